Background: an optimization exercise with open tools, aiming at small area, a short achievable clock period and few clock cycles. Do not read the settings as production practice. Only simulation tests tie the RTL to the original design; equivalence was not proved. Order is by start time. A run may have started before the one above it ended, and the first run may already hold edits. The series may have gaps, and a smaller design here may also do less where the tests do not look. Power figures rest on the tool's default switching activity, not on a simulated workload.

File: flow/run.sh
#!/bin/bash
# synth_recipe.tcl (not shown) runs the flow's synth.tcl, then flattens the netlist and writes it again
# the make line also repeats each setting of config.mk as NAME=value (left out here)
make -C /OpenROAD-flow-scripts/flow DESIGN_CONFIG=/design/flow/config.mk WORK_HOME=/design/flow/orfs CLKGATE_MAP_FILE= SYNTH_SCRIPT=/design/flow/synth_recipe.tcl finish
File: flow/config.mk
export PLATFORM = sky130hd
export DESIGN_NAME = md5fp
export DESIGN_NICKNAME = md5fp
export VERILOG_FILES = /design/flow/design.v
export SDC_FILE = /design/flow/constraint.sdc
export NUM_CORES = 4
export LEC_CHECK = 0
export CAP_MARGIN = 20
export CORE_MARGIN = 2
export CORE_UTILIZATION = 40
export SLEW_MARGIN = 20
File: flow/constraint.sdc
create_clock -name core_clock -period 11.0 [get_ports {clk}]
set_input_delay 2.2000 -clock core_clock [delete_from_list [all_inputs] [get_ports {clk}]]
set_output_delay 2.2000 -clock core_clock [all_outputs]
set_load 0.01 [all_outputs]
File: flow/design.v
module md5fp (
    input  wire        clk,
    input  wire        rst,           
    input  wire        req_valid,
    output wire        req_ready,
    input  wire        req_we,
    input  wire [7:0]  req_addr,
    input  wire [31:0] req_wdata,
    output reg         resp_valid,
    output reg         resp_err,
    output reg  [3:0]  resp_code,
    output reg  [31:0] resp_rdata
);
    localparam [31:0] IV0 = 32'h67452301;
    localparam [31:0] IV1 = 32'hEFCDAB89;
    localparam [31:0] IV2 = 32'h98BADCFE;
    localparam [31:0] IV3 = 32'h10325476;
    localparam [31:0] ID_VALUE = 32'h4D443501;
    localparam [3:0] E_NONE   = 4'd0;
    localparam [3:0] E_DGLEN  = 4'd1;    
    localparam [3:0] E_INDEX  = 4'd2;    
    localparam [3:0] E_ILLCMD = 4'd3;    
    localparam [3:0] E_ACCESS = 4'd4;    
    localparam [3:0] E_LOCKED = 4'd5;    
    localparam PACK_TAIL = 0;
    localparam [1:0] ST_IDLE = 2'd0;
    localparam [1:0] ST_STEP = 2'd1;
    localparam [1:0] ST_FIN  = 2'd2;
    reg [127:0] h_q;       
    reg [511:0] m_q;       
    reg [127:0] dg_q;      
    reg [7:0]   dlen_q;
    reg [19:0]  rnib_q;
    reg [23:0]  pk_q;
    reg [39:0]  fpc_q;     
    reg         fault_q;
    reg [3:0]   cause_q;
    reg [7:0]   info_q;
    reg         fpvalid_q;
    reg [1:0]   state_q;
    reg [5:0]   step_q;
    reg [31:0]  a_q, b_q, c_q, d_q;
    assign req_ready = (state_q == ST_IDLE);
    wire accept = req_valid && req_ready;
    reg [31:0] k_val;
    always @* begin
        case (step_q)
            6'd0:  k_val = 32'hd76aa478;  6'd1:  k_val = 32'he8c7b756;
            6'd2:  k_val = 32'h242070db;  6'd3:  k_val = 32'hc1bdceee;
            6'd4:  k_val = 32'hf57c0faf;  6'd5:  k_val = 32'h4787c62a;
            6'd6:  k_val = 32'ha8304613;  6'd7:  k_val = 32'hfd469501;
            6'd8:  k_val = 32'h698098d8;  6'd9:  k_val = 32'h8b44f7af;
            6'd10: k_val = 32'hffff5bb1;  6'd11: k_val = 32'h895cd7be;
            6'd12: k_val = 32'h6b901122;  6'd13: k_val = 32'hfd987193;
            6'd14: k_val = 32'ha679438e;  6'd15: k_val = 32'h49b40821;
            6'd16: k_val = 32'hf61e2562;  6'd17: k_val = 32'hc040b340;
            6'd18: k_val = 32'h265e5a51;  6'd19: k_val = 32'he9b6c7aa;
            6'd20: k_val = 32'hd62f105d;  6'd21: k_val = 32'h02441453;
            6'd22: k_val = 32'hd8a1e681;  6'd23: k_val = 32'he7d3fbc8;
            6'd24: k_val = 32'h21e1cde6;  6'd25: k_val = 32'hc33707d6;
            6'd26: k_val = 32'hf4d50d87;  6'd27: k_val = 32'h455a14ed;
            6'd28: k_val = 32'ha9e3e905;  6'd29: k_val = 32'hfcefa3f8;
            6'd30: k_val = 32'h676f02d9;  6'd31: k_val = 32'h8d2a4c8a;
            6'd32: k_val = 32'hfffa3942;  6'd33: k_val = 32'h8771f681;
            6'd34: k_val = 32'h6d9d6122;  6'd35: k_val = 32'hfde5380c;
            6'd36: k_val = 32'ha4beea44;  6'd37: k_val = 32'h4bdecfa9;
            6'd38: k_val = 32'hf6bb4b60;  6'd39: k_val = 32'hbebfbc70;
            6'd40: k_val = 32'h289b7ec6;  6'd41: k_val = 32'heaa127fa;
            6'd42: k_val = 32'hd4ef3085;  6'd43: k_val = 32'h04881d05;
            6'd44: k_val = 32'hd9d4d039;  6'd45: k_val = 32'he6db99e5;
            6'd46: k_val = 32'h1fa27cf8;  6'd47: k_val = 32'hc4ac5665;
            6'd48: k_val = 32'hf4292244;  6'd49: k_val = 32'h432aff97;
            6'd50: k_val = 32'hab9423a7;  6'd51: k_val = 32'hfc93a039;
            6'd52: k_val = 32'h655b59c3;  6'd53: k_val = 32'h8f0ccc92;
            6'd54: k_val = 32'hffeff47d;  6'd55: k_val = 32'h85845dd1;
            6'd56: k_val = 32'h6fa87e4f;  6'd57: k_val = 32'hfe2ce6e0;
            6'd58: k_val = 32'ha3014314;  6'd59: k_val = 32'h4e0811a1;
            6'd60: k_val = 32'hf7537e82;  6'd61: k_val = 32'hbd3af235;
            6'd62: k_val = 32'h2ad7d2bb;  default: k_val = 32'heb86d391;
        endcase
    end
    reg [4:0] s_val;
    always @* begin
        case ({step_q[5:4], step_q[1:0]})
            4'b00_00: s_val = 5'd7;   4'b00_01: s_val = 5'd12;
            4'b00_10: s_val = 5'd17;  4'b00_11: s_val = 5'd22;
            4'b01_00: s_val = 5'd5;   4'b01_01: s_val = 5'd9;
            4'b01_10: s_val = 5'd14;  4'b01_11: s_val = 5'd20;
            4'b10_00: s_val = 5'd4;   4'b10_01: s_val = 5'd11;
            4'b10_10: s_val = 5'd16;  4'b10_11: s_val = 5'd23;
            4'b11_00: s_val = 5'd6;   4'b11_01: s_val = 5'd10;
            4'b11_10: s_val = 5'd15;  default:  s_val = 5'd21;
        endcase
    end
    reg [3:0]  g_idx;
    reg [31:0] f_val;
    always @* begin
        case (step_q[5:4])
            2'd0: begin
                g_idx = step_q[3:0];
                f_val = (b_q & c_q) | (~b_q & d_q);
            end
            2'd1: begin
                g_idx = step_q[3:0] * 4'd5 + 4'd1;
                f_val = (d_q & b_q) | (~d_q & c_q);
            end
            2'd2: begin
                g_idx = step_q[3:0] * 4'd3 + 4'd5;
                f_val = b_q ^ c_q ^ d_q;
            end
            default: begin
                g_idx = step_q[3:0] * 4'd7;
                f_val = c_q ^ (b_q | ~d_q);
            end
        endcase
    end
    wire [31:0] m_sel   = m_q[32*g_idx +: 32];
    wire [31:0] sum     = a_q + f_val + k_val + m_sel;
    wire [31:0] rotated = (sum << s_val) | (sum >> (6'd32 - {1'b0, s_val}));
    wire [31:0] new_b   = b_q + rotated;
    reg [131:0] nib_flat;
    integer nk;
    always @* begin
        nib_flat = 132'd0;
        for (nk = 0; nk < 16; nk = nk + 1) begin
            nib_flat[4*(2*nk)   +: 4] = dg_q[8*nk + 4 +: 4];
            nib_flat[4*(2*nk+1) +: 4] = dg_q[8*nk     +: 4];
        end
    end
    localparam [39:0] TBL_INDEX = {8'd2, 8'd8, 8'd6, 8'd3, 8'd14};   
    localparam [39:0] TBL_MULT  = {8'd3, 8'd4, 8'd5, 8'd2, 8'd2};
    localparam [39:0] TBL_ADD   = {8'd5, 8'd11, 8'd16, 8'd13, 8'd0};
    reg [19:0]  fp_r;           
    reg         fp_oor;         
    reg [7:0]   fp_oor_info;    
    reg [3:0]   fp_n;
    reg [15:0]  fp_t;
    reg [15:0]  fp_c;
    reg [15:0]  fp_prod;
    integer     fi;
    always @* begin
        fp_r        = 20'd0;
        fp_oor      = 1'b0;
        fp_oor_info = 8'd0;
        fp_n        = 4'd0;
        fp_t        = 16'd0;
        fp_c        = 16'd0;
        fp_prod     = 16'd0;
        for (fi = 0; fi < 5; fi = fi + 1) begin
            fp_n = nib_flat[4*TBL_INDEX[8*fi +: 8] +: 4];
            fp_t = {8'd0, TBL_ADD[8*fi +: 8]} + {12'd0, fp_n};
            if (fp_t > 16'd30 || (fp_t[0] && fp_t > 16'd29)) begin
                if (!fp_oor) begin
                    fp_oor      = 1'b1;
                    fp_oor_info = {fi[2:0], fp_t[4:0]};
                end
            end else begin
                fp_c    = {8'd0, nib_flat[4*fp_t[4:0] +: 4], nib_flat[4*(fp_t[4:0] + 5'd1) +: 4]};
                fp_prod = fp_c * {8'd0, TBL_MULT[8*fi +: 8]};
                fp_r[4*fi +: 4] = fp_prod[7:0] & 8'h0F;
            end
        end
    end
    wire [7:0]  pk_p2 = {fp_r[15:12], fp_r[19:16]};    
    wire [7:0]  pk_p1 = {fp_r[7:4],   fp_r[11:8]};     
    wire [7:0]  pk_p0 = (PACK_TAIL != 0) ? {4'd0, fp_r[3:0]} : 8'd0;
    wire [23:0] pk_new = {pk_p0, pk_p1, pk_p2};
    reg [39:0] fpc_new;
    reg [3:0]  hex_nib;
    integer    hk;
    always @* begin
        fpc_new = 40'd0;
        hex_nib = 4'd0;
        for (hk = 0; hk < 5; hk = hk + 1) begin
            hex_nib = pk_new[19 - 4*hk -: 4];
            if (hex_nib < 4'd10)
                fpc_new[8*hk +: 8] = 8'h30 + {4'd0, hex_nib};
            else
                fpc_new[8*hk +: 8] = 8'h61 + {4'd0, hex_nib} - 8'd10;
        end
    end
    wire addr_aligned = (req_addr[1:0] == 2'b00);
    wire addr_mapped  = (req_addr <= 8'h80);
    wire is_m         = (req_addr >= 8'h40) && (req_addr <= 8'h7C);
    wire is_h         = (req_addr >= 8'h10) && (req_addr <= 8'h1C);
    wire addr_readable = (req_addr == 8'h04) || (req_addr == 8'h08) ||
                         ((req_addr >= 8'h10) && (req_addr <= 8'h3C)) ||
                         is_m || (req_addr == 8'h80);
    wire addr_writable = (req_addr == 8'h00) || (req_addr == 8'h0C) || is_h || is_m;
    wire access_error  = !addr_aligned || !addr_mapped ||
                         (req_we ? !addr_writable : !addr_readable);
    reg [31:0] rd_data;
    always @* begin
        rd_data = 32'd0;
        if (is_m) begin
            rd_data = m_q[32*req_addr[5:2] +: 32];
        end else begin
            case (req_addr)
                8'h04: rd_data = {8'd0, info_q, 4'd0, cause_q, 5'd0,
                                  (dlen_q == 8'd16), fpvalid_q, fault_q};
                8'h08: rd_data = {24'd0, dlen_q};
                8'h10: rd_data = h_q[31:0];
                8'h14: rd_data = h_q[63:32];
                8'h18: rd_data = h_q[95:64];
                8'h1C: rd_data = h_q[127:96];
                8'h20: rd_data = dg_q[31:0];
                8'h24: rd_data = dg_q[63:32];
                8'h28: rd_data = dg_q[95:64];
                8'h2C: rd_data = dg_q[127:96];
                8'h30: rd_data = {12'd0, rnib_q};
                8'h34: rd_data = {8'd0, pk_q};
                8'h38: rd_data = fpc_q[31:0];
                8'h3C: rd_data = {24'd0, fpc_q[39:32]};
                8'h80: rd_data = ID_VALUE;
                default: rd_data = 32'd0;
            endcase
        end
    end
    task reset_state;
        begin
            h_q       <= {IV3, IV2, IV1, IV0};
            m_q       <= 512'd0;
            dg_q      <= 128'd0;
            dlen_q    <= 8'd0;
            rnib_q    <= 20'd0;
            pk_q      <= 24'd0;
            fpc_q     <= 40'd0;
            fault_q   <= 1'b0;
            cause_q   <= 4'd0;
            info_q    <= 8'd0;
            fpvalid_q <= 1'b0;
        end
    endtask
    task respond;
        input       err;
        input [3:0] code;
        input [31:0] data;
        begin
            resp_valid <= 1'b1;
            resp_err   <= err;
            resp_code  <= code;
            resp_rdata <= data;
        end
    endtask
    task raise_fault;
        input [3:0] code;
        input [7:0] detail;
        begin
            fault_q <= 1'b1;
            cause_q <= code;
            info_q  <= detail;
            respond(1'b1, code, 32'd0);
        end
    endtask
    always @(posedge clk) begin
        if (rst) begin
            reset_state;
            state_q    <= ST_IDLE;
            step_q     <= 6'd0;
            a_q        <= 32'd0;
            b_q        <= 32'd0;
            c_q        <= 32'd0;
            d_q        <= 32'd0;
            resp_valid <= 1'b0;
            resp_err   <= 1'b0;
            resp_code  <= 4'd0;
            resp_rdata <= 32'd0;
        end else begin
            resp_valid <= 1'b0;
            case (state_q)
                ST_STEP: begin
                    a_q    <= d_q;
                    d_q    <= c_q;
                    c_q    <= b_q;
                    b_q    <= new_b;
                    step_q <= step_q + 6'd1;
                    if (step_q == 6'd63)
                        state_q <= ST_FIN;
                end
                ST_FIN: begin
                    h_q[31:0]   <= h_q[31:0]   + a_q;
                    h_q[63:32]  <= h_q[63:32]  + b_q;
                    h_q[95:64]  <= h_q[95:64]  + c_q;
                    h_q[127:96] <= h_q[127:96] + d_q;
                    state_q     <= ST_IDLE;
                    respond(1'b0, E_NONE, 32'd0);
                end
                default: begin
                    if (accept) begin
                        if (access_error) begin
                            respond(1'b1, E_ACCESS, 32'd0);
                        end else if (!req_we) begin
                            respond(1'b0, E_NONE, rd_data);
                        end else if (is_h) begin
                            h_q[32*req_addr[3:2] +: 32] <= req_wdata;
                            respond(1'b0, E_NONE, 32'd0);
                        end else if (is_m) begin
                            m_q[32*req_addr[5:2] +: 32] <= req_wdata;
                            respond(1'b0, E_NONE, 32'd0);
                        end else if (req_addr == 8'h0C) begin
                            if (req_wdata[31:8] != 24'd0) begin
                                respond(1'b1, E_ACCESS, 32'd0);
                            end else begin
                                if (dlen_q < 8'd16)
                                    dg_q[8*dlen_q[3:0] +: 8] <= req_wdata[7:0];
                                if (dlen_q != 8'd255)
                                    dlen_q <= dlen_q + 8'd1;
                                fpvalid_q <= 1'b0;
                                respond(1'b0, E_NONE, 32'd0);
                            end
                        end else begin
                            if (req_wdata == 32'd6) begin
                                fault_q <= 1'b0;
                                cause_q <= 4'd0;
                                info_q  <= 8'd0;
                                respond(1'b0, E_NONE, 32'd0);
                            end else if (req_wdata == 32'd7) begin
                                reset_state;
                                respond(1'b0, E_NONE, 32'd0);
                            end else if (fault_q) begin
                                respond(1'b1, E_LOCKED, 32'd0);
                            end else if (req_wdata > 32'd7) begin
                                raise_fault(E_ILLCMD, req_wdata[7:0]);
                            end else begin
                                case (req_wdata[2:0])
                                    3'd1: begin    
                                        h_q <= {IV3, IV2, IV1, IV0};
                                        respond(1'b0, E_NONE, 32'd0);
                                    end
                                    3'd2: begin    
                                        a_q     <= h_q[31:0];
                                        b_q     <= h_q[63:32];
                                        c_q     <= h_q[95:64];
                                        d_q     <= h_q[127:96];
                                        step_q  <= 6'd0;
                                        state_q <= ST_STEP;
                                    end
                                    3'd3: begin    
                                        dg_q      <= h_q;
                                        dlen_q    <= 8'd16;
                                        fpvalid_q <= 1'b0;
                                        respond(1'b0, E_NONE, 32'd0);
                                    end
                                    3'd4: begin    
                                        dg_q      <= 128'd0;
                                        dlen_q    <= 8'd0;
                                        fpvalid_q <= 1'b0;
                                        respond(1'b0, E_NONE, 32'd0);
                                    end
                                    3'd5: begin    
                                        if (dlen_q != 8'd16) begin
                                            raise_fault(E_DGLEN, dlen_q);
                                        end else if (fp_oor) begin
                                            raise_fault(E_INDEX, fp_oor_info);
                                        end else begin
                                            rnib_q    <= fp_r;
                                            pk_q      <= pk_new;
                                            fpc_q     <= fpc_new;
                                            fpvalid_q <= 1'b1;
                                            respond(1'b0, E_NONE, 32'd0);
                                        end
                                    end
                                    default: begin    
                                        respond(1'b0, E_NONE, 32'd0);
                                    end
                                endcase
                            end
                        end
                    end
                end
            endcase
        end
    end
endmodule
==> flow_summary.json, run 1 <==
{
  "synth_nets": 9191,
  "intPower_mw": 6.542,
  "rows": 156,
  "cp_slowest_cell": "fa_1",
  "grt_antenna_before_repair": 17,
  "synthTopCellsByArea": "dfxtp_1 (28%), mux4_2 (12%), nor2_1 (6.0%), a22oi_1 (5.6%), a21oi_1 (5.0%)",
  "multi_input_area_um2": 48680,
  "fin_crit_sh": 0.9627,
  "clkTransAtPathRegs_ps": 70,
  "die_w_um": 431.5,
  "slew_viol_final": 0,
  "port-buffer-count": 81,
  "worstPathRequired_ps": 11700,
  "root_buffer": "clkbuf_16",
  "max-slew-margin-rel": 0.1663,
  "grt_max_degree": 216,
  "syn2layout_area_growth_pct": 10.97,
  "synth-seq-area-share": 0.2845,
  "max_freq_mhz": 94.43,
  "placed_area_um2": 76460,
  "grt_use_total": 0.3793,
  "drive_gt1_frac": 0.1279,
  "nets": 8891,
  "tightestPinTransition_ps": 1249,
  "startpoint_type": "flip-flop",
  "io_pins": 83,
  "drt-pass1-iter-count": 10,
  "place.gp.congestion": 1.053,
  "clkPwrFrac": 0.522,
  "wl_um": 367200,
  "cts_tree": "built",
  "ir_drop_mv": 0.1290,
  "power_leakage_nw": 28.43,
  "synth_ff_type": "dfxtp_1",
  "overflow": 0,
  "pre_cts_slack_ps": -298.7,
  "synth_seq_cells": 1039,
  "synth.most_common_cell": "nor2_1",
  "skew_ps": 59.33,
  "wl_per_cell_um": 33.32,
  "yosys.area.top_type": "dfxtp_1",
  "synth_top_cell_area_share": 0.2845,
  "worstPathMaxFanout": 35,
  "via_per_inst": 6.907,
  "path_common_cell": "o21ai_0",
  "ant_nets": 0,
  "maxCapViolCount": 0,
  "p_per_area_nw_per_um2": 107.7,
  "die-area_um2": 186200,
  "cts.sinks": 1039,
  "status": "no timing/DRC/antenna violations",
  "setup_viol": 0,
  "cp.arrival_ps": 11290,
  "die_y_um": 431.5,
  "hold_viol_final": 0,
  "p_sw_frac": 0.2516,
  "drtIter0Drc": 12390,
  "yosysWarnings": 1,
  "slowest_delay_ps": 570,
  "final_area_um2": 81130,
  "postCtsHoldBufs": 0,
  "hold_class": "reg2reg",
  "seqPwrFrac": 0.431,
  "drcViolationCount": 0,
  "grt_pass1_vias": 68860,
  "regArea_um2": 20810,
  "vias": 76120,
  "syn-instance-count": 8839,
  "synth_cell_types": 97,
  "clockBufferDepth": 3,
  "fin_ws_ps": 409.8,
  "layout_min_cycle_time_ps": 10590,
  "nFillCells": 17750,
  "syn-mean-instance-area_um2": 8.271,
  "cts_buffers": 121,
  "start_util": 0.4036,
  "switchingPower_mw": 2.199,
  "async_reset_ff_frac": 0,
  "dp_hpwl_um": 256300,
  "cp-end-kind": "flip-flop",
  "synth-edff-count": 0,
  "grt_first_pass_wirelength_um": 516600,
  "fp.coreArea_um2": 181100,
  "clk_latency_ps": 820,
  "synth_common_cells": "nor2_1 (1165), dfxtp_1 (1039), nand2_1 (922)",
  "p_comb_frac": 0.047,
  "critPathKind": "reg2reg",
  "synth_area_um2": 73110,
  "h-tree-depth": 3
}
==> placed cells by master (no fill, tap or decap), drive strengths merged, types with 34 or more instances in the layout <==
cell type,count
clkdlybuf4s50,69
o21ai,381
clkbuf,161
nor3,159
o211ai,114
a22o,83
o31ai,34
nand2,922
xnor2,178
a221oi,132
fa,70
buf,313
a211oi,317
nand2b,37
nand3,175
ha,238
xor2,56
mux4,385
a21oi,733
a222oi,47
a31oi,63
mux2i,211
and2,41
a21o,99
nor2,1171
and3,37
a22oi,541
or2,50
inv,268
dfxtp,1039
==> repair_timing <==
item | CTS | global route
setup buffers | 1 | 10
setup endpoints to repair | 3 | 10
pin swaps | 1 | 5
resized for setup | 8 | 34
==> worst max-delay path: cells and delay by family, from the launching register on <==
| family | cells | cell delay [ps] |
|---|---|---|
| xor gates and xnor gates | 3 | 690 |
| AOI/OAI and AO/OA | 21 | 5100 |
| buffers and inverters | 6 | 880 |
| DFF | 1 | 340 |
| and+or+nand+nor | 6 | 1360 |
| adders and majority gates | 5 | 2050 |
==> registers in the layout, summed over array words and instances, names as in the netlist, 6 cells and up <==
register    count
a_q            32
step_q          6
fpc_q          25
c_q            32
b_q            32
dg_q          128
m_q           512
resp_rdata     32
d_q            32
dlen_q          8
h_q           128
pk_q           12
k_val          32
info_q          8
==> power by group through the flow <==
stage          Combinational (mW)  Clock (mW)  Sequential [mW]
2_1_floorplan               0.212           0             3.85
3_3_place_gp                0.393           0             3.85
3_5_place_dp                0.394           0             3.85
4_1_cts                     0.395        4.58             3.77
5_1_grt                     0.415        4.72             3.77
6_report                    0.414        4.56             3.77
==> per-layer routing <==
layer	global-route usage	part of all wire	vias up
li1	-	-	32240
met1	0.5153	0.39	37290
met2	0.5197	0.39	5577
met3	0.1157	0.14	1009
met4	0.2364	0.074	4
met5	0	0.000079	-
==> cell type report <==
cell class / count / area share
diodes: 6 / 0.0001851
clock buffers: 161 / 0.04206
repair buffers: 382 / 0.04035
multi-input cells: 6730 / 0.6000
clock inverters: 68 / 0.01206
inverters: 265 / 0.01226
well taps: 2370 / 0.03655
flip-flops and latches: 1039 / 0.2565
==> worst paths after layout <==
path | to | cells after the start | slack, ps | start
worst max-delay path | b_q[31]$_SDFFE_PP0P_ | 41 | 410 | step_q[1]$_SDFFE_PP0P_
worst min register to register | pk_q[9]$_SDFFE_PP0P_ | 2 | 460 | pk_q[9]$_SDFFE_PP0P_
worst min-delay path | pk_q[9]$_SDFFE_PP0P_ | 2 | 460 | pk_q[9]$_SDFFE_PP0P_
worst max register to register | b_q[31]$_SDFFE_PP0P_ | 41 | 410 | step_q[1]$_SDFFE_PP0P_
==> per-stage QoR <==
step	utilization	cells	hold slack (ps)	power (mW)	setup TNS (ps)
final	0.4479	11020	456.0	8.740	0
after global routing	0.4478	11020	482.8	8.905	-129.1
after CTS	0.4464	11000	454.5	8.737	0
after detailed placement	0.4221	10770	447.1	4.245	-467.8
after global placement	0.4221	10770	440.0	4.244	-105.9
after floorplan	-	8839	429.2	4.062	0
==> logic make-up after synthesis <==
kind of cell,Yosys count,share of synthesized area
adder cells (fa/ha/maj),309,0.06004
AND/OR/NAND/NOR,2748,0.1597
flip-flops,1039,0.2845
AO/OA/AOI/OAI,2828,0.2614
buffers and inverters,1070,0.05665
XOR/XNOR,234,0.02803
multiplexers,610,0.1497
other,1,0.00005130
Testbench counts, summed over its fixed seeds: cycles 14,288.
==> run 2, diff against run 1 <==
==> flow/design.v (replaced) <==
module md5fp (
    input  wire        clk,
    input  wire        rst,           
    input  wire        req_valid,
    output wire        req_ready,
    input  wire        req_we,
    input  wire [7:0]  req_addr,
    input  wire [31:0] req_wdata,
    output reg         resp_valid,
    output wire        resp_err,
    output reg  [3:0]  resp_code,
    output reg  [31:0] resp_rdata
);
    localparam [31:0] IV0 = 32'h67452301;
    localparam [31:0] IV1 = 32'hEFCDAB89;
    localparam [31:0] IV2 = 32'h98BADCFE;
    localparam [31:0] IV3 = 32'h10325476;
    localparam [31:0] K0  = 32'hd76aa478;
    localparam [31:0] ID_VALUE = 32'h4D443501;
    reg [31:0]  h0_q, h1_q, h2_q, h3_q;
    reg [31:0]  m_q [0:15];
    reg [127:0] dg_q;          
    reg [7:0]   dlen_q;
    reg [19:0]  rnib_q;        
    reg         fpw_q;         
    reg         fault_q;
    reg [1:0]   cause_q;
    reg [7:0]   info_q;
    reg         fpvalid_q;
    reg         rq_v;
    reg         rq_we;
    reg [7:0]   rq_addr;
    reg [31:0]  rq_wdata;
    reg         rq_isc;        
    reg         busy_q;        
    reg         fin_q;         
    reg         stale_q;       
    reg [5:0]   stp_q;         
    reg [31:0]  a_q, b_q, c_q, d_q;
    reg [31:0]  akm_q;         
    reg [3:0]   rnd_q;         
    reg [15:0]  rsel_q;        
    reg [3:0]   ra_q, rb_q;    
    reg [3:0]   gidx_q;        
    wire can_exec = !busy_q && !(rq_isc && stale_q);
    wire exec     = rq_v && can_exec;
    assign req_ready = !(rq_v && !can_exec);
    assign resp_err  = |resp_code;
    wire addr_aligned  = (rq_addr[1:0] == 2'b00);
    wire addr_mapped   = (rq_addr <= 8'h80);
    wire is_m          = (rq_addr[7:6] == 2'b01);
    wire is_h          = (rq_addr[7:4] == 4'h1);
    wire addr_readable = (rq_addr == 8'h04) || (rq_addr == 8'h08) ||
                         (rq_addr[7:4] == 4'h1) || (rq_addr[7:4] == 4'h2) ||
                         (rq_addr[7:4] == 4'h3) || is_m || (rq_addr == 8'h80);
    wire addr_writable = (rq_addr == 8'h00) || (rq_addr == 8'h0C) || is_h || is_m;
    wire access_error  = !addr_aligned || !addr_mapped ||
                         (rq_we ? !addr_writable : !addr_readable);
    wire wr_ok    = exec && !access_error && rq_we;
    wire is_push  = (rq_addr[7:2] == 6'h03);
    wire is_cmd   = (rq_addr[7:2] == 6'h00);
    wire push_bad = (rq_wdata[31:8] != 24'd0);
    wire wr_h     = wr_ok && is_h;
    wire wr_m     = wr_ok && is_m;
    wire wr_push  = wr_ok && is_push && !push_bad;
    wire wr_cmd   = wr_ok && is_cmd;
    wire cmd_low  = (rq_wdata[31:3] == 29'd0);
    wire c_clrf   = wr_cmd && cmd_low && (rq_wdata[2:0] == 3'd6);
    wire c_sreset = wr_cmd && cmd_low && (rq_wdata[2:0] == 3'd7);
    wire c_run    = wr_cmd && !fault_q && cmd_low;
    wire c_ill    = wr_cmd && !fault_q && !cmd_low;
    wire c_init   = c_run && (rq_wdata[2:0] == 3'd1);
    wire c_comp   = c_run && (rq_wdata[2:0] == 3'd2);
    wire c_latch  = c_run && (rq_wdata[2:0] == 3'd3);
    wire c_dgclr  = c_run && (rq_wdata[2:0] == 3'd4);
    wire c_fpenc  = c_run && (rq_wdata[2:0] == 3'd5);
    wire clr_all  = rst || c_sreset;
    reg [31:0] kn;             
    always @* begin
        case (stp_q)
            6'd0: kn = 32'he8c7b756;
            6'd1: kn = 32'h242070db;
            6'd2: kn = 32'hc1bdceee;
            6'd3: kn = 32'hf57c0faf;
            6'd4: kn = 32'h4787c62a;
            6'd5: kn = 32'ha8304613;
            6'd6: kn = 32'hfd469501;
            6'd7: kn = 32'h698098d8;
            6'd8: kn = 32'h8b44f7af;
            6'd9: kn = 32'hffff5bb1;
            6'd10: kn = 32'h895cd7be;
            6'd11: kn = 32'h6b901122;
            6'd12: kn = 32'hfd987193;
            6'd13: kn = 32'ha679438e;
            6'd14: kn = 32'h49b40821;
            6'd15: kn = 32'hf61e2562;
            6'd16: kn = 32'hc040b340;
            6'd17: kn = 32'h265e5a51;
            6'd18: kn = 32'he9b6c7aa;
            6'd19: kn = 32'hd62f105d;
            6'd20: kn = 32'h02441453;
            6'd21: kn = 32'hd8a1e681;
            6'd22: kn = 32'he7d3fbc8;
            6'd23: kn = 32'h21e1cde6;
            6'd24: kn = 32'hc33707d6;
            6'd25: kn = 32'hf4d50d87;
            6'd26: kn = 32'h455a14ed;
            6'd27: kn = 32'ha9e3e905;
            6'd28: kn = 32'hfcefa3f8;
            6'd29: kn = 32'h676f02d9;
            6'd30: kn = 32'h8d2a4c8a;
            6'd31: kn = 32'hfffa3942;
            6'd32: kn = 32'h8771f681;
            6'd33: kn = 32'h6d9d6122;
            6'd34: kn = 32'hfde5380c;
            6'd35: kn = 32'ha4beea44;
            6'd36: kn = 32'h4bdecfa9;
            6'd37: kn = 32'hf6bb4b60;
            6'd38: kn = 32'hbebfbc70;
            6'd39: kn = 32'h289b7ec6;
            6'd40: kn = 32'heaa127fa;
            6'd41: kn = 32'hd4ef3085;
            6'd42: kn = 32'h04881d05;
            6'd43: kn = 32'hd9d4d039;
            6'd44: kn = 32'he6db99e5;
            6'd45: kn = 32'h1fa27cf8;
            6'd46: kn = 32'hc4ac5665;
            6'd47: kn = 32'hf4292244;
            6'd48: kn = 32'h432aff97;
            6'd49: kn = 32'hab9423a7;
            6'd50: kn = 32'hfc93a039;
            6'd51: kn = 32'h655b59c3;
            6'd52: kn = 32'h8f0ccc92;
            6'd53: kn = 32'hffeff47d;
            6'd54: kn = 32'h85845dd1;
            6'd55: kn = 32'h6fa87e4f;
            6'd56: kn = 32'hfe2ce6e0;
            6'd57: kn = 32'ha3014314;
            6'd58: kn = 32'h4e0811a1;
            6'd59: kn = 32'hf7537e82;
            6'd60: kn = 32'hbd3af235;
            6'd61: kn = 32'h2ad7d2bb;
            6'd62: kn = 32'heb86d391;
            6'd63: kn = 32'hd76aa478;
            default: kn = 32'h0;
        endcase
    end
    wire [31:0] f_val = ({32{rnd_q[0]}} & ((b_q & c_q) | (~b_q & d_q))) |
                        ({32{rnd_q[1]}} & ((d_q & b_q) | (~d_q & c_q))) |
                        ({32{rnd_q[2]}} & (b_q ^ c_q ^ d_q)) |
                        ({32{rnd_q[3]}} & (c_q ^ (b_q | ~d_q)));
    function [31:0] rot2;
        input [31:0] x;
        input [3:0]  ra;
        input [3:0]  rb;
        reg   [31:0] y;
        begin
            y = ({32{ra[0]}} & x) |
                ({32{ra[1]}} & {x[30:0], x[31]}) |
                ({32{ra[2]}} & {x[29:0], x[31:30]}) |
                ({32{ra[3]}} & {x[28:0], x[31:29]});
            rot2 = ({32{rb[0]}} & {y[27:0], y[31:28]}) |
                   ({32{rb[1]}} & {y[22:0], y[31:23]}) |
                   ({32{rb[2]}} & {y[17:0], y[31:18]}) |
                   ({32{rb[3]}} & {y[11:0], y[31:12]});
        end
    endfunction
    wire [31:0] rot_a = rot2(akm_q, ra_q, rb_q);
    wire [31:0] rot_f = rot2(f_val, ra_q, rb_q);
    wire [31:0] cy;            
    md5fp_carry u_cy (.a(akm_q), .b(f_val), .c(cy));
    wire c1 =
        (rsel_q[0] & cy[24]) |
        (rsel_q[1] & cy[19]) |
        (rsel_q[2] & cy[14]) |
        (rsel_q[3] & cy[9]) |
        (rsel_q[4] & cy[26]) |
        (rsel_q[5] & cy[22]) |
        (rsel_q[6] & cy[17]) |
        (rsel_q[7] & cy[11]) |
        (rsel_q[8] & cy[27]) |
        (rsel_q[9] & cy[20]) |
        (rsel_q[10] & cy[15]) |
        (rsel_q[11] & cy[8]) |
        (rsel_q[12] & cy[25]) |
        (rsel_q[13] & cy[21]) |
        (rsel_q[14] & cy[16]) |
        (rsel_q[15] & cy[10]);
    wire c2 = cy[31];
    wire [31:0] msk =
        ({32{rsel_q[0]}} & 32'hffffff80) |
        ({32{rsel_q[1]}} & 32'hfffff000) |
        ({32{rsel_q[2]}} & 32'hfffe0000) |
        ({32{rsel_q[3]}} & 32'hffc00000) |
        ({32{rsel_q[4]}} & 32'hffffffe0) |
        ({32{rsel_q[5]}} & 32'hfffffe00) |
        ({32{rsel_q[6]}} & 32'hffffc000) |
        ({32{rsel_q[7]}} & 32'hfff00000) |
        ({32{rsel_q[8]}} & 32'hfffffff0) |
        ({32{rsel_q[9]}} & 32'hfffff800) |
        ({32{rsel_q[10]}} & 32'hffff0000) |
        ({32{rsel_q[11]}} & 32'hff800000) |
        ({32{rsel_q[12]}} & 32'hffffffc0) |
        ({32{rsel_q[13]}} & 32'hfffffc00) |
        ({32{rsel_q[14]}} & 32'hffff8000) |
        ({32{rsel_q[15]}} & 32'hffe00000);
    wire [31:0] s1 = b_q ^ rot_a ^ rot_f;
    wire [31:0] k1 = (b_q & rot_a) | (b_q & rot_f) | (rot_a & rot_f);
    wire [31:0] cs_x = {k1[30:0], c1};
    wire [31:0] cs_t = msk & {32{c2}};
    wire [31:0] s2 = s1 ^ cs_x ^ cs_t;
    wire [31:0] k2 = (s1 & cs_x) | (s1 & cs_t) | (cs_x & cs_t);
    wire [31:0] new_b;
    md5fp_add2 u_newb (.a(s2), .b({k2[30:0], 1'b0}), .s(new_b));
    wire run = busy_q || c_comp;
    wire [5:0]  stp_nx = run ? stp_q + 6'd1 : 6'd0;
    wire [15:0] rsel_n = 16'd1 << {stp_nx[5:4], stp_nx[1:0]};
    wire [3:0]  rnd_n  = 4'd1 << stp_nx[5:4];
    reg  [3:0]  ra_n, rb_n;
    always @* begin
        case ({stp_nx[5:4], stp_nx[1:0]})
            4'd0: begin ra_n = 4'b1000; rb_n = 4'b0001; end
            4'd1: begin ra_n = 4'b1000; rb_n = 4'b0010; end
            4'd2: begin ra_n = 4'b1000; rb_n = 4'b0100; end
            4'd3: begin ra_n = 4'b0100; rb_n = 4'b1000; end
            4'd4: begin ra_n = 4'b0010; rb_n = 4'b0001; end
            4'd5: begin ra_n = 4'b0001; rb_n = 4'b0010; end
            4'd6: begin ra_n = 4'b0001; rb_n = 4'b0100; end
            4'd7: begin ra_n = 4'b0001; rb_n = 4'b1000; end
            4'd8: begin ra_n = 4'b0001; rb_n = 4'b0001; end
            4'd9: begin ra_n = 4'b0100; rb_n = 4'b0010; end
            4'd10: begin ra_n = 4'b0100; rb_n = 4'b0100; end
            4'd11: begin ra_n = 4'b1000; rb_n = 4'b1000; end
            4'd12: begin ra_n = 4'b0100; rb_n = 4'b0001; end
            4'd13: begin ra_n = 4'b0010; rb_n = 4'b0010; end
            4'd14: begin ra_n = 4'b0010; rb_n = 4'b0100; end
            4'd15: begin ra_n = 4'b0010; rb_n = 4'b1000; end
            default: begin ra_n = 4'b0001; rb_n = 4'b0001; end
        endcase
    end
    wire [5:0]  stp_n1 = stp_nx + 6'd1;
    reg  [3:0]  gidx_n;        
    always @* begin
        case (stp_n1[5:4])
            2'd0: gidx_n = stp_n1[3:0];
            2'd1: gidx_n = stp_n1[3:0] * 4'd5 + 4'd1;
            2'd2: gidx_n = stp_n1[3:0] * 4'd3 + 4'd5;
            default: gidx_n = stp_n1[3:0] * 4'd7;
        endcase
    end
    wire [3:0]  msel  = (busy_q || rq_isc) ? gidx_q : rq_addr[5:2];
    wire [31:0] m_out = m_q[msel];
    wire [31:0] akm_n;
    md5fp_add3 u_akm (.a(run ? d_q : h0_q), .b(run ? kn : K0),
                      .c(run ? m_out : m_q[0]), .s(akm_n));
    reg [31:0] ff_h;
    always @* begin
        case ({fin_q, stp_q[1:0]})
            3'b0_01: ff_h = h0_q;
            3'b0_10: ff_h = h3_q;
            3'b0_11: ff_h = h2_q;
            default: ff_h = h1_q;
        endcase
    end
    wire [31:0] ff_sum;
    md5fp_add2 u_ff (.a(ff_h), .b(b_q), .s(ff_sum));
    wire ff_on = busy_q && (stp_q[5:2] == 4'b1111) && (stp_q[1:0] != 2'b00);
    wire [31:0] h1_v = fin_q ? ff_sum : h1_q;    
    wire [3:0] nib [0:31];
    genvar gk;
    generate
        for (gk = 0; gk < 16; gk = gk + 1) begin : g_nib
            assign nib[2*gk]   = dg_q[8*gk + 4 +: 4];
            assign nib[2*gk+1] = dg_q[8*gk     +: 4];
        end
    endgenerate
    wire [3:0] n14 = nib[14];
    wire [3:0] n3  = nib[3];
    wire [3:0] n6  = nib[6];
    wire [3:0] n8  = nib[8];
    wire [3:0] n2  = nib[2];
    wire [4:0] x0 = 5'd1  + {1'b0, n14};
    wire [4:0] x1 = 5'd14 + {1'b0, n3};
    wire [4:0] x2 = 5'd17 + {1'b0, n6};
    wire [4:0] x3 = 5'd12 + {1'b0, n8};
    wire [4:0] x4 = 5'd6  + {1'b0, n2};
    wire [3:0] v0 = nib[x0];
    wire [3:0] v1 = nib[x1];
    wire [3:0] v2 = nib[x2];
    wire [3:0] v3 = nib[x3];
    wire [3:0] v4 = nib[x4];
    wire [3:0] r0 = {v0[2:0], 1'b0};
    wire [3:0] r1 = {v1[2:0], 1'b0};
    wire [3:0] r2 = v2 + {v2[1:0], 2'b00};
    wire [3:0] r3 = {v3[1:0], 2'b00};
    wire [3:0] r4 = v4 + {v4[2:0], 1'b0};
    wire       fp_oor = (n6 == 4'hF);
    wire       fp_lenbad = (dlen_q != 8'd16);
    wire       fp_ok  = c_fpenc && !fp_lenbad && !fp_oor;
    function [7:0] hexc;
        input [3:0] v;
        begin
            hexc = (v < 4'd10) ? {4'h3, v} : {4'h6, v - 4'd9};
        end
    endfunction
    wire [3:0] pr1 = rnib_q[7:4];
    wire [3:0] pr2 = rnib_q[11:8];
    wire [3:0] pr3 = rnib_q[15:12];
    wire [3:0] pr4 = rnib_q[19:16];
    wire [31:0] pk_w  = {16'd0, pr1, pr2, pr3, pr4};
    wire [31:0] fp0_w = fpw_q ? {hexc(pr3), hexc(pr2), hexc(pr1), 8'h30} : 32'd0;
    wire [31:0] fp1_w = fpw_q ? {24'd0, hexc(pr4)} : 32'd0;
    reg [31:0] rd_data;
    always @* begin
        rd_data = 32'd0;
        if (is_m) begin
            rd_data = m_out;
        end else begin
            case (rq_addr[7:2])
                6'h01: rd_data = {8'd0, info_q, 6'd0, cause_q, 5'd0,
                                  (dlen_q == 8'd16), fpvalid_q, fault_q};
                6'h02: rd_data = {24'd0, dlen_q};
                6'h04: rd_data = h0_q;
                6'h05: rd_data = h1_v;
                6'h06: rd_data = h2_q;
                6'h07: rd_data = h3_q;
                6'h08: rd_data = dg_q[31:0];
                6'h09: rd_data = dg_q[63:32];
                6'h0A: rd_data = dg_q[95:64];
                6'h0B: rd_data = dg_q[127:96];
                6'h0C: rd_data = {12'd0, rnib_q};
                6'h0D: rd_data = pk_w;
                6'h0E: rd_data = fp0_w;
                6'h0F: rd_data = fp1_w;
                6'h20: rd_data = ID_VALUE;
                default: rd_data = 32'd0;
            endcase
        end
    end
    reg [3:0] code_n;
    always @* begin
        if (access_error)                                   code_n = 4'd4;
        else if (rq_we && is_push && push_bad)              code_n = 4'd4;
        else if (rq_we && is_cmd && fault_q &&
                 !(cmd_low && rq_wdata[2:1] == 2'b11))      code_n = 4'd5;
        else if (rq_we && is_cmd && !cmd_low)               code_n = 4'd3;
        else if (rq_we && is_cmd && rq_wdata[2:0] == 3'd5 && fp_lenbad)
                                                            code_n = 4'd1;
        else if (rq_we && is_cmd && rq_wdata[2:0] == 3'd5 && fp_oor)
                                                            code_n = 4'd2;
        else                                                code_n = 4'd0;
    end
    integer mj;
    always @(posedge clk) begin
        if (rst) begin
            rq_v <= 1'b0;
        end else if (req_ready) begin
            rq_v <= req_valid;
        end
        if (req_ready) begin
            rq_we    <= req_we;
            rq_addr  <= req_addr;
            rq_wdata <= req_wdata;
            rq_isc   <= req_we && (req_addr == 8'h00) && (req_wdata == 32'd2);
        end
        if (run) begin
            a_q <= d_q;
            b_q <= new_b;
            c_q <= b_q;
            d_q <= c_q;
        end else begin
            a_q <= h0_q;
            b_q <= h1_v;
            c_q <= h2_q;
            d_q <= h3_q;
        end
        akm_q  <= akm_n;
        rnd_q  <= rnd_n;
        rsel_q <= rsel_n;
        ra_q   <= ra_n;
        rb_q   <= rb_n;
        gidx_q <= gidx_n;
        if (rst) begin
            busy_q  <= 1'b0;
            fin_q   <= 1'b0;
            stale_q <= 1'b1;
            stp_q   <= 6'd0;
        end else begin
            fin_q   <= busy_q && (stp_q == 6'd63);
            stale_q <= busy_q || c_comp || wr_h || c_init || c_sreset ||
                       (wr_m && rq_addr[5:2] == 4'd0);
            stp_q   <= stp_nx;
            if (c_comp)
                busy_q <= 1'b1;
            else if (busy_q && stp_q == 6'd63)
                busy_q <= 1'b0;
        end
        if (rst)
            resp_valid <= 1'b0;
        else
            resp_valid <= (exec && !c_comp) || (busy_q && stp_q == 6'd63);
        if (busy_q) begin
            resp_code  <= 4'd0;
            resp_rdata <= 32'd0;
        end else begin
            resp_code  <= code_n;
            resp_rdata <= (code_n == 4'd0 && !rq_we) ? rd_data : 32'd0;
        end
        if (clr_all || c_init) begin
            h0_q <= IV0; h1_q <= IV1; h2_q <= IV2; h3_q <= IV3;
        end else begin
            if (wr_h && rq_addr[3:2] == 2'd0) h0_q <= rq_wdata;
            else if (ff_on && stp_q[1:0] == 2'd1) h0_q <= ff_sum;
            if (wr_h && rq_addr[3:2] == 2'd1) h1_q <= rq_wdata;
            else if (fin_q) h1_q <= ff_sum;
            if (wr_h && rq_addr[3:2] == 2'd2) h2_q <= rq_wdata;
            else if (ff_on && stp_q[1:0] == 2'd3) h2_q <= ff_sum;
            if (wr_h && rq_addr[3:2] == 2'd3) h3_q <= rq_wdata;
            else if (ff_on && stp_q[1:0] == 2'd2) h3_q <= ff_sum;
        end
        for (mj = 0; mj < 16; mj = mj + 1) begin
            if (clr_all)
                m_q[mj] <= 32'd0;
            else if (wr_m && rq_addr[5:2] == mj[3:0])
                m_q[mj] <= rq_wdata;
        end
        if (clr_all || c_dgclr) begin
            dg_q   <= 128'd0;
            dlen_q <= 8'd0;
        end else if (c_latch) begin
            dg_q   <= {h3_q, h2_q, h1_v, h0_q};
            dlen_q <= 8'd16;
        end else if (wr_push) begin
            if (dlen_q < 8'd16)
                dg_q[8*dlen_q[3:0] +: 8] <= rq_wdata[7:0];
            if (dlen_q != 8'd255)
                dlen_q <= dlen_q + 8'd1;
        end
        if (clr_all) begin
            rnib_q <= 20'd0;
            fpw_q  <= 1'b0;
        end else if (fp_ok) begin
            rnib_q <= {r4, r3, r2, r1, r0};
            fpw_q  <= 1'b1;
        end
        if (clr_all || c_dgclr || c_latch || wr_push)
            fpvalid_q <= 1'b0;
        else if (fp_ok)
            fpvalid_q <= 1'b1;
        if (clr_all || c_clrf) begin
            fault_q <= 1'b0;
            cause_q <= 2'd0;
            info_q  <= 8'd0;
        end else if (c_ill) begin
            fault_q <= 1'b1;
            cause_q <= 2'd3;
            info_q  <= rq_wdata[7:0];
        end else if (c_fpenc && fp_lenbad) begin
            fault_q <= 1'b1;
            cause_q <= 2'd1;
            info_q  <= dlen_q;
        end else if (c_fpenc && fp_oor) begin
            fault_q <= 1'b1;
            cause_q <= 2'd2;
            info_q  <= 8'h5F;
        end
    end
endmodule
module md5fp_add2 (
    input  wire [31:0] a,
    input  wire [31:0] b,
    output wire [31:0] s
);
    wire [31:0] g0 = a & b;
    wire [31:0] p0 = a ^ b;
    wire [31:0] g1 = g0 | (p0 & {g0[30:0], 1'b0});
    wire [31:0] p1 = p0 & {p0[30:0], 1'b0};
    wire [31:0] g2 = g1 | (p1 & {g1[29:0], 2'b0});
    wire [31:0] p2 = p1 & {p1[29:0], 2'b0};
    wire [31:0] g3 = g2 | (p2 & {g2[27:0], 4'b0});
    wire [31:0] p3 = p2 & {p2[27:0], 4'b0};
    wire [31:0] g4 = g3 | (p3 & {g3[23:0], 8'b0});
    wire [31:0] p4 = p3 & {p3[23:0], 8'b0};
    wire [31:0] g5 = g4 | (p4 & {g4[15:0], 16'b0});
    assign s = p0 ^ {g5[30:0], 1'b0};
endmodule
module md5fp_add3 (
    input  wire [31:0] a,
    input  wire [31:0] b,
    input  wire [31:0] c,
    output wire [31:0] s
);
    wire [31:0] xs = a ^ b ^ c;
    wire [31:0] xc = (a & b) | (a & c) | (b & c);
    md5fp_add2 u_add (.a(xs), .b({xc[30:0], 1'b0}), .s(s));
endmodule
module md5fp_carry (
    input  wire [31:0] a,
    input  wire [31:0] b,
    output wire [31:0] c
);
    wire [31:0] g0 = a & b;
    wire [31:0] p0 = a ^ b;
    wire [31:0] g1 = g0 | (p0 & {g0[30:0], 1'b0});
    wire [31:0] p1 = p0 & {p0[30:0], 1'b0};
    wire [31:0] g2 = g1 | (p1 & {g1[29:0], 2'b0});
    wire [31:0] p2 = p1 & {p1[29:0], 2'b0};
    wire [31:0] g3 = g2 | (p2 & {g2[27:0], 4'b0});
    wire [31:0] p3 = p2 & {p2[27:0], 4'b0};
    wire [31:0] g4 = g3 | (p3 & {g3[23:0], 8'b0});
    wire [31:0] p4 = p3 & {p3[23:0], 8'b0};
    assign c = g4 | (p4 & {g4[15:0], 16'b0});
endmodule
--- a/flow/config.mk
+++ b/flow/config.mk
@@ -10,2 +10,3 @@
 export CORE_UTILIZATION = 40
+export SETUP_SLACK_MARGIN = 5
 export SLEW_MARGIN = 20
==> flow_summary.json, run 2 <==
{
  "drt-pass1-iter-count": 13,
  "yosys.area.top_type": "dfxtp_1",
  "drcViolationCount": 0,
  "p_per_area_nw_per_um2": 113.1,
  "rows": 148,
  "startpoint_type": "flip-flop",
  "overflow": 0,
  "skew_ps": 97.04,
  "syn2layout_area_growth_pct": 17.78,
  "ir_drop_mv": 0.1453,
  "hold_viol_final": 0,
  "grt_antenna_before_repair": 25,
  "cp_slowest_cell": "a222oi_1",
  "p_sw_frac": 0.2458,
  "max-slew-margin-rel": 0.1698,
  "synth-seq-area-share": 0.3397,
  "power.total_mw": 8.685,
  "place.gp.congestion": 1.064,
  "cp-end-kind": "flip-flop",
  "p_comb_frac": 0.037,
  "clk_latency_ps": 840,
  "holdPathEnd": "m_q[12][20]$_SDFFE_PP0P_",
  "switchingPower_mw": 2.135,
  "die_y_um": 407.6,
  "pre_cts_slack_ps": 2991,
  "slowest_delay_ps": 600,
  "final_cell_mix": "nand2_1 (1937), dfxtp_1 (1017), a21oi_1 (916)",
  "worstPathRequired_ps": 11620,
  "wl_um": 358700,
  "syn-mean-instance-area_um2": 7.557,
  "fp.coreArea_um2": 162200,
  "grt_use_total": 0.4054,
  "async_reset_ff_frac": 0,
  "setup_viol": 0,
  "yosysWarnings": 2,
  "clkTransAtPathRegs_ps": 70,
  "hold_class": "reg2reg",
  "worstPathMaxFanout": 12,
  "r2r_slack_ps": 4620,
  "grt_setup_unrepaired": "yes",
  "cp.arrival_ps": 7000,
  "cts_tree": "built",
  "tightestPinTransition_ps": 1245,
  "synth-edff-count": 42,
  "dp_hpwl_um": 236000,
  "drive_gt1_frac": 0.1256,
  "largest_reg_flops": 512,
  "cts.sinks": 1085,
  "layout_min_cycle_time_ps": 6380,
  "critPathKind": "reg2reg",
  "port-buffer-count": 81,
  "reg_top3": "m_q: 512 flops, dg_q: 128 flops",
  "io_pins": 83,
  "syn-instance-count": 8624,
  "maxCapViolCount": 0,
  "synth-simple-area-share": 0.2128,
  "ant_nets": 0,
  "hp-start": "m_q[12][20]$_SDFFE_PP0P_",
  "clockBufferDepth": 3,
  "largest_register": "m_q",
  "die_w_um": 407.6,
  "grt_max_degree": 107,
  "path_common_cell": "buf_6",
  "grt_first_pass_wirelength_um": 495300,
  "synth_nets": 8930,
  "synth_seq_cells": 1085,
  "synth.most_common_cell": "nand2_1",
  "start_util": 0.4018,
  "wl_per_cell_um": 33.18,
  "slew_viol_final": 0,
  "fin_ws_ps": 4620,
  "vias": 73660,
  "seqPwrFrac": 0.457,
  "synth_cell_types": 107,
  "max_freq_mhz": 156.8,
  "status": "no timing/DRC/antenna violations",
  "intPower_mw": 6.551,
  "synth_common_cells": "nand2_1 (1970), dfxtp_1 (1043), a21oi_1 (950)",
  "crit_family": "compound AO/OA/AOI/OAI gates",
  "root_buffer": "clkbuf_16",
  "synthAdderAreaFrac": 0.06113,
  "h-tree-depth": 3,
  "die-area_um2": 166200,
  "placed_area_um2": 68170,
  "postCtsHoldBufs": 0,
  "grt_pass1_vias": 65220,
  "cts_buffers": 119,
  "tns_ps": 0,
  "synth_comb_area_leader": "compound AO/OA/AOI/OAI gates",
  "mostFrequentLayoutCell": "nand2_1",
  "r2r_end": "b_q[27]$_DFF_P_",
  "fin_crit_sh": 0.5800,
  "r2r-start": "rnd_q[3]$_SDFF_PN0_",
  "worst_r2r_path_depth": 28,
  "synth_compound_area_frac": 0.2860,
  "final_area_um2": 76760,
  "clkPwrFrac": 0.506,
  "synthMuxAreaShare": 0.02079,
  "synthTopCellsByArea": "dfxtp_1 (32%), nand2_1 (11%), a21oi_1 (7.3%), a22oi_1 (5.8%), nor2_1 (3.8%)",
  "synth_top_cell_area_share": 0.3204,
  "synth_ff_type": "dfxtp_1",
  "synth_area_um2": 65170,
  "synth-xor-area-share": 0.02555,
  "via_per_inst": 6.814,
  "min_path_cells": 2,
  "drtIter0Drc": 13360,
  "nFillCells": 15890,
  "nets": 8826,
  "power_leakage_nw": 26.72,
  "path_buf_inv": 7
}
## run 2: changes by cell type in the layout (fill, tap and decap cells not counted), sizes merged, moves of 52 or more
cell / change
a211oi: -259
a21oi: +218
a221oi: +133
a222oi: +60
buf: +84
ha: -70
inv: -97
mux2i: -124
mux4: -382
nand2: +1054
nor2: -497
nor3: -52
o211ai: -81
o21ai: -89
## run 2: cells by family (layout without fill, tap and decap cells)
| logic type | count (synthesis) | after routing |
|---|---|---|
| flip-flops | 1085 | 1085 |
| adder cells (fa/ha/maj) | 262 | 262 |
| other | 1 | 15 |
| multiplexers | 127 | 127 |
| XOR/XNOR | 186 | 186 |
| buffers and inverters | 905 | 897 |
| AO/OA/AOI/OAI | 2777 | 2780 |
| AND/OR/NAND/NOR | 3281 | 3284 |
## run 2: metal layers
metal / GRT usage / part of all wire / wire (µm)
met1: 0.5236 / 0.37 / 133000
met2: 0.5565 / 0.39 / 139600
met4: 0.2734 / 0.088 / 31430
met3: 0.1517 / 0.15 / 54320
met5: 0 / 0.00074 / 266
## run 2: power groups by stage
| stage | clock network [mW] | registers [mW] | logic (mW) |
|---|---|---|---|
| 2_1_floorplan | 0 | 4.05 | 0.132 |
| 3_3_place_gp | 0 | 4.07 | 0.252 |
| 3_5_place_dp | 0 | 4.07 | 0.252 |
| 4_1_cts | 4.38 | 3.98 | 0.272 |
| 5_1_grt | 4.55 | 3.97 | 0.313 |
| 6_report | 4.40 | 3.97 | 0.317 |
## run 2: what timing repair did
action | 4_1_cts | 5_1_grt
pin swaps | 74 | 86
setup buffers | 83 | 71
gates cloned | 17 | 12
setup endpoints to repair | 429 | 262
gates resized for setup | 234 | 260
## run 2: worst max path at each step
stage	depth (start not counted)	start	slack, ps	end
CTS	25	rq_addr[4]$_DFFE_PN_	4690	akm_q[31]$_DFF_P_
global placement	22	rq_addr[2]$_DFFE_PN_	3080	akm_q[31]$_DFF_P_
floorplan	29	rnd_q[1]$_SDFF_PP0_	5000	b_q[29]$_DFF_P_
detailed placement	23	rq_addr[2]$_DFFE_PN_	2990	akm_q[31]$_DFF_P_
global route	32	rnd_q[3]$_SDFF_PN0_	4430	b_q[27]$_DFF_P_
finish	28	rnd_q[3]$_SDFF_PN0_	4620	b_q[27]$_DFF_P_
## run 2: through the flow
step,hold WS [ps],cells,util
finish,454.2,10810,0.4732
global route,467.6,10800,0.4730
CTS,454.8,10710,0.4601
detailed placement,446.2,10390,0.4203
global placement,440.8,10390,0.4200
floorplan,431.6,8624,-
## run 2: final cells by class
class,count,area [µm²],share of cell area
Antenna cell,14,35.03,0.0004564
Timing Repair Buffer,498,4922,0.06412
Clock buffer,172,3448,0.04492
Sequential cell,1085,22180,0.2890
Tap cell,2175,2721,0.03545
Clock inverter,51,810.8,0.01056
Inverter,176,673.1,0.008769
Multi-Input combinational cell,6640,41970,0.5467
## run 2: worst min-delay path, cell delays in order (launching register included)
cell and delay, ps:
dfxtp_1 310, nand2_1 50, a21oi_1 50
Testbench counts for the RTL of run 2, summed over its fixed seeds: cycles 13,968.
==> run 3, diff against run 2 <==
--- a/flow/design.v
+++ b/flow/design.v
@@ -41,2 +41,3 @@
     reg [3:0]   rnd_q;         
+    reg [3:0]   rndn_q;        
     reg [15:0]  rsel_q;        
@@ -47,3 +48,2 @@
     assign req_ready = !(rq_v && !can_exec);
-    assign resp_err  = |resp_code;
     wire addr_aligned  = (rq_addr[1:0] == 2'b00);
@@ -72,3 +72,3 @@
     wire c_init   = c_run && (rq_wdata[2:0] == 3'd1);
-    wire c_comp   = c_run && (rq_wdata[2:0] == 3'd2);
+    wire c_comp   = rq_v && rq_isc && !busy_q && !stale_q && !fault_q;
     wire c_latch  = c_run && (rq_wdata[2:0] == 3'd3);
@@ -77,76 +77,7 @@
     wire clr_all  = rst || c_sreset;
-    reg [31:0] kn;             
-    always @* begin
-        case (stp_q)
-            6'd0: kn = 32'he8c7b756;
-            6'd1: kn = 32'h242070db;
-            6'd2: kn = 32'hc1bdceee;
-            6'd3: kn = 32'hf57c0faf;
-            6'd4: kn = 32'h4787c62a;
-            6'd5: kn = 32'ha8304613;
-            6'd6: kn = 32'hfd469501;
-            6'd7: kn = 32'h698098d8;
-            6'd8: kn = 32'h8b44f7af;
-            6'd9: kn = 32'hffff5bb1;
-            6'd10: kn = 32'h895cd7be;
-            6'd11: kn = 32'h6b901122;
-            6'd12: kn = 32'hfd987193;
-            6'd13: kn = 32'ha679438e;
-            6'd14: kn = 32'h49b40821;
-            6'd15: kn = 32'hf61e2562;
-            6'd16: kn = 32'hc040b340;
-            6'd17: kn = 32'h265e5a51;
-            6'd18: kn = 32'he9b6c7aa;
-            6'd19: kn = 32'hd62f105d;
-            6'd20: kn = 32'h02441453;
-            6'd21: kn = 32'hd8a1e681;
-            6'd22: kn = 32'he7d3fbc8;
-            6'd23: kn = 32'h21e1cde6;
-            6'd24: kn = 32'hc33707d6;
-            6'd25: kn = 32'hf4d50d87;
-            6'd26: kn = 32'h455a14ed;
-            6'd27: kn = 32'ha9e3e905;
-            6'd28: kn = 32'hfcefa3f8;
-            6'd29: kn = 32'h676f02d9;
-            6'd30: kn = 32'h8d2a4c8a;
-            6'd31: kn = 32'hfffa3942;
-            6'd32: kn = 32'h8771f681;
-            6'd33: kn = 32'h6d9d6122;
-            6'd34: kn = 32'hfde5380c;
-            6'd35: kn = 32'ha4beea44;
-            6'd36: kn = 32'h4bdecfa9;
-            6'd37: kn = 32'hf6bb4b60;
-            6'd38: kn = 32'hbebfbc70;
-            6'd39: kn = 32'h289b7ec6;
-            6'd40: kn = 32'heaa127fa;
-            6'd41: kn = 32'hd4ef3085;
-            6'd42: kn = 32'h04881d05;
-            6'd43: kn = 32'hd9d4d039;
-            6'd44: kn = 32'he6db99e5;
-            6'd45: kn = 32'h1fa27cf8;
-            6'd46: kn = 32'hc4ac5665;
-            6'd47: kn = 32'hf4292244;
-            6'd48: kn = 32'h432aff97;
-            6'd49: kn = 32'hab9423a7;
-            6'd50: kn = 32'hfc93a039;
-            6'd51: kn = 32'h655b59c3;
-            6'd52: kn = 32'h8f0ccc92;
-            6'd53: kn = 32'hffeff47d;
-            6'd54: kn = 32'h85845dd1;
-            6'd55: kn = 32'h6fa87e4f;
-            6'd56: kn = 32'hfe2ce6e0;
-            6'd57: kn = 32'ha3014314;
-            6'd58: kn = 32'h4e0811a1;
-            6'd59: kn = 32'hf7537e82;
-            6'd60: kn = 32'hbd3af235;
-            6'd61: kn = 32'h2ad7d2bb;
-            6'd62: kn = 32'heb86d391;
-            6'd63: kn = 32'hd76aa478;
-            default: kn = 32'h0;
-        endcase
-    end
-    wire [31:0] f_val = ({32{rnd_q[0]}} & ((b_q & c_q) | (~b_q & d_q))) |
-                        ({32{rnd_q[1]}} & ((d_q & b_q) | (~d_q & c_q))) |
-                        ({32{rnd_q[2]}} & (b_q ^ c_q ^ d_q)) |
-                        ({32{rnd_q[3]}} & (c_q ^ (b_q | ~d_q)));
+    wire [3:0]  rnd_h = ~rndn_q;
+    wire [31:0] f_val = ({{16{rnd_h[0]}}, {16{rnd_q[0]}}} & ((b_q & c_q) | (~b_q & d_q))) |
+                        ({{16{rnd_h[1]}}, {16{rnd_q[1]}}} & ((d_q & b_q) | (~d_q & c_q))) |
+                        ({{16{rnd_h[2]}}, {16{rnd_q[2]}}} & (b_q ^ c_q ^ d_q)) |
+                        ({{16{rnd_h[3]}}, {16{rnd_q[3]}}} & (c_q ^ (b_q | ~d_q)));
     function [31:0] rot2;
@@ -208,8 +139,9 @@
     wire [31:0] k1 = (b_q & rot_a) | (b_q & rot_f) | (rot_a & rot_f);
-    wire [31:0] cs_x = {k1[30:0], c1};
-    wire [31:0] cs_t = msk & {32{c2}};
-    wire [31:0] s2 = s1 ^ cs_x ^ cs_t;
-    wire [31:0] k2 = (s1 & cs_x) | (s1 & cs_t) | (cs_x & cs_t);
-    wire [31:0] new_b;
-    md5fp_add2 u_newb (.a(s2), .b({k2[30:0], 1'b0}), .s(new_b));
+    wire [31:0] cs_x = {k1[30:0], 1'b0};
+    wire [31:0] s2 = s1 ^ cs_x ^ msk;
+    wire [31:0] k2 = (s1 & cs_x) | (s1 & msk) | (cs_x & msk);
+    wire [31:0] y00, y01, y10, y11;
+    md5fp_add2c u_y0 (.a(s1), .b(cs_x), .s0(y00), .s1(y01));
+    md5fp_add2c u_y1 (.a(s2), .b({k2[30:0], 1'b0}), .s0(y10), .s1(y11));
+    wire [31:0] new_b = c2 ? (c1 ? y11 : y10) : (c1 ? y01 : y00);
     wire run = busy_q || c_comp;
@@ -250,2 +182,73 @@
     end
+    reg [31:0] kn_n;           
+    reg [31:0] kn_q;           
+    always @* begin
+        case (stp_nx)
+            6'd0: kn_n = 32'he8c7b756;
+            6'd1: kn_n = 32'h242070db;
+            6'd2: kn_n = 32'hc1bdceee;
+            6'd3: kn_n = 32'hf57c0faf;
+            6'd4: kn_n = 32'h4787c62a;
+            6'd5: kn_n = 32'ha8304613;
+            6'd6: kn_n = 32'hfd469501;
+            6'd7: kn_n = 32'h698098d8;
+            6'd8: kn_n = 32'h8b44f7af;
+            6'd9: kn_n = 32'hffff5bb1;
+            6'd10: kn_n = 32'h895cd7be;
+            6'd11: kn_n = 32'h6b901122;
+            6'd12: kn_n = 32'hfd987193;
+            6'd13: kn_n = 32'ha679438e;
+            6'd14: kn_n = 32'h49b40821;
+            6'd15: kn_n = 32'hf61e2562;
+            6'd16: kn_n = 32'hc040b340;
+            6'd17: kn_n = 32'h265e5a51;
+            6'd18: kn_n = 32'he9b6c7aa;
+            6'd19: kn_n = 32'hd62f105d;
+            6'd20: kn_n = 32'h02441453;
+            6'd21: kn_n = 32'hd8a1e681;
+            6'd22: kn_n = 32'he7d3fbc8;
+            6'd23: kn_n = 32'h21e1cde6;
+            6'd24: kn_n = 32'hc33707d6;
+            6'd25: kn_n = 32'hf4d50d87;
+            6'd26: kn_n = 32'h455a14ed;
+            6'd27: kn_n = 32'ha9e3e905;
+            6'd28: kn_n = 32'hfcefa3f8;
+            6'd29: kn_n = 32'h676f02d9;
+            6'd30: kn_n = 32'h8d2a4c8a;
+            6'd31: kn_n = 32'hfffa3942;
+            6'd32: kn_n = 32'h8771f681;
+            6'd33: kn_n = 32'h6d9d6122;
+            6'd34: kn_n = 32'hfde5380c;
+            6'd35: kn_n = 32'ha4beea44;
+            6'd36: kn_n = 32'h4bdecfa9;
+            6'd37: kn_n = 32'hf6bb4b60;
+            6'd38: kn_n = 32'hbebfbc70;
+            6'd39: kn_n = 32'h289b7ec6;
+            6'd40: kn_n = 32'heaa127fa;
+            6'd41: kn_n = 32'hd4ef3085;
+            6'd42: kn_n = 32'h04881d05;
+            6'd43: kn_n = 32'hd9d4d039;
+            6'd44: kn_n = 32'he6db99e5;
+            6'd45: kn_n = 32'h1fa27cf8;
+            6'd46: kn_n = 32'hc4ac5665;
+            6'd47: kn_n = 32'hf4292244;
+            6'd48: kn_n = 32'h432aff97;
+            6'd49: kn_n = 32'hab9423a7;
+            6'd50: kn_n = 32'hfc93a039;
+            6'd51: kn_n = 32'h655b59c3;
+            6'd52: kn_n = 32'h8f0ccc92;
+            6'd53: kn_n = 32'hffeff47d;
+            6'd54: kn_n = 32'h85845dd1;
+            6'd55: kn_n = 32'h6fa87e4f;
+            6'd56: kn_n = 32'hfe2ce6e0;
+            6'd57: kn_n = 32'ha3014314;
+            6'd58: kn_n = 32'h4e0811a1;
+            6'd59: kn_n = 32'hf7537e82;
+            6'd60: kn_n = 32'hbd3af235;
+            6'd61: kn_n = 32'h2ad7d2bb;
+            6'd62: kn_n = 32'heb86d391;
+            6'd63: kn_n = 32'hd76aa478;
+            default: kn_n = 32'h0;
+        endcase
+    end
     wire [3:0]  msel  = (busy_q || rq_isc) ? gidx_q : rq_addr[5:2];
@@ -253,3 +256,3 @@
     wire [31:0] akm_n;
-    md5fp_add3 u_akm (.a(run ? d_q : h0_q), .b(run ? kn : K0),
+    md5fp_add3 u_akm (.a(run ? d_q : h0_q), .b(run ? kn_q : K0),
                       .c(run ? m_out : m_q[0]), .s(akm_n));
@@ -352,2 +355,3 @@
     end
+    assign resp_err  = |resp_code;
     integer mj;
@@ -377,3 +381,5 @@
         akm_q  <= akm_n;
+        kn_q   <= kn_n;
         rnd_q  <= rnd_n;
+        rndn_q <= ~rnd_n;
         rsel_q <= rsel_n;
@@ -513 +519,22 @@
 endmodule
+module md5fp_add2c (
+    input  wire [31:0] a,
+    input  wire [31:0] b,
+    output wire [31:0] s0,
+    output wire [31:0] s1
+);
+    wire [31:0] g0 = a & b;
+    wire [31:0] p0 = a ^ b;
+    wire [31:0] g1 = g0 | (p0 & {g0[30:0], 1'b0});
+    wire [31:0] p1 = p0 & {p0[30:0], 1'b1};
+    wire [31:0] g2 = g1 | (p1 & {g1[29:0], 2'b0});
+    wire [31:0] p2 = p1 & {p1[29:0], 2'b11};
+    wire [31:0] g3 = g2 | (p2 & {g2[27:0], 4'b0});
+    wire [31:0] p3 = p2 & {p2[27:0], 4'hF};
+    wire [31:0] g4 = g3 | (p3 & {g3[23:0], 8'b0});
+    wire [31:0] p4 = p3 & {p3[23:0], 8'hFF};
+    wire [31:0] g5 = g4 | (p4 & {g4[15:0], 16'b0});
+    wire [31:0] p5 = p4 & {p4[15:0], 16'hFFFF};
+    assign s0 = p0 ^ {g5[30:0], 1'b0};
+    assign s1 = p0 ^ {g5[30:0] | p5[30:0], 1'b1};
+endmodule
==> flow_summary.json, run 3 <==
{
  "status": "no timing/DRC/antenna violations",
  "syn-instance-count": 8986,
  "power_leakage_nw": 27.49,
  "synth_nets": 9319,
  "hold_class": "reg2reg",
  "dp.cells": 10750,
  "p_per_area_nw_per_um2": 113.9,
  "fp.coreArea_um2": 167000,
  "maxCapViolCount": 0,
  "die_w_um": 414.0,
  "port-buffer-count": 81,
  "vias": 75600,
  "root_buffer": "clkbuf_16",
  "grt_antenna_before_repair": 22,
  "cp_slowest_cell": "or4_1",
  "worstPathRequired_ps": 11680,
  "synth-simple-area-share": 0.2130,
  "io_pins": 83,
  "stdcell_count": 11170,
  "grt_pass1_vias": 68500,
  "die-area_um2": 171400,
  "largest_register": "m_q",
  "worstPathMaxFanout": 6,
  "wl_per_cell_um": 33.97,
  "start_util": 0.4024,
  "final_cell_mix": "nand2_1 (1773), a21oi_1 (1019), dfxtp_1 (1002)",
  "clkTransAtPathRegs_ps": 60,
  "setup_viol": 0,
  "synth_area_um2": 67220,
  "cp.arrival_ps": 6770,
  "slowest_delay_ps": 490,
  "path_common_cell": "a21o_1",
  "max-slew-margin-rel": 0.1734,
  "synth-seq-area-share": 0.3306,
  "startpoint_type": "flip-flop",
  "drive_gt1_frac": 0.1219,
  "grt_first_pass_wirelength_um": 526000,
  "cp-end-kind": "flip-flop",
  "die_y_um": 414.0,
  "slew_viol_final": 0,
  "synthMuxAreaShare": 0.02064,
  "h-tree-depth": 4,
  "yosys.area.top_type": "dfxtp_1",
  "clockBufferDepth": 3,
  "grt_max_degree": 197,
  "fin_ws_ps": 4912,
  "synth-xor-area-share": 0.02846,
  "clk_latency_ps": 840,
  "largest_reg_flops": 512,
  "ant_nets": 0,
  "layout_min_cycle_time_ps": 6088,
  "reg_top3": "m_q: 512 flops, dg_q: 128 flops",
  "synthAdderAreaFrac": 0.06477,
  "wl_um": 379600,
  "synth.most_common_cell": "nand2_1",
  "tns_ps": 0,
  "max_freq_mhz": 164.2,
  "syn-mean-instance-area_um2": 7.481,
  "tightestPinTransition_ps": 1240,
  "pre_cts_slack_ps": 3388,
  "hold_viol_final": 0,
  "cts_buffers": 130,
  "skew_ps": 59.61,
  "synth_compound_area_frac": 0.2871,
  "grt_use_total": 0.4257,
  "ir_drop_mv": 0.1704,
  "grt_setup_unrepaired": "yes",
  "place.gp.congestion": 1.043,
  "critPathKind": "reg2reg",
  "async_reset_ff_frac": 0,
  "final_util": 0.4695,
  "dp_hpwl_um": 267000,
  "overflow": 0,
  "nets": 9180,
  "syn2layout_area_growth_pct": 16.67,
  "cts.sinks": 1089,
  "synth_seq_cells": 1089,
  "mostFrequentLayoutCell": "nand2_1",
  "drt-pass1-iter-count": 12,
  "drcViolationCount": 0,
  "synthTopCellsByArea": "dfxtp_1 (31%), nand2_1 (10%), a21oi_1 (7.8%), a22oi_1 (5.6%), clkbuf_1 (3.8%)",
  "fin_crit_sh": 0.5535,
  "power.total_mw": 8.936,
  "synth_common_cells": "nand2_1 (1804), dfxtp_1 (1047), a21oi_1 (1046)",
  "cts_tree": "built",
  "yosysWarnings": 2,
  "rows": 150,
  "drtIter0Drc": 11890,
  "synth-edff-count": 42,
  "synth_comb_area_leader": "compound AO/OA/AOI/OAI gates",
  "synth_ff_type": "dfxtp_1",
  "via_per_inst": 6.765,
  "synth_top_cell_area_share": 0.3118,
  "synth_cell_types": 90
}
## run 3: timing repair
item / 4_1_cts / 5_1_grt
gates cloned: 8 / 5
setup buffers: 75 / 84
hold buffers: 0 / 0
endpoints found under the hold margin: 0 / 0
setup endpoints to repair: 244 / 238
pin swaps: 39 / 84
gates resized for setup: 255 / 239
## run 3: final timing paths
path	cells after the start	from	slack [ps]	endpoint
worst max-delay path	25	rndn_q[3]$_DFF_P_	4910	b_q[31]$_DFF_P_
worst min-delay path	2	m_q[1][30]$_SDFFE_PP0P_	450	m_q[1][30]$_SDFFE_PP0P_
worst max register to register	25	rndn_q[3]$_DFF_P_	4910	b_q[31]$_DFF_P_
worst min register to register	2	m_q[1][30]$_SDFFE_PP0P_	450	m_q[1][30]$_SDFFE_PP0P_
## run 3: critical path, delay by kind of cell, from the launching register on
family          cells  cell delay, ps
flops               1             410
compound gates     17            3630
buf+inv             1             130
fa+ha+maj           3            1010
mux                 1             120
simple gates        3             660
## run 3: layout make-up
type | count | area (µm²)
Multi-Input combinational cell | 6912 | 43510
Clock inverter | 48 | 673.1
Antenna cell | 17 | 42.54
Sequential cell | 1089 | 22290
Fill cell | 16550 | 88610
Inverter | 215 | 818.3
Timing Repair Buffer | 499 | 4484
Clock buffer | 190 | 3854
Tap cell | 2204 | 2758
## run 3: power by group
| part | internal, mW | total, mW | switching (mW) |
|---|---|---|---|
| sequential | 3.97 | 3.98 | 0.00948 |
| combinational | 0.0741 | 0.328 | 0.253 |
| clock | 2.68 | 4.62 | 1.94 |
## run 3: through the flow
stage	hold slack, ps	area, µm²
2_1_floorplan	435.7	67260
3_3_place_gp	440.5	70210
3_5_place_dp	446.2	70230
4_1_cts	454.0	76560
5_1_grt	465.6	78400
6_report	452.7	78430
## run 3: routing by layer
metal | vias up | global-route usage | routed length (µm)
li1 | 32130 | - | -
met1 | 36360 | 0.5464 | 143200
met2 | 5777 | 0.6013 | 152600
met3 | 1309 | 0.1232 | 47610
met4 | 20 | 0.3196 | 35940
met5 | - | 0 | 186
## run 3: kinds of logic (layout without fill, tap and decap cells)
group / count (synthesis) / in the layout
XOR/XNOR: 215 / 215
multiplexers: 125 / 125
other: 1 / 18
adder cells (fa/ha/maj): 290 / 290
AND/OR/NAND/NOR: 3327 / 3332
buffers and inverters: 990 / 952
flip-flops: 1089 / 1089
AO/OA/AOI/OAI: 2949 / 2949
Testbench counts for the RTL of run 3, summed over its fixed seeds: cycles 13,968.
==> run 4, diff against run 3 <==
--- a/flow/design.v
+++ b/flow/design.v
@@ -172,3 +172,3 @@
     end
-    wire [5:0]  stp_n1 = stp_nx + 6'd1;
+    wire [5:0]  stp_n1 = stp_nx + 6'd2;
     reg  [3:0]  gidx_n;        
@@ -183,3 +183,2 @@
     reg [31:0] kn_n;           
-    reg [31:0] kn_q;           
     always @* begin
@@ -255,5 +254,8 @@
     wire [31:0] m_out = m_q[msel];
+    reg  [31:0] km_q;
+    wire [31:0] km_n;
+    md5fp_add2 u_km (.a(kn_n), .b(run ? m_out : m_q[1]), .s(km_n));
     wire [31:0] akm_n;
-    md5fp_add3 u_akm (.a(run ? d_q : h0_q), .b(run ? kn_q : K0),
-                      .c(run ? m_out : m_q[0]), .s(akm_n));
+    md5fp_add3 u_akm (.a(run ? d_q : h0_q), .b(run ? km_q : K0),
+                      .c(run ? 32'd0 : m_q[0]), .s(akm_n));
     reg [31:0] ff_h;
@@ -381,3 +383,3 @@
         akm_q  <= akm_n;
-        kn_q   <= kn_n;
+        km_q   <= km_n;
         rnd_q  <= rnd_n;
@@ -396,3 +398,3 @@
             stale_q <= busy_q || c_comp || wr_h || c_init || c_sreset ||
-                       (wr_m && rq_addr[5:2] == 4'd0);
+                       (wr_m && rq_addr[5:2] == 4'd0) || (wr_m && rq_addr[5:2] == 4'd1);
             stp_q   <= stp_nx;
==> flow_summary.json, run 4 <==
{
  "clkPwrFrac": 0.501,
  "startpoint_type": "flip-flop",
  "hp-start": "m_q[8][22]$_SDFFE_PP0P_",
  "synth_comb_area_leader": "compound AO/OA/AOI/OAI gates",
  "async_reset_ff_frac": 0,
  "clk_latency_ps": 820,
  "drt-pass1-iter-count": 9,
  "p_per_area_nw_per_um2": 109.2,
  "via_per_inst": 6.767,
  "synth_cell_types": 99,
  "cts_buffers": 121,
  "maxCapViolCount": 0,
  "final_area_um2": 78610,
  "synth_compound_area_frac": 0.2881,
  "mostFrequentLayoutCell": "nand2_1",
  "setup_viol": 0,
  "layout_min_cycle_time_ps": 5991,
  "largest_register": "m_q",
  "tns_ps": 0,
  "grt_first_pass_wirelength_um": 535400,
  "dp_hpwl_um": 271800,
  "reg_top3": "m_q: 512 flops, dg_q: 128 flops",
  "hold_viol_final": 0,
  "cp_slowest_cell": "nor2_1",
  "drcViolationCount": 0,
  "dp.cells": 10970,
  "drive_gt1_frac": 0.1083,
  "synth_ff_type": "dfxtp_1",
  "wl_per_cell_um": 34.24,
  "status": "no timing/DRC/antenna violations",
  "synthMuxAreaShare": 0.01743,
  "path_cells": "clkinv_4 -> ha_2 -> nor2b_2 -> buf_6 -> or3_1 -> buf_8 -> a31oi_1 -> ha_1 -> a21o_1 -> a21o_1 -> a21oi_1 -> o21ai_0 -> o211ai_1 -> and4_1 -> o22ai_1 -> o31a_1 -> buf_4 -> o21a_1 -> xnor2_1 -> a21oi_1 -> a221oi_1 -> nor2_1",
  "synthTopCellsByArea": "dfxtp_1 (31%), nand2_1 (11%), a21oi_1 (7.9%), a22oi_1 (6.0%), ha_1 (4.2%)",
  "cp-end-kind": "flip-flop",
  "crit_start": "stp_q[0]$_SDFF_PP0_",
  "postCtsHoldBufs": 0,
  "die-area_um2": 174200,
  "drtIter0Drc": 12550,
  "grt_max_degree": 189,
  "synth.most_common_cell": "nand2_1",
  "ir_drop_mv": 0.1429,
  "syn-mean-instance-area_um2": 7.466,
  "ant_nets": 0,
  "grt_use_total": 0.4247,
  "grt_setup_unrepaired": "yes",
  "power_leakage_nw": 27.81,
  "skew_ps": 75.21,
  "slowest_delay_ps": 500,
  "max-slew-margin-rel": 0.1639,
  "placed_area_um2": 71540,
  "synth_area_um2": 68350,
  "die_w_um": 417.4,
  "stdcell_count": 11330,
  "syn2layout_area_growth_pct": 15.01,
  "nets": 9363,
  "p_sw_frac": 0.2459,
  "synthAdderAreaFrac": 0.07102,
  "tightestPinTransition_ps": 1250,
  "start_util": 0.4033,
  "die_y_um": 417.4,
  "grt_antenna_before_repair": 31,
  "syn-instance-count": 9155,
  "yosys.area.top_type": "dfxtp_1",
  "final_cell_mix": "nand2_1 (2011), a21oi_1 (1048), dfxtp_1 (995)",
  "nFillCells": 16770,
  "synth-seq-area-share": 0.3251,
  "largest_reg_flops": 512,
  "cts.sinks": 1089,
  "final_util": 0.4639,
  "place.gp.congestion": 1.090,
  "synth-edff-count": 42,
  "intPower_mw": 6.471,
  "port-buffer-count": 81,
  "synth_top_cell_area_share": 0.3067,
  "synth_nets": 9527,
  "rows": 151,
  "hold_class": "reg2reg",
  "max_freq_mhz": 166.9,
  "synth-simple-area-share": 0.2148,
  "p_comb_frac": 0.034,
  "r2r-start": "stp_q[0]$_SDFF_PP0_",
  "clkTransAtPathRegs_ps": 60,
  "critPathKind": "reg2reg",
  "worstPathMaxFanout": 48,
  "vias": 76670,
  "cts_tree": "built",
  "wl_um": 387900,
  "io_pins": 83,
  "overflow": 0,
  "fp.coreArea_um2": 169500,
  "h-tree-depth": 3,
  "clockBufferDepth": 3,
  "synth_common_cells": "nand2_1 (2035), a21oi_1 (1075), dfxtp_1 (1047)",
  "slew_viol_final": 0,
  "yosysWarnings": 2,
  "whs_ps": 452.8,
  "synth-xor-area-share": 0.03044,
  "grt_pass1_vias": 69360,
  "synth_seq_cells": 1089,
  "switchingPower_mw": 2.110,
  "worstPathRequired_ps": 11600,
  "seqPwrFrac": 0.465,
  "fin_crit_sh": 0.5446,
  "root_buffer": "clkbuf_16",
  "cp.arrival_ps": 6590
}
run 4: changes by cell type after synthesis, sizes merged, moves of 33 or more:
| cell | before | now |
|---|---|---|
| clkbuf | 687 | 654 |
| nand2 | 1804 | 2036 |
| nand3 | 402 | 212 |
| ha | 192 | 228 |
| a22oi | 502 | 547 |
run 4: kinds of logic (layout without fill, tap and decap cells):
kind of cell    Yosys count  count (layout)
xor+xnor                236             236
compound gates         2998            2999
simple gates           3431            3435
buf+inv                 965             895
other cells               1              23
flops                  1089            1089
mux                     107             107
fa+ha+maj               328             328
run 4: power by group through the flow:
stage / clock [mW] / sequential (mW) / combinational, mW
final: 4.30 / 3.99 / 0.293
after global placement: 0 / 4.08 / 0.263
after CTS: 4.31 / 3.99 / 0.268
after floorplan: 0 / 4.07 / 0.131
after detailed placement: 0 / 4.08 / 0.265
after global routing: 4.45 / 3.99 / 0.290
run 4: what timing repair did:
item,CTS,global route
gates cloned,4,8
pin swaps,20,63
setup buffers,45,54
endpoints found under the setup margin,188,152
gates resized for setup,184,262
run 4: worst max-delay path: cells and delay by family, from the launching register on:
kind	cells	cell delay, ps
AOI/OAI and AO/OA	11	2410
xor gates and xnor gates	1	220
adders and majority gates	2	590
buffers and inverters	4	730
DFF	1	410
and+or+nand+nor	4	1360
run 4: area by class of cell:
type	instances	area [µm²]	area share
Multi-Input combinational cell	7106	44380	0.5646
Sequential cell	1089	22320	0.2839
Timing Repair Buffer	435	3963	0.05041
Clock buffer	178	3522	0.04480
Tap cell	2218	2775	0.03530
Inverter	238	944.7	0.01202
Clock inverter	44	650.6	0.008277
Antenna cell	22	55.05	0.0007003
run 4: final timing paths:
kind	end	depth (start not counted)	slack [ps]
hold reg to reg	m_q[8][22]$_SDFFE_PP0P_	2	450
setup reg to reg	resp_rdata[29]$_SDFF_PP0_	22	5010
hold / removal	m_q[8][22]$_SDFFE_PP0P_	2	450
setup / recovery	resp_rdata[29]$_SDFF_PP0_	22	5010
run 4: metrics by stage:
step           worst slack [ps]  total power [mW]
2_1_floorplan              5008             4.201
3_3_place_gp               2863             4.345
3_5_place_dp               2974             4.347
4_1_cts                    4975             8.566
5_1_grt                    4886             8.727
6_report                   5009             8.581
run 4: layer usage:
layer,track usage,vias to the layer above,part of all wire
li1,-,32600,-
met1,0.5518,37240,0.38
met2,0.6169,5498,0.41
met3,0.1252,1304,0.13
met4,0.2604,24,0.078
met5,0,-,0.00042
Testbench counts for the RTL of run 4, summed over its fixed seeds: cycles 13,968.

[re-timing with driven ports]
In the flow no input, the clock included, has a driving cell. The finished layouts below were timed again as built, in two steps.
Step 1 (the two cells are an assumption about what drives the block):
set clk [get_ports {clk}]
set_driving_cell -lib_cell sky130_fd_sc_hd__clkbuf_16 $clk
set_driving_cell -lib_cell sky130_fd_sc_hd__buf_2 [delete_from_list [all_inputs] $clk]
Step 2 moves the port delays by t, midway between the first and last clock arrival at a register: inputs arrive t later, outputs are due t later. That takes back most of the time a late clock gives input paths.
Slacks: ideal / step 1 / step 2; pairs: ideal / step 1.
run | shift t [ns] | slack for setup (ns) | slew at the worst register clock pin (ns) | worst slew at a driven data input, ns
run 1 | 0.885 | 0.410 / 0.410 / 0.410 | 0.07 / 0.07 | 0.15
run 2 | 0.884 | 4.620 / 4.620 / 4.166 | 0.07 / 0.07 | 0.04
run 3 | 0.891 | 4.912 / 4.912 / 4.912 | 0.07 / 0.07 | 0.05
run 4 | 0.883 | 5.009 / 5.009 / 4.773 | 0.07 / 0.07 | 0.07
After both steps every run listed still meets setup and hold. For run 2, which loses most, drivers alone change the setup slack by 0.000 ns; drivers and shift together by -0.454 ns.
